This is an optimization exercise on Yosys and OpenROAD, whose aim is small area, a short achievable clock period and few clock cycles per item, not a production implementation. At most, simulation tests tie the RTL to the original design; equivalence was not proved. Order is by start time. A run may have started before the one above it ended, and the first run may already hold edits. The series may have gaps, and a smaller design here may also do less where the tests do not look. Function not checked in runs 2 to 4: the RTL went through the layout flow alone. Power and IR drop assume default switching activity.

## flow/config.mk

```make
export PLATFORM = sky130hd
export DESIGN_NAME = alu_adder
export DESIGN_NICKNAME = alu_adder
export VERILOG_FILES = /design/flow/design.v
export SDC_FILE = /design/flow/constraint.sdc
export NUM_CORES = 4
export LEC_CHECK = 0
export CAP_MARGIN = 20
export CORE_MARGIN = 2
export CORE_UTILIZATION = 40
export SLEW_MARGIN = 20
```

## flow/constraint.sdc

```tcl
create_clock -name core_clock -period 13.0 [get_ports {clk}]
set_input_delay 2.6000 -clock core_clock [delete_from_list [all_inputs] [get_ports {clk}]]
set_output_delay 2.6000 -clock core_clock [all_outputs]
set_load 0.01 [all_outputs]
```

## flow/design.v

```verilog
module alu_adder (
    input             clk,
    input             rst,
    input             req_valid,
    output            req_ready,
    input      [7:0]  ctrl,
    input      [31:0] src,
    input      [31:0] dest,
    input             flag_we,
    input      [5:0]  flag_wdata,
    output reg        resp_valid,
    output reg [31:0] result,
    output     [5:0]  flags,
    output reg        faulted,
    output reg [2:0]  fault_cause
);
    localparam OP_ADD = 5'd0,  OP_ADC = 5'd1,  OP_SUB = 5'd2,  OP_SBB = 5'd3;
    localparam OP_MUL = 5'd4,  OP_IMUL = 5'd5, OP_DIV = 5'd6,  OP_IDIV = 5'd7;
    localparam OP_MOD = 5'd8,  OP_IMOD = 5'd9, OP_AND = 5'd10, OP_OR = 5'd11;
    localparam OP_XOR = 5'd12, OP_SHL = 5'd13, OP_SHR = 5'd14, OP_SAR = 5'd15;
    localparam OP_SAL = 5'd16;
    localparam CAUSE_DIV_ZERO = 3'd2, CAUSE_DIV_OVF = 3'd3;
    localparam CAUSE_ILL_OP = 3'd4, CAUSE_ILL_W = 3'd5;
    reg cf, pf, af, zf, sf, of;
    assign flags = {of, sf, zf, af, pf, cf};
    reg        busy;
    reg [5:0]  div_count;
    reg [31:0] div_quo;       
    reg [31:0] div_rem;
    reg [31:0] div_divisor;
    reg        div_neg_q;
    reg        div_neg_r;
    reg        div_want_rem;
    reg [31:0] div_mask;
    assign req_ready = !busy && !faulted;
    wire accept = req_valid && req_ready;
    wire [4:0] op = ctrl[4:0];
    wire [1:0] wc = ctrl[6:5];
    wire illegal_op = ctrl[7] || (op > OP_SAL);
    wire illegal_w  = (wc == 2'b11);
    wire w8  = (wc == 2'b00);
    wire w16 = (wc == 2'b01);
    wire [31:0] mask = w8 ? 32'h0000_00FF : w16 ? 32'h0000_FFFF : 32'hFFFF_FFFF;
    wire [31:0] s = src & mask;
    wire [31:0] d = dest & mask;
    function msb_w(input [31:0] x, input is8, input is16);
        msb_w = is8 ? x[7] : is16 ? x[15] : x[31];
    endfunction
    function [31:0] sext_w(input [31:0] x, input is8, input is16);
        sext_w = is8 ? {{24{x[7]}}, x[7:0]} : is16 ? {{16{x[15]}}, x[15:0]} : x;
    endfunction
    function bit_w(input [63:0] x, input is8, input is16);
        bit_w = is8 ? x[8] : is16 ? x[16] : x[32];
    endfunction
    wire s_msb = msb_w(s, w8, w16);
    wire d_msb = msb_w(d, w8, w16);
    wire [31:0] s_sx = sext_w(s, w8, w16);
    wire [31:0] d_sx = sext_w(d, w8, w16);
    wire is_div_family = (op == OP_DIV) || (op == OP_IDIV) || (op == OP_MOD) || (op == OP_IMOD);
    wire is_signed_div = (op == OP_IDIV) || (op == OP_IMOD);
    wire is_shift = (op == OP_SHL) || (op == OP_SHR) || (op == OP_SAR) || (op == OP_SAL);
    wire div_by_zero = is_div_family && (s == 32'd0);
    wire div_overflow = is_signed_div && (s == mask) && (d == (mask ^ (mask >> 1)));
    wire cin = ((op == OP_ADC) || (op == OP_SBB)) ? cf : 1'b0;
    wire [32:0] sum  = {1'b0, d} + {1'b0, s} + {32'd0, cin};
    wire [32:0] diff = {1'b0, d} - {1'b0, s} - {32'd0, cin};
    wire        mul_signed = (op == OP_IMUL);
    wire [32:0] mul_a = mul_signed ? {s_sx[31], s_sx} : {1'b0, s};
    wire [32:0] mul_b = mul_signed ? {d_sx[31], d_sx} : {1'b0, d};
    wire [65:0] prod  = $signed(mul_a) * $signed(mul_b);
    wire [31:0] prod_w = prod[31:0] & mask;
    wire [31:0] prod_w_sx = sext_w(prod_w, w8, w16);
    wire [65:0] prod_fit = mul_signed ? {{34{prod_w_sx[31]}}, prod_w_sx} : {34'd0, prod_w};
    wire        mul_ovf = (prod != prod_fit);
    wire [4:0]  cnt = src[4:0];
    wire [63:0] shl_wide = {32'd0, d} << cnt;
    wire [32:0] shr_wide = {d, 1'b0} >> cnt;
    wire [32:0] sar_wide = $signed({d_sx, 1'b0}) >>> cnt;
    reg [31:0] r;
    reg        n_cf, n_of;
    reg        write_flags;
    always @(*) begin
        r = 32'd0;
        n_cf = cf;
        n_of = of;
        write_flags = 1'b1;
        case (op)
            OP_ADD, OP_ADC: begin
                r = sum[31:0] & mask;
                n_cf = bit_w({31'd0, sum}, w8, w16);
                n_of = (s_msb == d_msb) && (msb_w(r, w8, w16) != s_msb);
            end
            OP_SUB, OP_SBB: begin
                r = diff[31:0] & mask;
                n_cf = bit_w({31'd0, diff}, w8, w16);
                n_of = (s_msb != d_msb) && (msb_w(r, w8, w16) != d_msb);
            end
            OP_MUL, OP_IMUL: begin
                r = prod_w;
                n_cf = mul_ovf;
                n_of = mul_ovf;
            end
            OP_AND: begin r = s & d; n_cf = 1'b0; n_of = 1'b0; end
            OP_OR:  begin r = s | d; n_cf = 1'b0; n_of = 1'b0; end
            OP_XOR: begin r = s ^ d; n_cf = 1'b0; n_of = 1'b0; end
            OP_SHL, OP_SAL: begin
                r = shl_wide[31:0] & mask;
                n_cf = bit_w(shl_wide, w8, w16);
                n_of = msb_w(r, w8, w16) ^ n_cf;
            end
            OP_SHR: begin
                r = shr_wide[32:1] & mask;
                n_cf = shr_wide[0];
                n_of = d_msb;
            end
            OP_SAR: begin
                r = sar_wide[32:1] & mask;
                n_cf = sar_wide[0];
                n_of = 1'b0;
            end
            default: begin
                r = 32'd0;
                write_flags = 1'b0;
            end
        endcase
        if (is_shift && cnt == 5'd0) begin
            r = d;
            write_flags = 1'b0;
        end
    end
    wire n_zf = (r == 32'd0);
    wire n_sf = msb_w(r, w8, w16);
    wire n_pf = ~^r[7:0];
    wire [31:0] div_a = is_signed_div ? d_sx : d;
    wire [31:0] div_b = is_signed_div ? s_sx : s;
    wire        neg_a = is_signed_div && div_a[31];
    wire        neg_b = is_signed_div && div_b[31];
    wire [31:0] mag_a = neg_a ? -div_a : div_a;
    wire [31:0] mag_b = neg_b ? -div_b : div_b;
    wire [32:0] rem_shift = {div_rem, div_quo[31]};
    wire [32:0] rem_sub   = rem_shift - {1'b0, div_divisor};
    wire        q_bit     = !rem_sub[32];
    wire [31:0] q_final = div_neg_q ? -div_quo : div_quo;
    wire [31:0] r_final = div_neg_r ? -div_rem : div_rem;
    always @(posedge clk) begin
        if (rst) begin
            resp_valid  <= 1'b0;
            result      <= 32'd0;
            faulted     <= 1'b0;
            fault_cause <= 3'd0;
            busy        <= 1'b0;
            div_count   <= 6'd0;
            {of, sf, zf, af, pf, cf} <= 6'd0;
        end else begin
            resp_valid <= 1'b0;
            if (accept) begin
                if (illegal_op) begin
                    faulted <= 1'b1;
                    fault_cause <= CAUSE_ILL_OP;
                end else if (illegal_w) begin
                    faulted <= 1'b1;
                    fault_cause <= CAUSE_ILL_W;
                end else if (div_by_zero) begin
                    faulted <= 1'b1;
                    fault_cause <= CAUSE_DIV_ZERO;
                end else if (div_overflow) begin
                    faulted <= 1'b1;
                    fault_cause <= CAUSE_DIV_OVF;
                end else if (is_div_family) begin
                    busy         <= 1'b1;
                    div_count    <= 6'd32;
                    div_quo      <= mag_a;
                    div_rem      <= 32'd0;
                    div_divisor  <= mag_b;
                    div_neg_q    <= neg_a ^ neg_b;
                    div_neg_r    <= neg_a;
                    div_want_rem <= (op == OP_MOD) || (op == OP_IMOD);
                    div_mask     <= mask;
                end else begin
                    resp_valid <= 1'b1;
                    result     <= r;
                    if (write_flags) begin
                        cf <= n_cf;
                        pf <= n_pf;
                        zf <= n_zf;
                        sf <= n_sf;
                        of <= n_of;
                    end
                end
            end else if (busy) begin
                if (div_count != 6'd0) begin
                    div_count <= div_count - 6'd1;
                    div_quo   <= {div_quo[30:0], q_bit};
                    div_rem   <= q_bit ? rem_sub[31:0] : rem_shift[31:0];
                end else begin
                    busy       <= 1'b0;
                    resp_valid <= 1'b1;
                    result     <= (div_want_rem ? r_final : q_final) & div_mask;
                end
            end else if (flag_we) begin
                {of, sf, zf, af, pf, cf} <= flag_wdata;
            end
        end
    end
endmodule
```

## flow/run.sh

```bash
#!/bin/bash
# synth_recipe.tcl (not shown) runs the flow's synth.tcl, then flattens the netlist and writes it again
# the make line also repeats each setting of config.mk as NAME=value (left out here)
make -C /OpenROAD-flow-scripts/flow DESIGN_CONFIG=/design/flow/config.mk WORK_HOME=/design/flow/orfs CLKGATE_MAP_FILE= SYNTH_SCRIPT=/design/flow/synth_recipe.tcl finish
```

==> impl_results.md, run 1 <==
- Asr flop ratio synth: 0
- Worst clock skew: 11.7 ps
- Worst Setup EP: cf$_SDFFE_PP0P_
- Setup violators final: 0
- Pre-CTS setup slack: -971 ps
- Worst EP required: 13300 ps
- Commonest cells after routing, fill and taps aside: 1149 x fa_1, 1097 x inv_1, 1006 x nand2_1
- Initial DRC count: 6640
- Die ar.: 0.157 mm2
- Post-synth EDFFs: 101
- Status: timing/DRC/antenna clean
- CP max-delay cell: fa_1
- Post-route ant nets: 0
- Tightest Pin Transition: 1250 ps
- Reg2reg path depth: 24
- I/O Buffers: 125
- Vias in the first global route: 61.8k
- Worst Path Buf+Inv: 7
- Starting Density: 0.402
- Largest delay share family, worst path: adder cells
- Post-synthesis register bit count: 151
- Gpl congestion: 1.09
- Number of cells produced by synthesis: 7567
- Post-CTS Hold Buffers: 0
- Yosys cell types: 102
- Vias: 60.6k
- Final core occ: 0.464
- Largest cells by area after synthesis: fa_1 37%, ha_1 7.9%, inv_1 6.7%
- Area leader, netlist: fa_1
- Fin Hold WS: 454 ps
- Critical path depth: 37
- Final WL: 316000 um
- Clock sink count: 151
- Fin. Hold Viols: 0
- H-tree depth: 4
- Fmax: 78.3 MHz
- Drt drc: 0
- Seq/Total Area, Yosys: 0.0654
- Synth Area per Inst: 8.15 um2
- Num CTS Buffers: 17
- Min Clock Period, post-route: 12780 ps
- Register Area: 0.00403 mm2
- # rows: 144
- Crit start category: primary input
- Area occupied by multi-input gates: 0.0519 mm2
- Core ar.: 0.154 mm2
- RSZ-0062 raised after global routing: no
- Final-layout fill cell count: 15.4k
- Clock slew seen by the registers of the worst setup and hold paths: 70 ps
- Critical Path AT: 13080 ps
- First-pass GRT wire length: 450000 um
- Main synth FF type: edfxtp_1
- FF-to-FF Start: cf$_SDFFE_PP0P_
- Final Instance Area: 0.0712 mm2
- Class of the worst hold path: reg -> reg
- Synth Warn #: 1
- Chip height: 397 um
- Syn_nets: 9187
- Post-synth top area share: 0.373
- Longest Clk Path Bufs: 2
- Post-route setup slack: 221 ps
- Final nets: 9664
- CTS tree: done
- Critical path startpoint: ctrl[1]
- Final worst path period share: 0.983
- Root Buffer: clkbuf_16
- GRT overflow: 0
- Share of layout cells above drive strength 1: 0.128
- Area Overhead vs Synth: 15.5%
- Crit-path max cell delay: 590 ps
- Reg-to-reg endpoint: zf$_SDFFE_PP0P_
- Commonest non-fill, non-tap cell in the layout: fa_1
- Flop2flop setup slack: 5520 ps
- Router iterations before antenna repair: 7
- Post-DR wirelength/cell: 31.2 um
- Post-synthesis cell area: 0.0617 mm2
- Max Slew Vio Count: 0
- Total track usage: 0.400
- Dpl hpwl: 263000 um
- Die W: 397 um
- Worst Setup End Kind: flop
- Largest net degree at the start of global routing: 79
- # IOs: 126
- Most numerous cell on the critical path: fa_1
- DP Area: 0.0703 mm2
- Max Cap Violations: 0
- WS Path Type: in -> reg
- Vias per inst: 5.99
- Critical path fanouts, max: 20
- Initial antenna violation count: 18
- Relative slew slack: 0.155
- Clock latency (worst-skew pair): 450 ps
## cells by family after synthesis
family                   count (synthesis)  share of synthesized area
AND/OR/NAND/NOR                       2552                      0.177
buffers and inverters                 1596                     0.0992
adder cells (fa/ha/maj)               1538                      0.452
AO/OA/AOI/OAI                         1338                      0.140
XOR/XNOR                               235                     0.0334
multiplexers                           157                     0.0331
flip-flops                             151                     0.0654
## layout make-up
cell class                 count  area share
clock buffer                  22     0.00742
multi-input combinational   5820       0.728
clock inverter                10     0.00109
tap                         2044      0.0359
inverter                    1113      0.0587
timing repair buffer         941       0.111
sequential                   151      0.0567
antenna                       15    0.000527
## per-layer routing
layer | share of wire | global-route usage | up-vias
li1 | - | - | 25500
met5 | 0.00022 | 0 | -
met2 | 0.44 | 0.621 | 3640
met1 | 0.38 | 0.510 | 30600
met4 | 0.080 | 0.254 | 12
met3 | 0.096 | 0.0827 | 897
## worst min-delay path, delay by kind of cell, from the launching register on
kind	cells	cell delay, ps
AO/OA/AOI/OAI	1	50
flip-flops	1	310
AND/OR/NAND/NOR	1	50
## what timing repair did
action | CTS | global route
hold endpoints to repair | 0 | 0
gates resized for setup | 10 | 43
gates cloned | 0 | 0
pin swaps | 2 | 9
setup buffers | 0 | 3
setup endpoints to repair | 2 | 2
## cells in the mapped netlist (all sizes together), types with 69 or more instances
master / count
inv: 1107
fa: 1150
nor3: 107
a21o: 69
o21ai: 347
nand3: 106
xor2: 83
nand2: 1011
edfxtp: 101
clkbuf: 393
xnor2: 152
a21oi: 349
buf: 90
ha: 388
nor2: 965
mux2i: 111
## registers in the layout, summed over array words and instances (netlist names), 2 cells and up
| name | flops |
|---|---|
| div_count | 6 |
| div_divisor | 32 |
| div_mask | 2 |
| div_quo | 32 |
| div_rem | 32 |
| fault_cause | 3 |
| result | 32 |
## how the worst min path moves through the flow
stage / from / end / cells after the start
floorplan: sf$_SDFFE_PP0P_ / sf$_SDFFE_PP0P_ / 2
global placement: fault_cause[0]$_SDFFE_PP0P_ / fault_cause[0]$_SDFFE_PP0P_ / 2
finish: fault_cause[0]$_SDFFE_PP0P_ / fault_cause[0]$_SDFFE_PP0P_ / 2
detailed placement: fault_cause[0]$_SDFFE_PP0P_ / fault_cause[0]$_SDFFE_PP0P_ / 2
CTS: fault_cause[0]$_SDFFE_PP0P_ / fault_cause[0]$_SDFFE_PP0P_ / 2
global route: fault_cause[2]$_SDFFE_PP0P_ / fault_cause[2]$_SDFFE_PP0P_ / 2
## through the flow
step	instances	setup TNS, ps
finish	10100	0
global route	10100	0
CTS	10100	0
detailed placement	10100	-1670
global placement	10100	-1690
floorplan	7567	0
Power of run 1 is not shown: default switching activity piles up to over one toggle a cycle in this logic, so the estimate is an artifact.
==> inputs of run 2 (changes only) <==
==> flow/design.v (replaced) <==
module alu_adder (
    input             clk,
    input             rst,
    input             req_valid,
    output            req_ready,
    input      [7:0]  ctrl,
    input      [31:0] src,
    input      [31:0] dest,
    input             flag_we,
    input      [5:0]  flag_wdata,
    output reg        resp_valid,
    output     [31:0] result,
    output     [5:0]  flags,
    output reg        faulted,
    output reg [2:0]  fault_cause
);
    localparam OP_ADD = 5'd0,  OP_ADC = 5'd1,  OP_SUB = 5'd2,  OP_SBB = 5'd3;
    localparam OP_MUL = 5'd4,  OP_IMUL = 5'd5, OP_DIV = 5'd6,  OP_IDIV = 5'd7;
    localparam OP_MOD = 5'd8,  OP_IMOD = 5'd9, OP_AND = 5'd10, OP_OR = 5'd11;
    localparam OP_XOR = 5'd12, OP_SHL = 5'd13, OP_SHR = 5'd14, OP_SAR = 5'd15;
    localparam OP_SAL = 5'd16;
    localparam CAUSE_DIV_ZERO = 3'd2, CAUSE_DIV_OVF = 3'd3;
    localparam CAUSE_ILL_OP = 3'd4, CAUSE_ILL_W = 3'd5;
    localparam S_IDLE = 3'd0;    
    localparam S_MUL  = 3'd1;    
    localparam S_MFIN = 3'd2;    
    localparam S_DNEG = 3'd3;    
    localparam S_DALN = 3'd4;    
    localparam S_DIT  = 3'd5;    
    localparam S_DFIN = 3'd6;    
    reg cf, pf, af, zf, sf, of;
    assign flags = {of, sf, zf, af, pf, cf};
    reg        ready_r;
    reg        v;
    reg [4:0]  op;
    reg [1:0]  wc;
    reg [31:0] sr, dr;
    reg [35:0] acc;
    reg [2:0]  st;
    reg [4:0]  cnt;
    reg        yprev;
    reg        neg_sel;       
    reg        want_rem;
    assign req_ready = ready_r;
    assign result = acc[31:0];
    wire [4:0] in_op = ctrl[4:0];
    wire [1:0] in_wc = ctrl[6:5];
    wire [31:0] in_mask = (in_wc == 2'b00) ? 32'h0000_00FF :
                          (in_wc == 2'b01) ? 32'h0000_FFFF : 32'hFFFF_FFFF;
    wire in_muldiv = (in_op >= OP_MUL) && (in_op <= OP_IMOD) && !ctrl[7] && (in_wc != 2'b11);
    wire illegal_op = (op > OP_SAL);
    wire illegal_w  = (wc == 2'b11);
    wire w8  = (wc == 2'b00);
    wire w16 = (wc == 2'b01);
    wire [31:0] mask = w8 ? 32'h0000_00FF : w16 ? 32'h0000_FFFF : 32'hFFFF_FFFF;
    function msb_w(input [31:0] x, input is8, input is16);
        msb_w = is8 ? x[7] : is16 ? x[15] : x[31];
    endfunction
    function [31:0] sext_w(input [31:0] x, input is8, input is16);
        sext_w = is8 ? {{24{x[7]}}, x[7:0]} : is16 ? {{16{x[15]}}, x[15:0]} : x;
    endfunction
    function [31:0] rev32(input [31:0] x);
        integer k;
        for (k = 0; k < 32; k = k + 1) rev32[k] = x[31 - k];
    endfunction
    function [5:0] clz32(input [31:0] x);
        integer k;
        begin
            clz32 = 6'd32;
            for (k = 0; k < 32; k = k + 1)
                if (x[k]) clz32 = 6'd31 - k[5:0];
        end
    endfunction
    wire is_add   = (op == OP_ADD) || (op == OP_ADC);
    wire is_sub   = (op == OP_SUB) || (op == OP_SBB);
    wire is_logic = (op == OP_AND) || (op == OP_OR) || (op == OP_XOR);
    wire is_shift = (op == OP_SHL) || (op == OP_SHR) || (op == OP_SAR) || (op == OP_SAL);
    wire is_mul   = (op == OP_MUL) || (op == OP_IMUL);
    wire is_div   = (op == OP_DIV) || (op == OP_IDIV) || (op == OP_MOD) || (op == OP_IMOD);
    wire is_sdiv  = (op == OP_IDIV) || (op == OP_IMOD);
    wire is_rem   = (op == OP_MOD) || (op == OP_IMOD);
    wire sh_l     = (op == OP_SHL) || (op == OP_SAL);
    wire sh_ar    = (op == OP_SAR);
    wire s_msb = msb_w(sr, w8, w16);
    wire d_msb = msb_w(dr, w8, w16);
    wire [31:0] d_sx = sext_w(dr, w8, w16);
    reg        a_xen, a_xinv, a_yen, a_yinv, a_cin;
    wire [31:0] ax = (dr & {32{a_xen}}) ^ {32{a_xinv}};
    wire [32:0] ay = {1'b0, sr & {32{a_yen}}} ^ {33{a_yinv}};
    wire [32:0] asum = {1'b0, ax} + ay + {32'd0, a_cin};
    wire [31:0] r_add = asum[31:0] & mask;
    wire        a_cf = w8 ? asum[8] : w16 ? asum[16] : asum[32];
    wire        a_of = (msb_w(ay[31:0], w8, w16) == d_msb) && (msb_w(r_add, w8, w16) != d_msb);
    reg  [31:0] shx;
    reg  [4:0]  shc;
    reg         shfill;
    wire [33:0] shw = $signed({shfill, shx, 1'b0}) >>> shc;
    wire [32:0] shz = shw[32:0];
    wire [31:0] sh_lv = rev32(shz[32:1]);
    wire [31:0] r_sh = (sh_l ? sh_lv : shz[32:1]) & mask;
    wire        sh_cf = sh_l ? (w8 ? shz[24] : w16 ? shz[16] : shz[0]) : shz[0];
    wire        sh_of = sh_l ? (msb_w(r_sh, w8, w16) ^ sh_cf) : sh_ar ? 1'b0 : d_msb;
    reg [31:0] r_alu;
    reg        r_cf, r_of;
    always @(*) begin
        if (is_add || is_sub) begin
            r_alu = r_add; r_cf = a_cf; r_of = a_of;
        end else if (is_shift) begin
            r_alu = r_sh; r_cf = sh_cf; r_of = sh_of;
        end else begin
            r_alu = (op == OP_AND) ? (sr & dr) : (op == OP_OR) ? (sr | dr) : (sr ^ dr);
            r_cf = 1'b0; r_of = 1'b0;
        end
    end
    wire alu_wflags = !(is_shift && sr[4:0] == 5'd0);
    wire r_zf = (r_alu == 32'd0);
    wire r_sf = msb_w(r_alu, w8, w16);
    wire r_pf = ~^r_alu[7:0];
    wire        first = (st == S_IDLE);
    wire signed [35:0] mD = (op == OP_IMUL) ? {{4{d_sx[31]}}, d_sx} : {4'd0, dr};
    wire [2:0]  bd0 = {sr[1], sr[0], first ? 1'b0 : yprev};
    wire [2:0]  bd1 = {sr[3], sr[2], sr[1]};
    function [36:0] booth_sel(input [2:0] y, input [35:0] D);
        reg one, two;
        begin
            one = y[1] ^ y[0];
            two = (y[2] & ~y[1] & ~y[0]) | (~y[2] & y[1] & y[0]);
            booth_sel = one ? {D[35], D} : two ? {D, 1'b0} : 37'd0;
            booth_sel = y[2] ? ~booth_sel : booth_sel;
        end
    endfunction
    wire [36:0] pp0 = booth_sel(bd0, mD);
    wire [36:0] pp1 = booth_sel(bd1, mD);
    wire [35:0] macc_in = first ? 36'd0 : acc;
    wire [39:0] msum = {{4{macc_in[35]}}, macc_in} + {{3{pp0[36]}}, pp0}
                     + {pp1[36], pp1, 2'b00} + {39'd0, bd0[2]} + {37'd0, bd1[2], 2'b00};
    wire [31:0] mul_lo = w8 ? {24'd0, sr[31:24]} : w16 ? {16'd0, sr[31:16]} : sr;
    wire [35:0] mz_y = yprev ? mD : 36'd0;
    wire [35:0] mz_p = acc ^ mz_y;
    wire [35:0] mz_k = acc | mz_y;
    wire        mz_zero = (mz_p == {mz_k[34:0], 1'b0});
    wire        mul_ovf = (op == OP_IMUL) ? (acc != {36{sr[31]}}) : !mz_zero;
    wire div_sa = is_sdiv && d_msb;
    wire div_sb = is_sdiv && s_msb;
    wire div_by_zero = (sr == 32'd0);
    wire div_overflow = is_sdiv && (sr == mask) && (dr == (mask ^ (mask >> 1)));
    wire [5:0] clz_s = clz32(sr);
    wire [5:0] clz_d = clz32(dr);
    wire [6:0] aln_n = {1'b0, clz_s} - {1'b0, clz_d};
    wire       aln_neg = aln_n[6];
    wire       dq = !asum[32];                  
    wire [31:0] q_next = {acc[30:0], dq};
    wire [31:0] rem_next = dq ? asum[31:0] : dr;
    reg        n_ready, n_v, n_resp;
    reg [2:0]  n_st;
    reg        do_fault;
    reg [2:0]  n_cause;
    reg        w_alu_flags, w_cfof;
    reg        n_cf, n_of;
    always @(*) begin
        a_xen = 1'b1; a_xinv = 1'b0; a_yen = 1'b1;
        a_yinv = is_sub;
        a_cin = is_sub ? !((op == OP_SBB) && cf) : ((op == OP_ADC) && cf);
        shx = sh_l ? rev32(dr) : sh_ar ? d_sx : dr;
        shc = sr[4:0];
        shfill = sh_ar & d_sx[31];
        do_fault = 1'b0; n_cause = 3'd0;
        n_resp = 1'b0;
        n_st = st;
        w_alu_flags = 1'b0; w_cfof = 1'b0;
        n_cf = r_cf; n_of = r_of;
        case (st)
            S_IDLE: begin
                if (v && !faulted) begin
                    if (illegal_op) begin
                        do_fault = 1'b1; n_cause = CAUSE_ILL_OP;
                    end else if (illegal_w) begin
                        do_fault = 1'b1; n_cause = CAUSE_ILL_W;
                    end else if (is_div) begin
                        if (div_by_zero) begin
                            do_fault = 1'b1; n_cause = CAUSE_DIV_ZERO;
                        end else if (div_overflow) begin
                            do_fault = 1'b1; n_cause = CAUSE_DIV_OVF;
                        end else if (div_sb) begin
                            a_xen = 1'b0; a_yinv = 1'b1; a_cin = 1'b1;
                            n_st = div_sa ? S_DNEG : S_DALN;
                        end else if (div_sa) begin
                            a_xinv = 1'b1; a_yen = 1'b0; a_yinv = 1'b0; a_cin = 1'b1;
                            n_st = S_DALN;
                        end else begin
                            shx = rev32(sr); shc = aln_n[4:0]; shfill = 1'b0;
                            n_st = aln_neg ? S_DFIN : S_DIT;
                        end
                    end else if (is_mul) begin
                        n_st = S_MUL;
                    end else begin
                        n_resp = 1'b1;
                        w_alu_flags = alu_wflags;
                    end
                end
            end
            S_MUL: begin
                if (cnt == 5'd0) n_st = S_MFIN;
            end
            S_MFIN: begin
                n_resp = 1'b1;
                w_cfof = 1'b1;
                n_cf = mul_ovf; n_of = mul_ovf;
                n_st = S_IDLE;
            end
            S_DNEG: begin
                a_xinv = 1'b1; a_yen = 1'b0; a_yinv = 1'b0; a_cin = 1'b1;
                n_st = S_DALN;
            end
            S_DALN: begin
                shx = rev32(sr); shc = aln_n[4:0]; shfill = 1'b0;
                n_st = aln_neg ? S_DFIN : S_DIT;
            end
            S_DIT: begin
                a_yinv = 1'b1; a_cin = 1'b1;
                if (cnt == 5'd0) begin
                    if (neg_sel) n_st = S_DFIN;
                    else begin n_st = S_IDLE; n_resp = 1'b1; end
                end
            end
            S_DFIN: begin
                a_xinv = neg_sel; a_yen = 1'b0; a_yinv = 1'b0; a_cin = neg_sel;
                n_resp = 1'b1;
                n_st = S_IDLE;
            end
            default: n_st = S_IDLE;
        endcase
    end
    wire done_now = n_resp || do_fault;
    wire cap = ready_r;    
    wire nv = cap ? req_valid : (v && !done_now);
    wire in_single = !in_muldiv;
    reg  n_rdy;
    reg [4:0] n_cnt;
    reg       n_negsel;
    always @(*) begin
        if (cap) n_rdy = !req_valid || in_single;
        else if (!nv) n_rdy = 1'b1;
        else case (n_st)
            S_MFIN, S_DFIN: n_rdy = 1'b1;
            S_DIT: n_rdy = (n_cnt == 5'd0) && !n_negsel;
            default: n_rdy = 1'b0;
        endcase
    end
    always @(*) begin
        n_cnt = cnt;
        n_negsel = neg_sel;
        if (st == S_IDLE) begin
            n_cnt = (wc == 2'b00) ? 5'd0 : (wc == 2'b01) ? 5'd2 : 5'd6;
            n_negsel = is_rem ? div_sa : (div_sa ^ div_sb);
            if (is_div) n_cnt = aln_n[4:0];
        end else if (st == S_DALN) begin
            n_cnt = aln_n[4:0];
        end else if (cnt != 5'd0) begin
            n_cnt = cnt - 5'd1;
        end
    end
    always @(posedge clk) begin
        if (rst) begin
            ready_r     <= 1'b1;
            v           <= 1'b0;
            st          <= S_IDLE;
            resp_valid  <= 1'b0;
            faulted     <= 1'b0;
            fault_cause <= 3'd0;
            {of, sf, zf, af, pf, cf} <= 6'd0;
        end else begin
            resp_valid <= n_resp && v && !faulted;
            if (do_fault) begin
                faulted <= 1'b1;
                fault_cause <= n_cause;
            end
            ready_r <= n_rdy && !do_fault && !faulted;
            v  <= nv;
            st <= (v && !faulted) ? n_st : S_IDLE;
            cnt <= n_cnt;
            neg_sel <= n_negsel;
            if (st == S_IDLE) want_rem <= is_rem;
            if (flag_we) begin
                {of, sf, zf, af, pf, cf} <= flag_wdata;
            end else if (w_alu_flags && !faulted) begin
                cf <= r_cf; of <= r_of; zf <= r_zf; sf <= r_sf; pf <= r_pf;
            end else if (w_cfof && !faulted) begin
                cf <= n_cf; of <= n_of;
            end
            case (st)
                S_IDLE: begin
                    if (is_mul) begin
                        acc <= msum[39:4];
                    end else if (is_div) begin
                        acc <= 36'd0;
                    end else begin
                        acc <= {4'd0, r_alu};
                    end
                    yprev <= sr[3];
                end
                S_MUL: begin
                    acc <= msum[39:4];
                    yprev <= sr[3];
                end
                S_MFIN: acc <= {4'd0, mul_lo};
                S_DIT: begin
                    if (cnt == 5'd0 && !neg_sel)
                        acc <= {4'd0, (want_rem ? rem_next : q_next) & mask};
                    else
                        acc <= {4'd0, q_next};
                end
                S_DFIN: acc <= {4'd0, r_add};
                default: ;
            endcase
            if (cap) begin
                op <= ctrl[7] ? 5'd31 : in_op;
                wc <= in_wc;
                sr <= src & in_mask;
                dr <= dest & in_mask;
            end else begin
                case (st)
                    S_IDLE: begin
                        if (is_mul) begin
                            sr <= {msum[3:0], sr[31:4]};
                        end else if (is_div) begin
                            if (div_sb) sr <= r_add;
                            else if (div_sa) dr <= r_add;
                            else if (aln_neg) dr <= is_rem ? dr : 32'd0;
                            else sr <= sh_lv;
                        end
                    end
                    S_MUL: sr <= {msum[3:0], sr[31:4]};
                    S_DNEG: dr <= r_add;
                    S_DALN: begin
                        if (aln_neg) dr <= want_rem ? dr : 32'd0;
                        else sr <= sh_lv;
                    end
                    S_DIT: begin
                        sr <= {1'b0, sr[31:1]};
                        if (cnt == 5'd0) dr <= want_rem ? rem_next : q_next;
                        else dr <= rem_next;
                    end
                    default: ;
                endcase
            end
        end
    end
endmodule
--- a/flow/config.mk
+++ b/flow/config.mk
@@ -5,6 +5,7 @@
 export SDC_FILE = /design/flow/constraint.sdc
 export NUM_CORES = 4
 export LEC_CHECK = 0
+export ABC_AREA = 1
 export CAP_MARGIN = 20
 export CORE_MARGIN = 2
 export CORE_UTILIZATION = 40
==> impl_results.md, run 2 <==
- Asr flop ratio synth: 0
- Worst clock skew: 36.3 ps
- Critical path fanouts, max: 41
- Chip height: 266 um
- # IOs: 126
- Final WL: 184000 um
- Largest cells by area after synthesis: nand2_1 18%, edfxtp_1 13%, ha_1 11%
- Vias in the first global route: 31.9k
- Crit start category: flop
- First-pass GRT wire length: 249000 um
- Post-synth top area share: 0.182
- Reg-to-reg endpoint: dr[27]$_DFFE_PP_
- Min Clock Period, post-route: 10040 ps
- Register Area: 0.00377 mm2
- Final-layout fill cell count: 7552
- Hold EP: of$_SDFFE_PP0P_
- Yosys cell types: 74
- Crit-path max cell delay: 860 ps
- Vias per inst: 6.67
- Post-synthesis cell area: 0.0275 mm2
- Dpl hpwl: 138000 um
- Post-CTS Hold Buffers: 0
- Worst Hold Path Cells: 2
- Initial antenna violation count: 17
- H-tree depth: 4
- Router iterations before antenna repair: 7
- CTS tree: done
- Post-synth EDFFs: 115
- Number of cells produced by synthesis: 4507
- Post-cts sizing count: 0
- Worst vdd ir: 93.9 uV
- Commonest non-fill, non-tap cell in the layout: nand2_1
- Initial DRC count: 6298
- Post-route ant nets: 0
- Setup violators final: 0
- Clock sink count: 131
- Die ar.: 0.0708 mm2
- Area Overhead vs Synth: 9.82%
- Final worst path period share: 0.772
- Core ar.: 0.0683 mm2
- Relative slew slack: 0.180
- HP Start: of$_SDFFE_PP0P_
- Reg2reg path depth: 42
- Final nets: 4826
- Post-synthesis register bit count: 131
- Class of the worst hold path: reg -> reg
- I/O Buffers: 125
- GRT overflow: 0
- Largest registers: acc x36, dr x32, sr x32
- Critical Path AT: 10320 ps
- DP Area: 0.0295 mm2
- Post-DR wirelength/cell: 34.2 um
- CP max-delay cell: nand2_1
- Vias: 35.9k
- Share of layout cells above drive strength 1: 0.0611
- Most frequent cells after synthesis: 1334 x nand2_1, 401 x inv_1, 377 x nand3_1
- Clock slew seen by the registers of the worst setup and hold paths: 100 ps
- Total track usage: 0.505
- Num CTS Buffers: 17
- PD cells: 145 mW/mm2
- Most common cell in the netlist: nand2_1
- Fin. Hold Viols: 0
- Seq/Total Area, Yosys: 0.137
- Drt drc: 0
- Worst EP required: 13280 ps
- Synth Area per Inst: 6.09 um2
- Tightest Pin Transition: 1230 ps
- FF-to-FF Start: wc[1]$_DFFE_PP_
- Starting Density: 0.402
- Gpl congestion: 1.16
- Fin Hold WS: 499 ps
- Area leader, netlist: nand2_1
- Worst Setup End Kind: flop
- Area occupied by multi-input gates: 0.0209 mm2
- Die W: 266 um
- Longest Clk Path Bufs: 2
- Clock latency (worst-skew pair): 530 ps
- Biggest register: acc
- Status: timing/DRC/antenna clean
- Most numerous cell on the critical path: nand2_1
- Max Cap Violations: 0
- Final Instance Area: 0.0302 mm2
- Commonest cells after routing, fill and taps aside: 1329 x nand2_1, 397 x inv_1, 376 x nand3_1
- Fmax: 99.6 MHz
- Max Slew Vio Count: 0
- Largest net degree at the start of global routing: 56
- Syn_nets: 4863
- Flop2flop setup slack: 2960 ps
- P_leak: 14.2 nW
- # rows: 96
- Total negative slack: 0 ps
- Root Buffer: clkbuf_16
- Synth Warn #: 1
- Post-CTS Setup Inserts: 0
- RSZ-0062 raised after global routing: no
- WS Path Type: reg -> reg
- Max reg flops: 36
- Main synth FF type: edfxtp_1
run 2: per-layer routing:
metal / wire length, um / GRT usage / up-vias
li1: - / - / 15200
met1: 71000 / 0.640 / 16800
met2: 68100 / 0.664 / 3059
met3: 29000 / 0.241 / 788
met4: 15600 / 0.340 / 16
met5: 204 / 0.0236 / -
run 2: worst max-delay path by stage:
| stage | from | to | slack [ps] |
|---|---|---|---|
| finish | wc[1]$_DFFE_PP_ | dr[27]$_DFFE_PP_ | 2960 |
| global route | wc[1]$_DFFE_PP_ | dr[27]$_DFFE_PP_ | 2380 |
| CTS | wc[1]$_DFFE_PP_ | dr[27]$_DFFE_PP_ | 3450 |
| detailed placement | wc[1]$_DFFE_PP_ | dr[27]$_DFFE_PP_ | 3490 |
| global placement | wc[1]$_DFFE_PP_ | dr[27]$_DFFE_PP_ | 3640 |
| floorplan | wc[1]$_DFFE_PP_ | dr[23]$_DFFE_PP_ | 6190 |
run 2: cell families after synthesis:
family,count (synthesis),share of synthesized area
buf+inv,732,0.109
flops,131,0.137
simple gates,2143,0.326
xor+xnor,208,0.0663
fa+ha+maj,274,0.135
mux,1,0.000364
compound gates,1018,0.225
run 2: cell type report:
class	instances	area share
Timing Repair Buffer	243	0.0708
Tap cell	882	0.0366
Antenna cell	20	0.00166
Clock inverter	15	0.00606
Clock buffer	17	0.0141
Multi-Input combinational cell	3644	0.692
Sequential cell	131	0.125
Inverter	433	0.0540
run 2: report_power, final:
part | leakage, nW | switching (mW) | internal (mW) | total (mW)
Combinational | 12.6 | 2.30 | 0.895 | 3.19
Sequential | 1.27 | 0.110 | 0.522 | 0.631
Clock | 0.299 | 0.283 | 0.276 | 0.559
Total | 14.2 | 2.69 | 1.69 | 4.38
run 2: metrics by stage:
step / power (mW) / setup WS [ps] / utilization / std cells
floorplan: 2.36 / 6190 / - / 4507
global placement: 3.58 / 3640 / 0.431 / 5332
detailed placement: 3.57 / 3490 / 0.431 / 5332
CTS: 4.14 / 3450 / 0.440 / 5364
global route: 4.50 / 2380 / 0.441 / 5367
finish: 4.38 / 2960 / 0.441 / 5385
run 2: critical path, delay by kind of cell, from the launching register on:
| kind | cells | cell delay (ps) |
|---|---|---|
| flops | 1 | 330 |
| simple gates | 23 | 4550 |
| buf+inv | 5 | 1290 |
| compound gates | 11 | 2420 |
| xor+xnor | 1 | 200 |
| fa+ha+maj | 2 | 940 |
==> inputs of run 3 (changes only) <==
==> flow/design.v (replaced) <==
module alu_adder (
    input             clk,
    input             rst,
    input             req_valid,
    output            req_ready,
    input      [7:0]  ctrl,
    input      [31:0] src,
    input      [31:0] dest,
    input             flag_we,
    input      [5:0]  flag_wdata,
    output reg        resp_valid,
    output     [31:0] result,
    output     [5:0]  flags,
    output reg        faulted,
    output reg [2:0]  fault_cause
);
    localparam OP_ADD = 5'd0,  OP_ADC = 5'd1,  OP_SUB = 5'd2,  OP_SBB = 5'd3;
    localparam OP_MUL = 5'd4,  OP_IMUL = 5'd5, OP_DIV = 5'd6,  OP_IDIV = 5'd7;
    localparam OP_MOD = 5'd8,  OP_IMOD = 5'd9, OP_AND = 5'd10, OP_OR = 5'd11;
    localparam OP_XOR = 5'd12, OP_SHL = 5'd13, OP_SHR = 5'd14, OP_SAR = 5'd15;
    localparam OP_SAL = 5'd16;
    localparam CAUSE_DIV_ZERO = 3'd2, CAUSE_DIV_OVF = 3'd3;
    localparam CAUSE_ILL_OP = 3'd4, CAUSE_ILL_W = 3'd5;
    localparam I_IDLE = 0;    
    localparam I_MUL  = 1;    
    localparam I_MFIN = 2;    
    localparam I_DNEG = 3;    
    localparam I_DCLZ = 4;    
    localparam I_DALN = 5;    
    localparam I_DIT  = 6;    
    localparam I_DFIN = 7;    
    localparam [7:0] S_IDLE = 8'd1 << I_IDLE, S_MUL = 8'd1 << I_MUL, S_MFIN = 8'd1 << I_MFIN,
                     S_DNEG = 8'd1 << I_DNEG, S_DCLZ = 8'd1 << I_DCLZ, S_DALN = 8'd1 << I_DALN,
                     S_DIT = 8'd1 << I_DIT, S_DFIN = 8'd1 << I_DFIN;
    function [31:0] rev32(input [31:0] x);
        integer k;
        for (k = 0; k < 32; k = k + 1) rev32[k] = x[31 - k];
    endfunction
    function [5:0] clz32(input [31:0] x);
        integer k;
        begin
            clz32 = 6'd32;
            for (k = 0; k < 32; k = k + 1)
                if (x[k]) clz32 = 6'd31 - k[5:0];
        end
    endfunction
    function msb_w(input [31:0] x, input is8, input is16);
        msb_w = is8 ? x[7] : is16 ? x[15] : x[31];
    endfunction
    reg cf, pf, af, zf, sf, of;
    assign flags = {of, sf, zf, af, pf, cf};
    reg        ready_r;
    reg        v;
    reg [31:0] sr, dr;
    reg [35:0] acc;
    reg [7:0]  st;
    reg [4:0]  cnt;
    reg        yprev;
    reg        neg_sel;       
    reg        aln_lt;        
    reg        w8, w16;
    reg        c_ill_op, c_ill_w;
    reg        c_add, c_sub, c_cin;    
    reg        c_and, c_or, c_xor;
    reg        c_shl, c_shr, c_sar;
    reg        c_mul, c_imul, c_div, c_sdiv, c_rem;
    reg        k_xdr, k_xinv, k_ysr, k_yinv, k_c1, k_calu;
    assign req_ready = ready_r;
    assign result = acc[31:0];
    wire s_idle = st[I_IDLE], s_mul = st[I_MUL], s_mfin = st[I_MFIN], s_dneg = st[I_DNEG];
    wire s_dclz = st[I_DCLZ], s_daln = st[I_DALN], s_dit = st[I_DIT], s_dfin = st[I_DFIN];
    wire [4:0] in_op = ctrl[4:0];
    wire [1:0] in_wc = ctrl[6:5];
    wire in_w8  = (in_wc == 2'b00);
    wire in_w16 = (in_wc == 2'b01);
    wire in_ill_op = ctrl[7] || (in_op > OP_SAL);
    wire in_ill_w  = (in_wc == 2'b11);
    wire in_add  = (in_op == OP_ADD) || (in_op == OP_ADC);
    wire in_sub  = (in_op == OP_SUB) || (in_op == OP_SBB);
    wire in_sdiv = (in_op == OP_IDIV) || (in_op == OP_IMOD);
    wire in_dsx  = (in_op == OP_IMUL) || in_sdiv || (in_op == OP_SAR);
    wire in_muldiv = !in_ill_op && !in_ill_w && (in_op >= OP_MUL) && (in_op <= OP_IMOD);
    wire in_s_neg = in_sdiv && msb_w(src, in_w8, in_w16);
    wire in_d_neg = in_sdiv && msb_w(dest, in_w8, in_w16);
    wire [31:0] in_s = in_w8 ? {{24{in_sdiv & src[7]}}, src[7:0]} :
                       in_w16 ? {{16{in_sdiv & src[15]}}, src[15:0]} : src;
    wire [31:0] in_d = in_w8 ? {{24{in_dsx & dest[7]}}, dest[7:0]} :
                       in_w16 ? {{16{in_dsx & dest[15]}}, dest[15:0]} : dest;
    wire [31:0] mask = w8 ? 32'h0000_00FF : w16 ? 32'h0000_FFFF : 32'hFFFF_FFFF;
    wire d_msb = msb_w(dr, w8, w16);
    wire c_shift = c_shl | c_shr | c_sar;
    wire c_arith = c_add | c_sub;
    wire        a_cin = k_c1 | (k_calu & (c_sub ^ (c_cin & cf)));
    wire [31:0] ax = (dr & {32{k_xdr}}) ^ {32{k_xinv}};
    wire [31:0] ay = (sr & {32{k_ysr}}) ^ {32{k_yinv}};
    wire [33:0] asum_x = {1'b0, ax, a_cin} + {k_yinv, ay, 1'b1};
    wire [32:0] asum = asum_x[33:1];
    wire [31:0] r_add = asum[31:0] & mask;
    wire        a_cf = w8 ? asum[8] : w16 ? asum[16] : asum[32];
    wire        a_of = (msb_w(ay, w8, w16) == d_msb) && (msb_w(asum[31:0], w8, w16) != d_msb);
    wire [31:0] az_p = ax ^ ay;
    wire [31:0] az_k = {ax[30:0] | ay[30:0], a_cin};
    wire        a_zf = &((~(az_p ^ az_k)) | ~mask);
    wire        sh_aln = s_daln;
    wire [31:0] shx = (c_shl | sh_aln) ? rev32(sh_aln ? sr : dr) : dr;
    wire [4:0]  shc = sh_aln ? cnt : sr[4:0];
    wire        shfill = c_sar & dr[31] & !sh_aln;
    wire [33:0] shw = $signed({shfill, shx, 1'b0}) >>> shc;
    wire [32:0] shz = shw[32:0];
    wire [31:0] sh_lv = rev32(shz[32:1]);
    wire [31:0] r_sh = (c_shl ? sh_lv : shz[32:1]) & mask;
    wire        sh_cf = c_shl ? (w8 ? shz[24] : w16 ? shz[16] : shz[0]) : shz[0];
    wire        sh_of = c_shl ? (msb_w(r_sh, w8, w16) ^ sh_cf) : c_sar ? 1'b0 : d_msb;
    wire [31:0] r_log = ({32{c_and}} & (sr & dr)) | ({32{c_or}} & (sr | dr)) | ({32{c_xor}} & (sr ^ dr));
    wire [31:0] r_nonarith = c_shift ? r_sh : r_log;
    wire [31:0] r_alu = c_arith ? r_add : r_nonarith;
    wire        r_cf = c_arith ? a_cf : c_shift ? sh_cf : 1'b0;
    wire        r_of = c_arith ? a_of : c_shift ? sh_of : 1'b0;
    wire alu_wflags = !(c_shift && sr[4:0] == 5'd0);
    wire r_zf = c_arith ? a_zf : (r_nonarith == 32'd0);
    wire r_sf = msb_w(r_alu, w8, w16);
    wire r_pf = ~^r_alu[7:0];
    wire [35:0] mD = {{4{dr[31] & c_imul}}, dr};
    wire [2:0]  bd0 = {sr[1], sr[0], yprev & !s_idle};
    wire [2:0]  bd1 = {sr[3], sr[2], sr[1]};
    function [36:0] booth_sel(input [2:0] y, input [35:0] D);
        reg one, two;
        begin
            one = y[1] ^ y[0];
            two = (y[2] & ~y[1] & ~y[0]) | (~y[2] & y[1] & y[0]);
            booth_sel = ({37{one}} & {D[35], D}) | ({37{two}} & {D, 1'b0});
            booth_sel = booth_sel ^ {37{y[2]}};
        end
    endfunction
    wire [36:0] pp0 = booth_sel(bd0, mD);
    wire [36:0] pp1 = booth_sel(bd1, mD);
    wire [35:0] macc_in = acc & {36{!s_idle}};
    wire [39:0] m_a = {{4{macc_in[35]}}, macc_in};
    wire [39:0] m_b = {{3{pp0[36]}}, pp0};
    wire [39:0] m_c = {pp1[36], pp1, bd1[2], bd1[2]};
    wire [39:0] m_s1 = m_a ^ m_b ^ m_c;
    wire [39:0] m_c1 = {(m_a[38:0] & m_b[38:0]) | (m_a[38:0] & m_c[38:0]) | (m_b[38:0] & m_c[38:0]), bd1[2]};
    wire [40:0] msum_x = {m_s1, bd0[2]} + {m_c1, 1'b1};
    wire [39:0] msum = msum_x[40:1];
    wire [31:0] mul_lo = w8 ? {24'd0, sr[31:24]} : w16 ? {16'd0, sr[31:16]} : sr;
    wire [35:0] mz_y = yprev ? mD : 36'd0;
    wire [35:0] mz_p = acc ^ mz_y;
    wire [35:0] mz_k = acc | mz_y;
    wire        mz_zero = (mz_p == {mz_k[34:0], 1'b0});
    wire        mul_ovf = c_imul ? (acc != {36{sr[31]}}) : !mz_zero;
    wire div_sa = c_sdiv && dr[31];
    wire div_sb = c_sdiv && sr[31];
    wire div_by_zero = (sr == 32'd0);
    wire div_overflow = c_sdiv && (sr == 32'hFFFF_FFFF) && (dr == ~(mask >> 1));
    wire [5:0] clz_s = clz32(sr);
    wire [5:0] clz_d = clz32(dr);
    wire [6:0] aln_n = {1'b0, clz_s} - {1'b0, clz_d};
    wire       dq = !asum[32];                  
    wire [31:0] q_next = {acc[30:0], dq};
    wire [31:0] rem_next = dq ? asum[31:0] : dr;
    wire act = v && !faulted;
    wire idle_fault = act && s_idle && (c_ill_op || c_ill_w || (c_div && (div_by_zero || div_overflow)));
    wire [2:0] idle_cause = c_ill_op ? CAUSE_ILL_OP : c_ill_w ? CAUSE_ILL_W :
                            div_by_zero ? CAUSE_DIV_ZERO : CAUSE_DIV_OVF;
    wire idle_alu = act && s_idle && !c_ill_op && !c_ill_w && !c_mul && !c_div;
    wire dit_last = s_dit && (cnt == 5'd0);
    wire n_resp = idle_alu || (act && (s_mfin || s_dfin || (dit_last && !neg_sel)));
    wire done_now = n_resp || idle_fault;
    reg [7:0] n_st;
    always @(*) begin
        n_st = st;
        if (!act) n_st = S_IDLE;
        else if (s_idle) begin
            if (idle_fault || idle_alu) n_st = S_IDLE;
            else if (c_mul) n_st = S_MUL;
            else if (div_sb && div_sa) n_st = S_DNEG;
            else if (div_sb || div_sa) n_st = S_DCLZ;
            else n_st = S_DALN;
        end
        else if (s_mul) n_st = (cnt == 5'd0) ? S_MFIN : S_MUL;
        else if (s_mfin || s_dfin) n_st = S_IDLE;
        else if (s_dneg) n_st = S_DCLZ;
        else if (s_dclz) n_st = S_DALN;
        else if (s_daln) n_st = aln_lt ? S_DFIN : S_DIT;
        else if (s_dit) n_st = (cnt != 5'd0) ? S_DIT : neg_sel ? S_DFIN : S_IDLE;
    end
    reg [4:0] n_cnt;
    always @(*) begin
        if (s_idle) begin
            n_cnt = c_div ? aln_n[4:0] : w8 ? 5'd0 : w16 ? 5'd2 : 5'd6;
        end else if (s_dclz) begin
            n_cnt = aln_n[4:0];
        end else if (s_daln) begin
            n_cnt = cnt;
        end else begin
            n_cnt = cnt - 5'd1;
        end
    end
    wire n_negsel = s_idle ? (c_rem ? div_sa : (div_sa ^ div_sb)) : neg_sel;
    wire cap = ready_r;
    wire cap_v = cap && req_valid;
    wire nv = cap ? req_valid : (v && !done_now);
    wire n_rdy = cap ? (!req_valid || !in_muldiv) :
                 !nv ? 1'b1 :
                 (n_st[I_MFIN] || n_st[I_DFIN] || (n_st[I_DIT] && n_cnt == 5'd0 && !n_negsel));
    reg nk_xdr, nk_xinv, nk_ysr, nk_yinv, nk_c1, nk_calu;
    always @(*) begin
        nk_xdr = 1'b1; nk_xinv = 1'b0; nk_ysr = 1'b1; nk_yinv = in_sub; nk_c1 = 1'b0; nk_calu = 1'b1;
        if (cap_v) begin
            if (in_s_neg) begin
                nk_xdr = 1'b0; nk_yinv = 1'b1; nk_c1 = 1'b1; nk_calu = 1'b0;
            end else if (in_d_neg) begin
                nk_xinv = 1'b1; nk_ysr = 1'b0; nk_yinv = 1'b0; nk_c1 = 1'b1; nk_calu = 1'b0;
            end
        end else if (n_st[I_DNEG]) begin
            nk_xinv = 1'b1; nk_ysr = 1'b0; nk_yinv = 1'b0; nk_c1 = 1'b1; nk_calu = 1'b0;
        end else if (n_st[I_DFIN]) begin
            nk_xinv = n_negsel; nk_ysr = 1'b0; nk_yinv = 1'b0; nk_c1 = n_negsel; nk_calu = 1'b0;
        end else begin
            nk_yinv = 1'b1; nk_c1 = 1'b1; nk_calu = 1'b0;
        end
    end
    always @(posedge clk) begin
        if (rst) begin
            ready_r     <= 1'b1;
            v           <= 1'b0;
            st          <= S_IDLE;
            resp_valid  <= 1'b0;
            faulted     <= 1'b0;
            fault_cause <= 3'd0;
            {of, sf, zf, af, pf, cf} <= 6'd0;
        end else begin
            resp_valid <= n_resp;
            if (idle_fault) begin
                faulted <= 1'b1;
                fault_cause <= idle_cause;
            end
            ready_r <= n_rdy && !idle_fault && !faulted;
            v  <= nv;
            st <= n_st;
            if (flag_we) begin
                {of, sf, zf, af, pf, cf} <= flag_wdata;
            end else if (idle_alu && alu_wflags) begin
                cf <= r_cf; of <= r_of; zf <= r_zf; sf <= r_sf; pf <= r_pf;
            end else if (act && s_mfin) begin
                cf <= mul_ovf; of <= mul_ovf;
            end
        end
        cnt <= n_cnt;
        neg_sel <= n_negsel;
        aln_lt <= aln_n[6];
        {k_xdr, k_xinv, k_ysr, k_yinv, k_c1, k_calu} <= {nk_xdr, nk_xinv, nk_ysr, nk_yinv, nk_c1, nk_calu};
        if (s_idle) begin
            if (c_mul) acc <= msum[39:4];
            else if (c_div) acc <= 36'd0;
            else acc <= {4'd0, r_alu};
        end else if (s_mul) begin
            acc <= msum[39:4];
        end else if (s_mfin) begin
            acc <= {4'd0, mul_lo};
        end else if (s_dit) begin
            if (cnt == 5'd0 && !neg_sel)
                acc <= {4'd0, (c_rem ? rem_next : q_next) & mask};
            else
                acc <= {4'd0, q_next};
        end else if (s_dfin) begin
            acc <= {4'd0, r_add};
        end
        yprev <= sr[3];
        if (cap) begin
            w8 <= in_w8; w16 <= in_w16;
            c_ill_op <= in_ill_op;
            c_ill_w  <= in_ill_w;
            c_add <= in_add;
            c_sub <= in_sub;
            c_cin <= (in_op == OP_ADC) || (in_op == OP_SBB);
            c_and <= (in_op == OP_AND);
            c_or  <= (in_op == OP_OR);
            c_xor <= (in_op == OP_XOR);
            c_shl <= (in_op == OP_SHL) || (in_op == OP_SAL);
            c_shr <= (in_op == OP_SHR);
            c_sar <= (in_op == OP_SAR);
            c_mul <= (in_op == OP_MUL) || (in_op == OP_IMUL);
            c_imul <= (in_op == OP_IMUL);
            c_div <= (in_op >= OP_DIV) && (in_op <= OP_IMOD);
            c_sdiv <= in_sdiv;
            c_rem <= (in_op == OP_MOD) || (in_op == OP_IMOD);
            sr <= in_s;
            dr <= in_d;
        end else begin
            if (s_idle) begin
                if (c_mul) sr <= {msum[3:0], sr[31:4]};
                else if (div_sb) sr <= asum[31:0];
                else if (div_sa) dr <= asum[31:0];
            end
            if (s_mul) sr <= {msum[3:0], sr[31:4]};
            if (s_dneg) dr <= asum[31:0];
            if (s_daln) begin
                if (aln_lt) dr <= c_rem ? dr : 32'd0;
                else sr <= sh_lv;
            end
            if (s_dit) begin
                sr <= {1'b0, sr[31:1]};
                if (cnt == 5'd0) dr <= c_rem ? rem_next : q_next;
                else dr <= rem_next;
            end
        end
    end
endmodule
==> impl_results.md, run 3 <==
- Vias in the first global route: 31.1k
- Commonest non-fill, non-tap cell in the layout: nand2_1
- Min Clock Period, post-route: 5930 ps
- WS Path Type: reg -> reg
- FF-to-FF Start: sr[1]$_DFF_P_
- DR WL met3: 28100 um
- Worst EP required: 13290 ps
- Met1 Routed Length: 67900 um
- Post-CTS Hold Buffers: 0
- Vias per inst: 6.60
- Hold EP: fault_cause[2]$_SDFFE_PP0P_
- Clock slew seen by the registers of the worst setup and hold paths: 80 ps
- Status: timing/DRC/antenna clean
- Most frequent cells after synthesis: 1232 x nand2_1, 420 x inv_1, 362 x nand3_1
- Dpl hpwl: 134000 um
- Chip height: 266 um
- Worst Hold Path Cells: 2
- Yosys cell types: 72
- Flop2flop setup slack: 7070 ps
- Fin. Hold Viols: 0
- Core ar.: 0.0675 mm2
- Max reg flops: 36
- CP max-delay cell: buf_4
- Post-synth EDFFs: 86
- RSZ-0062 raised after global routing: no
- Final WL: 179000 um
- Post-synthesis register bit count: 153
- Area Overhead vs Synth: 8.95%
- P_leak: 13.9 nW
- Drt drc: 0
- Total negative slack: 0 ps
- Syn_nets: 4840
- Largest registers: acc x36, dr x32, sr x32
- Worst Setup End Kind: flop
- Biggest register: acc
- Reg-to-reg endpoint: acc[26]$_DFFE_PP_
- Router iterations before antenna repair: 9
- Largest cells by area after synthesis: nand2_1 17%, ha_1 9.6%, edfxtp_1 9.4%
- Longest Clk Path Bufs: 2
- Setup violators final: 0
- Die W: 266 um
- Synth Warn #: 1
- Post-synth top area share: 0.169
- Worst clock skew: 45.6 ps
- Initial antenna violation count: 29
- Seq/Total Area, Yosys: 0.143
- Clock latency (worst-skew pair): 550 ps
- # IOs: 126
- Class of the worst hold path: reg -> reg
- Most common cell in the netlist: nand2_1
- # rows: 95
- Root Buffer: clkbuf_16
- Final worst path period share: 0.456
- Met2 wire len: 67400 um
- Fmax: 169 MHz
- Synth Area per Inst: 6.07 um2
- CTS tree: done
- Vias: 35.4k
- Post-DR wirelength/cell: 33.4 um
- Post-synthesis cell area: 0.0274 mm2
- Asr flop ratio synth: 0
- Relative slew slack: 0.0915
- Area leader, netlist: nand2_1
- Max Slew Vio Count: 0
- Post-CTS Setup Inserts: 0
- HP Start: fault_cause[2]$_SDFFE_PP0P_
- GRT overflow: 0
- Number of cells produced by synthesis: 4511
- Critical path startpoint: sr[1]$_DFF_P_
- Register Area: 0.00394 mm2
- Post-route ant nets: 0
- Crit start category: flop
- Critical Path AT: 6220 ps
- Clock sink count: 153
- Initial DRC count: 6543
- H-tree depth: 4
- Final-layout fill cell count: 7441
- Largest net degree at the start of global routing: 62
- Most numerous cell on the critical path: nand2_1
- Die ar.: 0.0705 mm2
- Final nets: 4790
- I/O Buffers: 125
- Critical path fanouts, max: 39
- First-pass GRT wire length: 244000 um
- Starting Density: 0.405
- Commonest cells after routing, fill and taps aside: 1231 x nand2_1, 420 x inv_1, 362 x nand3_1
- Main synth FF type: edfxtp_1
- Num CTS Buffers: 17
- Area occupied by multi-input gates: 0.0202 mm2
- Reg2reg path depth: 26
- Tightest Pin Transition: 1360 ps
- Worst vdd ir: 124 uV
- Share of layout cells above drive strength 1: 0.0619
- Total track usage: 0.492
- PnR Total Power: 7.10 mW
- Post-cts sizing count: 0
- PD cells: 238 mW/mm2
- Max Cap Violations: 0
- Crit-path max cell delay: 580 ps
- Fin Hold WS: 477 ps
- Gpl congestion: 1.11
- Uppermost layer routed: met5
[run 3: worst max-delay path, delay by kind of cell, from the launching register on]
family	cells	cell delay, ps
xor gates and xnor gates	1	230
and+or+nand+nor	10	1130
DFF	1	450
AOI/OAI and AO/OA	8	1840
adders and majority gates	2	790
buffers and inverters	5	1250
[run 3: worst max path at each step]
stage,endpoint,cells past startpoint,slack (ps)
2_1_floorplan,acc[26]$_DFFE_PP_,27,8400
3_3_place_gp,acc[26]$_DFFE_PP_,26,7340
3_5_place_dp,acc[26]$_DFFE_PP_,26,7250
4_1_cts,acc[26]$_DFFE_PP_,26,7250
5_1_grt,acc[30]$_DFFE_PP_,24,6750
6_report,acc[26]$_DFFE_PP_,26,7070
[run 3: cell families after synthesis]
kind of cell | Yosys count | synth area share
compound gates | 1036 | 0.228
xor+xnor | 221 | 0.0707
fa+ha+maj | 247 | 0.123
buf+inv | 790 | 0.119
flops | 153 | 0.143
mux | 4 | 0.00146
simple gates | 2060 | 0.314
[run 3: routing by layer]
metal | GRT usage | up-vias
met5 | 0.00901 | -
met4 | 0.347 | 26
met3 | 0.216 | 796
met2 | 0.657 | 3083
met1 | 0.625 | 16400
li1 | - | 15100
[run 3: metrics by stage]
step,instance area (um2),worst slack [ps],utilization,std cells
floorplan,27400,8400,-,4511
global placement,29200,7340,0.433,5314
detailed placement,29200,7250,0.433,5314
CTS,29800,7250,0.441,5346
global route,29800,6750,0.441,5347
finish,29800,7070,0.442,5363
[run 3: final cells by class]
| type | count | area share |
|---|---|---|
| Inverter | 467 | 0.0589 |
| Clock buffer | 19 | 0.0145 |
| Clock inverter | 13 | 0.00319 |
| Multi-Input combinational cell | 3568 | 0.679 |
| Sequential cell | 153 | 0.132 |
| Antenna cell | 16 | 0.00134 |
| Timing Repair Buffer | 254 | 0.0745 |
| Tap cell | 873 | 0.0366 |
[run 3: power breakdown]
part           leakage (nW)  internal, mW  switching (mW)
registers              1.52         0.646           0.222
logic                  12.2          1.58            4.12
clock network         0.256         0.246           0.287
total                  13.9          2.47            4.63
==> inputs of run 4 (changes only) <==
--- a/flow/design.v
+++ b/flow/design.v
@@ -25,23 +25,42 @@
     localparam I_MUL  = 1;    
     localparam I_MFIN = 2;    
     localparam I_DNEG = 3;    
+    localparam I_DNS  = 8;    
     localparam I_DCLZ = 4;    
     localparam I_DALN = 5;    
     localparam I_DIT  = 6;    
     localparam I_DFIN = 7;    
-    localparam [7:0] S_IDLE = 8'd1 << I_IDLE, S_MUL = 8'd1 << I_MUL, S_MFIN = 8'd1 << I_MFIN,
+    localparam [8:0] S_IDLE = 8'd1 << I_IDLE, S_MUL = 8'd1 << I_MUL, S_MFIN = 8'd1 << I_MFIN,
                      S_DNEG = 8'd1 << I_DNEG, S_DCLZ = 8'd1 << I_DCLZ, S_DALN = 8'd1 << I_DALN,
-                     S_DIT = 8'd1 << I_DIT, S_DFIN = 8'd1 << I_DFIN;
+                     S_DIT = 8'd1 << I_DIT, S_DFIN = 8'd1 << I_DFIN, S_DNS = 9'd1 << I_DNS;
     function [31:0] rev32(input [31:0] x);
         integer k;
         for (k = 0; k < 32; k = k + 1) rev32[k] = x[31 - k];
     endfunction
     function [5:0] clz32(input [31:0] x);
+        reg [15:0] z1; reg [15:0] c1;        
+        reg [7:0]  z2; reg [15:0] c2;        
+        reg [3:0]  z3; reg [11:0] c3;        
+        reg [1:0]  z4; reg [7:0]  c4;        
         integer k;
         begin
-            clz32 = 6'd32;
-            for (k = 0; k < 32; k = k + 1)
-                if (x[k]) clz32 = 6'd31 - k[5:0];
+            for (k = 0; k < 16; k = k + 1) begin
+                z1[k] = !x[2*k+1] && !x[2*k];
+                c1[k] = !x[2*k+1];
+            end
+            for (k = 0; k < 8; k = k + 1) begin
+                z2[k] = z1[2*k+1] && z1[2*k];
+                c2[2*k +: 2] = z1[2*k+1] ? {1'b1, c1[2*k]} : {1'b0, c1[2*k+1]};
+            end
+            for (k = 0; k < 4; k = k + 1) begin
+                z3[k] = z2[2*k+1] && z2[2*k];
+                c3[3*k +: 3] = z2[2*k+1] ? {1'b1, c2[2*(2*k) +: 2]} : {1'b0, c2[2*(2*k+1) +: 2]};
+            end
+            for (k = 0; k < 2; k = k + 1) begin
+                z4[k] = z3[2*k+1] && z3[2*k];
+                c4[4*k +: 4] = z3[2*k+1] ? {1'b1, c3[3*(2*k) +: 3]} : {1'b0, c3[3*(2*k+1) +: 3]};
+            end
+            clz32 = (z4[1] && z4[0]) ? 6'd32 : z4[1] ? {2'b01, c4[3:0]} : {2'b00, c4[7:4]};
         end
     endfunction
     function msb_w(input [31:0] x, input is8, input is16);
@@ -53,22 +72,26 @@
     reg        v;
     reg [31:0] sr, dr;
     reg [35:0] acc;
-    reg [7:0]  st;
+    reg [8:0]  st;
     reg [4:0]  cnt;
-    reg        yprev;
+    reg        b_one0, b_two0, b_neg0, b_one1, b_two1, b_neg1;
     reg        neg_sel;       
     reg        aln_lt;        
     reg        w8, w16;
+    reg        m_mid, m_hi;    
+    reg        x_mid, x_hi;    
     reg        c_ill_op, c_ill_w;
     reg        c_add, c_sub, c_cin;    
     reg        c_and, c_or, c_xor;
     reg        c_shl, c_shr, c_sar;
     reg        c_mul, c_imul, c_div, c_sdiv, c_rem;
+    reg        s_neg, d_neg;   
     reg        k_xdr, k_xinv, k_ysr, k_yinv, k_c1, k_calu;
     assign req_ready = ready_r;
     assign result = acc[31:0];
     wire s_idle = st[I_IDLE], s_mul = st[I_MUL], s_mfin = st[I_MFIN], s_dneg = st[I_DNEG];
     wire s_dclz = st[I_DCLZ], s_daln = st[I_DALN], s_dit = st[I_DIT], s_dfin = st[I_DFIN];
+    wire s_dns = st[I_DNS];
     wire [4:0] in_op = ctrl[4:0];
     wire [1:0] in_wc = ctrl[6:5];
     wire in_w8  = (in_wc == 2'b00);
@@ -79,19 +102,15 @@
     wire in_sub  = (in_op == OP_SUB) || (in_op == OP_SBB);
     wire in_sdiv = (in_op == OP_IDIV) || (in_op == OP_IMOD);
     wire in_dsx  = (in_op == OP_IMUL) || in_sdiv || (in_op == OP_SAR);
-    wire in_muldiv = !in_ill_op && !in_ill_w && (in_op >= OP_MUL) && (in_op <= OP_IMOD);
-    wire in_s_neg = in_sdiv && msb_w(src, in_w8, in_w16);
-    wire in_d_neg = in_sdiv && msb_w(dest, in_w8, in_w16);
-    wire [31:0] in_s = in_w8 ? {{24{in_sdiv & src[7]}}, src[7:0]} :
-                       in_w16 ? {{16{in_sdiv & src[15]}}, src[15:0]} : src;
-    wire [31:0] in_d = in_w8 ? {{24{in_dsx & dest[7]}}, dest[7:0]} :
-                       in_w16 ? {{16{in_dsx & dest[15]}}, dest[15:0]} : dest;
-    wire [31:0] mask = w8 ? 32'h0000_00FF : w16 ? 32'h0000_FFFF : 32'hFFFF_FFFF;
+    wire in_muldiv = (in_op >= OP_MUL) && (in_op <= OP_IMOD);
+    wire [31:0] in_mask = {{16{!in_w8 && !in_w16}}, {8{!in_w8}}, 8'hFF};
+    wire [31:0] mask = {{16{m_hi}}, {8{m_mid}}, 8'hFF};
     wire d_msb = msb_w(dr, w8, w16);
+    wire [31:0] d_sx = dr | {{16{x_hi}}, {8{x_mid}}, 8'h00};
     wire c_shift = c_shl | c_shr | c_sar;
     wire c_arith = c_add | c_sub;
     wire        a_cin = k_c1 | (k_calu & (c_sub ^ (c_cin & cf)));
-    wire [31:0] ax = (dr & {32{k_xdr}}) ^ {32{k_xinv}};
+    wire [31:0] ax = (dr & {32{k_xdr}}) ^ {32{k_xinv}};    
     wire [31:0] ay = (sr & {32{k_ysr}}) ^ {32{k_yinv}};
     wire [33:0] asum_x = {1'b0, ax, a_cin} + {k_yinv, ay, 1'b1};
     wire [32:0] asum = asum_x[33:1];
@@ -102,9 +121,9 @@
     wire [31:0] az_k = {ax[30:0] | ay[30:0], a_cin};
     wire        a_zf = &((~(az_p ^ az_k)) | ~mask);
     wire        sh_aln = s_daln;
-    wire [31:0] shx = (c_shl | sh_aln) ? rev32(sh_aln ? sr : dr) : dr;
+    wire [31:0] shx = (c_shl | sh_aln) ? rev32(sh_aln ? sr : dr) : d_sx;
     wire [4:0]  shc = sh_aln ? cnt : sr[4:0];
-    wire        shfill = c_sar & dr[31] & !sh_aln;
+    wire        shfill = c_sar & d_neg & !sh_aln;
     wire [33:0] shw = $signed({shfill, shx, 1'b0}) >>> shc;
     wire [32:0] shz = shw[32:0];
     wire [31:0] sh_lv = rev32(shz[32:1]);
@@ -120,20 +139,14 @@
     wire r_zf = c_arith ? a_zf : (r_nonarith == 32'd0);
     wire r_sf = msb_w(r_alu, w8, w16);
     wire r_pf = ~^r_alu[7:0];
-    wire [35:0] mD = {{4{dr[31] & c_imul}}, dr};
-    wire [2:0]  bd0 = {sr[1], sr[0], yprev & !s_idle};
-    wire [2:0]  bd1 = {sr[3], sr[2], sr[1]};
-    function [36:0] booth_sel(input [2:0] y, input [35:0] D);
-        reg one, two;
-        begin
-            one = y[1] ^ y[0];
-            two = (y[2] & ~y[1] & ~y[0]) | (~y[2] & y[1] & y[0]);
-            booth_sel = ({37{one}} & {D[35], D}) | ({37{two}} & {D, 1'b0});
-            booth_sel = booth_sel ^ {37{y[2]}};
-        end
+    wire [35:0] mD = {{4{d_neg}}, d_sx};
+    function [2:0] booth_enc(input [2:0] y);    
+        booth_enc = {y[2], (y[2] & ~y[1] & ~y[0]) | (~y[2] & y[1] & y[0]), y[1] ^ y[0]};
     endfunction
-    wire [36:0] pp0 = booth_sel(bd0, mD);
-    wire [36:0] pp1 = booth_sel(bd1, mD);
+    wire [36:0] pp0 = (({37{b_one0}} & {mD[35], mD}) | ({37{b_two0}} & {mD, 1'b0})) ^ {37{b_neg0}};
+    wire [36:0] pp1 = (({37{b_one1}} & {mD[35], mD}) | ({37{b_two1}} & {mD, 1'b0})) ^ {37{b_neg1}};
+    wire [2:0]  bd0 = {b_neg0, 2'b00};
+    wire [2:0]  bd1 = {b_neg1, 2'b00};
     wire [35:0] macc_in = acc & {36{!s_idle}};
     wire [39:0] m_a = {{4{macc_in[35]}}, macc_in};
     wire [39:0] m_b = {{3{pp0[36]}}, pp0};
@@ -143,15 +156,16 @@
     wire [40:0] msum_x = {m_s1, bd0[2]} + {m_c1, 1'b1};
     wire [39:0] msum = msum_x[40:1];
     wire [31:0] mul_lo = w8 ? {24'd0, sr[31:24]} : w16 ? {16'd0, sr[31:16]} : sr;
-    wire [35:0] mz_y = yprev ? mD : 36'd0;
+    wire [35:0] mz_y = yprev ? mD : 36'd0;    
     wire [35:0] mz_p = acc ^ mz_y;
     wire [35:0] mz_k = acc | mz_y;
     wire        mz_zero = (mz_p == {mz_k[34:0], 1'b0});
     wire        mul_ovf = c_imul ? (acc != {36{sr[31]}}) : !mz_zero;
-    wire div_sa = c_sdiv && dr[31];
-    wire div_sb = c_sdiv && sr[31];
+    reg         yprev;
+    wire div_sa = c_sdiv && d_neg;
+    wire div_sb = c_sdiv && s_neg;
     wire div_by_zero = (sr == 32'd0);
-    wire div_overflow = c_sdiv && (sr == 32'hFFFF_FFFF) && (dr == ~(mask >> 1));
+    wire div_overflow = c_sdiv && (sr == mask) && (dr == (mask ^ (mask >> 1)));
     wire [5:0] clz_s = clz32(sr);
     wire [5:0] clz_d = clz32(dr);
     wire [6:0] aln_n = {1'b0, clz_s} - {1'b0, clz_d};
@@ -166,19 +180,20 @@
     wire dit_last = s_dit && (cnt == 5'd0);
     wire n_resp = idle_alu || (act && (s_mfin || s_dfin || (dit_last && !neg_sel)));
     wire done_now = n_resp || idle_fault;
-    reg [7:0] n_st;
+    reg [8:0] n_st;
     always @(*) begin
         n_st = st;
         if (!act) n_st = S_IDLE;
         else if (s_idle) begin
             if (idle_fault || idle_alu) n_st = S_IDLE;
             else if (c_mul) n_st = S_MUL;
-            else if (div_sb && div_sa) n_st = S_DNEG;
-            else if (div_sb || div_sa) n_st = S_DCLZ;
+            else if (div_sb) n_st = S_DNS;
+            else if (div_sa) n_st = S_DNEG;
             else n_st = S_DALN;
         end
         else if (s_mul) n_st = (cnt == 5'd0) ? S_MFIN : S_MUL;
         else if (s_mfin || s_dfin) n_st = S_IDLE;
+        else if (s_dns) n_st = div_sa ? S_DNEG : S_DCLZ;
         else if (s_dneg) n_st = S_DCLZ;
         else if (s_dclz) n_st = S_DALN;
         else if (s_daln) n_st = aln_lt ? S_DFIN : S_DIT;
@@ -190,7 +205,7 @@
             n_cnt = c_div ? aln_n[4:0] : w8 ? 5'd0 : w16 ? 5'd2 : 5'd6;
         end else if (s_dclz) begin
             n_cnt = aln_n[4:0];
-        end else if (s_daln) begin
+        end else if (s_daln || s_dns || s_dneg) begin
             n_cnt = cnt;
         end else begin
             n_cnt = cnt - 5'd1;
@@ -200,18 +215,16 @@
     wire cap = ready_r;
     wire cap_v = cap && req_valid;
     wire nv = cap ? req_valid : (v && !done_now);
-    wire n_rdy = cap ? (!req_valid || !in_muldiv) :
-                 !nv ? 1'b1 :
-                 (n_st[I_MFIN] || n_st[I_DFIN] || (n_st[I_DIT] && n_cnt == 5'd0 && !n_negsel));
+    wire next_last = (s_mul && cnt == 5'd0) || (s_daln && aln_lt) ||
+                     (s_dit && ((cnt == 5'd0) ? neg_sel : (cnt == 5'd1 && !neg_sel))) ||
+                     (s_daln && !aln_lt && cnt == 5'd0 && !neg_sel);
+    wire n_rdy = cap ? (!req_valid || !in_muldiv) : (!v || done_now || next_last);
     reg nk_xdr, nk_xinv, nk_ysr, nk_yinv, nk_c1, nk_calu;
     always @(*) begin
         nk_xdr = 1'b1; nk_xinv = 1'b0; nk_ysr = 1'b1; nk_yinv = in_sub; nk_c1 = 1'b0; nk_calu = 1'b1;
         if (cap_v) begin
-            if (in_s_neg) begin
-                nk_xdr = 1'b0; nk_yinv = 1'b1; nk_c1 = 1'b1; nk_calu = 1'b0;
-            end else if (in_d_neg) begin
-                nk_xinv = 1'b1; nk_ysr = 1'b0; nk_yinv = 1'b0; nk_c1 = 1'b1; nk_calu = 1'b0;
-            end
+        end else if (n_st[I_DNS]) begin
+            nk_xdr = 1'b0; nk_yinv = 1'b1; nk_c1 = 1'b1; nk_calu = 1'b0;
         end else if (n_st[I_DNEG]) begin
             nk_xinv = 1'b1; nk_ysr = 1'b0; nk_yinv = 1'b0; nk_c1 = 1'b1; nk_calu = 1'b0;
         end else if (n_st[I_DFIN]) begin
@@ -267,8 +280,15 @@
             acc <= {4'd0, r_add};
         end
         yprev <= sr[3];
+        if (cap) {b_neg0, b_two0, b_one0, b_neg1, b_two1, b_one1} <=
+                     {booth_enc({src[1:0], 1'b0}), booth_enc(src[3:1])};
+        else {b_neg0, b_two0, b_one0, b_neg1, b_two1, b_one1} <=
+                     {booth_enc(sr[5:3]), booth_enc(sr[7:5])};
         if (cap) begin
             w8 <= in_w8; w16 <= in_w16;
+            m_mid <= !in_w8; m_hi <= !in_w8 && !in_w16;
+            x_mid <= in_dsx && in_w8 && dest[7];
+            x_hi <= in_dsx && (in_w8 ? dest[7] : in_w16 && dest[15]);
             c_ill_op <= in_ill_op;
             c_ill_w  <= in_ill_w;
             c_add <= in_add;
@@ -285,16 +305,15 @@
             c_div <= (in_op >= OP_DIV) && (in_op <= OP_IMOD);
             c_sdiv <= in_sdiv;
             c_rem <= (in_op == OP_MOD) || (in_op == OP_IMOD);
-            sr <= in_s;
-            dr <= in_d;
+            s_neg <= in_sdiv && msb_w(src, in_w8, in_w16);
+            d_neg <= in_dsx && msb_w(dest, in_w8, in_w16);
+            sr <= src & in_mask;
+            dr <= dest & in_mask;
         end else begin
-            if (s_idle) begin
-                if (c_mul) sr <= {msum[3:0], sr[31:4]};
-                else if (div_sb) sr <= asum[31:0];
-                else if (div_sa) dr <= asum[31:0];
-            end
+            if (s_idle && c_mul) sr <= {msum[3:0], sr[31:4]};
+            if (s_dns) sr <= r_add;
             if (s_mul) sr <= {msum[3:0], sr[31:4]};
-            if (s_dneg) dr <= asum[31:0];
+            if (s_dneg) dr <= r_add;
             if (s_daln) begin
                 if (aln_lt) dr <= c_rem ? dr : 32'd0;
                 else sr <= sh_lv;
--- a/flow/config.mk
+++ b/flow/config.mk
@@ -6,7 +6,8 @@
 export NUM_CORES = 4
 export LEC_CHECK = 0
 export ABC_AREA = 1
-export CAP_MARGIN = 20
+export CAP_MARGIN = 50
 export CORE_MARGIN = 2
-export CORE_UTILIZATION = 40
-export SLEW_MARGIN = 20
+export CORE_UTILIZATION = 60
+export MIN_ROUTING_LAYER = met2
+export SLEW_MARGIN = 50
==> impl_results.md, run 4 <==
- Chip height: 218 um
- Post-CTS Setup Inserts: 0
- Root Buffer: clkbuf_16
- I/O Buffers: 125
- # rows: 78
- Largest cells by area after synthesis: nand2_1 14%, edfxtp_1 11%, ha_1 9.6%
- Post-synth EDFFs: 97
- Area leader, netlist: nand2_1
- Halt Stage: 5_1_grt
- Starting Density: 0.607
- Die W: 218 um
- Yosys cell types: 70
- Status: aborted with a tool error
- Syn_nets: 4764
- Longest Clk Path Bufs: 2
- Seq/Total Area, Yosys: 0.156
- Most common cell in the netlist: nand2_1
- Total track usage: 1.02
- Synth Area per Inst: 6.20 um2
- Main synth FF type: edfxtp_1
- Asr flop ratio synth: 0
- Post-CTS Hold Buffers: 0
- Largest net degree at the start of global routing: 70
- # IOs: 126
- Gpl congestion: 1.52
- Post-synth top area share: 0.143
- Most frequent cells after synthesis: 1048 x nand2_1, 476 x nand3_1, 466 x inv_1
- Stop Error: [ERROR GRT-0116] Global routing finished with congestion. Check the congestion regions in the DRC Viewer.
- Post-cts sizing count: 0
- Vias in the first global route: 50.8k
- Post-synthesis cell area: 0.0275 mm2
- Num CTS Buffers: 17
- Post-synthesis register bit count: 166
- First-pass GRT wire length: 241000 um
- Clock sink count: 166
- Dpl hpwl: 113000 um
- Synth Warn #: 1
- Number of cells produced by synthesis: 4434
- H-tree depth: 4
- GRT overflow: 2302
-- run 4: cell count changes after synthesis, sizes merged, moves of 24 or more --
cell | before | now
nand2 | 1237 | 1056
nand3 | 364 | 485
a21oi | 328 | 237
o21ai | 301 | 373
o211ai | 129 | 71
clkbuf | 201 | 155
inv | 450 | 489
a22o | 3 | 31
a31oi | 44 | 20
nor2 | 310 | 334
-- run 4: cells by family after synthesis --
group	Yosys count	share of synthesized area
and+or+nand+nor	2036	0.318
AOI/OAI and AO/OA	984	0.215
buffers and inverters	787	0.120
adders and majority gates	248	0.123
xor gates and xnor gates	212	0.0676
DFF	166	0.156
muxes	1	0.000410
-- run 4: per-stage QoR --
stage          cell area [um2]  hold slack, ps   util  std cells  worst slack, ps
2_1_floorplan            27500             356      -       4434             8870
3_3_place_gp             28600             453  0.632       4943             8090
3_5_place_dp             28700             465  0.634       4946             7950
4_1_cts                  29400             474  0.648       4978             7940
-- run 4: per-layer routing --
metal,GRT usage,overflow
met1,-,-
met2,0.972,368
met3,1.18,1546
met4,0.881,232
met5,1.05,156
-- run 4: worst max path at each step --
stage / slack [ps] / cells past startpoint / end
after floorplan: 8870 / 23 / acc[28]$_DFFE_PP_
after global placement: 8090 / 22 / acc[28]$_DFFE_PP_
after detailed placement: 7950 / 22 / acc[28]$_DFFE_PP_
after CTS: 7940 / 22 / acc[28]$_DFFE_PP_
==> inputs of run 5 (changes only) <==
--- a/flow/design.v
+++ b/flow/design.v
@@ -26,13 +26,15 @@
     localparam I_MFIN = 2;    
     localparam I_DNEG = 3;    
     localparam I_DNS  = 8;    
+    localparam I_DMFIN = 9;   
     localparam I_DCLZ = 4;    
     localparam I_DALN = 5;    
     localparam I_DIT  = 6;    
     localparam I_DFIN = 7;    
-    localparam [8:0] S_IDLE = 8'd1 << I_IDLE, S_MUL = 8'd1 << I_MUL, S_MFIN = 8'd1 << I_MFIN,
+    localparam [9:0] S_IDLE = 8'd1 << I_IDLE, S_MUL = 8'd1 << I_MUL, S_MFIN = 8'd1 << I_MFIN,
                      S_DNEG = 8'd1 << I_DNEG, S_DCLZ = 8'd1 << I_DCLZ, S_DALN = 8'd1 << I_DALN,
-                     S_DIT = 8'd1 << I_DIT, S_DFIN = 8'd1 << I_DFIN, S_DNS = 9'd1 << I_DNS;
+                     S_DIT = 8'd1 << I_DIT, S_DFIN = 8'd1 << I_DFIN, S_DNS = 10'd1 << I_DNS,
+                     S_DMFIN = 10'd1 << I_DMFIN;
     function [31:0] rev32(input [31:0] x);
         integer k;
         for (k = 0; k < 32; k = k + 1) rev32[k] = x[31 - k];
@@ -71,12 +73,14 @@
     reg        ready_r;
     reg        v;
     reg [31:0] sr, dr;
-    reg [35:0] acc;
-    reg [8:0]  st;
+    reg [31:0] acc;        
+    reg [35:0] mh;         
+    reg [9:0]  st;
     reg [4:0]  cnt;
-    reg        b_one0, b_two0, b_neg0, b_one1, b_two1, b_neg1;
+    reg        b_p1_0, b_n1_0, b_p2_0, b_n2_0, b_p1_1, b_n1_1, b_p2_1, b_n2_1;
     reg        neg_sel;       
     reg        aln_lt;        
+    reg        rneg;          
     reg        w8, w16;
     reg        m_mid, m_hi;    
     reg        x_mid, x_hi;    
@@ -86,12 +90,12 @@
     reg        c_shl, c_shr, c_sar;
     reg        c_mul, c_imul, c_div, c_sdiv, c_rem;
     reg        s_neg, d_neg;   
-    reg        k_xdr, k_xinv, k_ysr, k_yinv, k_c1, k_calu;
+    reg        k_xdr, k_xinv, k_ysr, k_yinv, k_c1, k_calu, k_xtop;
     assign req_ready = ready_r;
-    assign result = acc[31:0];
+    assign result = acc;
     wire s_idle = st[I_IDLE], s_mul = st[I_MUL], s_mfin = st[I_MFIN], s_dneg = st[I_DNEG];
     wire s_dclz = st[I_DCLZ], s_daln = st[I_DALN], s_dit = st[I_DIT], s_dfin = st[I_DFIN];
-    wire s_dns = st[I_DNS];
+    wire s_dns = st[I_DNS], s_dmfin = st[I_DMFIN];
     wire [4:0] in_op = ctrl[4:0];
     wire [1:0] in_wc = ctrl[6:5];
     wire in_w8  = (in_wc == 2'b00);
@@ -112,7 +116,7 @@
     wire        a_cin = k_c1 | (k_calu & (c_sub ^ (c_cin & cf)));
     wire [31:0] ax = (dr & {32{k_xdr}}) ^ {32{k_xinv}};    
     wire [31:0] ay = (sr & {32{k_ysr}}) ^ {32{k_yinv}};
-    wire [33:0] asum_x = {1'b0, ax, a_cin} + {k_yinv, ay, 1'b1};
+    wire [33:0] asum_x = {k_xtop & rneg, ax, a_cin} + {k_yinv, ay, 1'b1};
     wire [32:0] asum = asum_x[33:1];
     wire [31:0] r_add = asum[31:0] & mask;
     wire        a_cf = w8 ? asum[8] : w16 ? asum[16] : asum[32];
@@ -140,14 +144,21 @@
     wire r_sf = msb_w(r_alu, w8, w16);
     wire r_pf = ~^r_alu[7:0];
     wire [35:0] mD = {{4{d_neg}}, d_sx};
-    function [2:0] booth_enc(input [2:0] y);    
-        booth_enc = {y[2], (y[2] & ~y[1] & ~y[0]) | (~y[2] & y[1] & y[0]), y[1] ^ y[0]};
+    function [3:0] booth_enc(input [2:0] y);    
+        reg one, two;
+        begin
+            one = y[1] ^ y[0];
+            two = (y[2] & ~y[1] & ~y[0]) | (~y[2] & y[1] & y[0]);
+            booth_enc = {two & y[2], two & ~y[2], one & y[2], one & ~y[2]};
+        end
     endfunction
-    wire [36:0] pp0 = (({37{b_one0}} & {mD[35], mD}) | ({37{b_two0}} & {mD, 1'b0})) ^ {37{b_neg0}};
-    wire [36:0] pp1 = (({37{b_one1}} & {mD[35], mD}) | ({37{b_two1}} & {mD, 1'b0})) ^ {37{b_neg1}};
-    wire [2:0]  bd0 = {b_neg0, 2'b00};
-    wire [2:0]  bd1 = {b_neg1, 2'b00};
-    wire [35:0] macc_in = acc & {36{!s_idle}};
+    wire [36:0] mD1 = {mD[35], mD};
+    wire [36:0] mD2 = {mD, 1'b0};
+    wire [36:0] pp0 = ({37{b_p1_0}} & mD1) | ({37{b_n1_0}} & ~mD1) | ({37{b_p2_0}} & mD2) | ({37{b_n2_0}} & ~mD2);
+    wire [36:0] pp1 = ({37{b_p1_1}} & mD1) | ({37{b_n1_1}} & ~mD1) | ({37{b_p2_1}} & mD2) | ({37{b_n2_1}} & ~mD2);
+    wire [2:0]  bd0 = {b_n1_0 | b_n2_0, 2'b00};
+    wire [2:0]  bd1 = {b_n1_1 | b_n2_1, 2'b00};
+    wire [35:0] macc_in = mh & {36{!s_idle}};
     wire [39:0] m_a = {{4{macc_in[35]}}, macc_in};
     wire [39:0] m_b = {{3{pp0[36]}}, pp0};
     wire [39:0] m_c = {pp1[36], pp1, bd1[2], bd1[2]};
@@ -157,10 +168,10 @@
     wire [39:0] msum = msum_x[40:1];
     wire [31:0] mul_lo = w8 ? {24'd0, sr[31:24]} : w16 ? {16'd0, sr[31:16]} : sr;
     wire [35:0] mz_y = yprev ? mD : 36'd0;    
-    wire [35:0] mz_p = acc ^ mz_y;
-    wire [35:0] mz_k = acc | mz_y;
+    wire [35:0] mz_p = mh ^ mz_y;
+    wire [35:0] mz_k = mh | mz_y;
     wire        mz_zero = (mz_p == {mz_k[34:0], 1'b0});
-    wire        mul_ovf = c_imul ? (acc != {36{sr[31]}}) : !mz_zero;
+    wire        mul_ovf = c_imul ? (mh != {36{sr[31]}}) : !mz_zero;
     reg         yprev;
     wire div_sa = c_sdiv && d_neg;
     wire div_sb = c_sdiv && s_neg;
@@ -169,18 +180,16 @@
     wire [5:0] clz_s = clz32(sr);
     wire [5:0] clz_d = clz32(dr);
     wire [6:0] aln_n = {1'b0, clz_s} - {1'b0, clz_d};
-    wire       dq = !asum[32];                  
-    wire [31:0] q_next = {acc[30:0], dq};
-    wire [31:0] rem_next = dq ? asum[31:0] : dr;
+    wire [31:0] q_next = {acc[30:0], !asum[32]};
     wire act = v && !faulted;
     wire idle_fault = act && s_idle && (c_ill_op || c_ill_w || (c_div && (div_by_zero || div_overflow)));
     wire [2:0] idle_cause = c_ill_op ? CAUSE_ILL_OP : c_ill_w ? CAUSE_ILL_W :
                             div_by_zero ? CAUSE_DIV_ZERO : CAUSE_DIV_OVF;
     wire idle_alu = act && s_idle && !c_ill_op && !c_ill_w && !c_mul && !c_div;
     wire dit_last = s_dit && (cnt == 5'd0);
-    wire n_resp = idle_alu || (act && (s_mfin || s_dfin || (dit_last && !neg_sel)));
+    wire n_resp = idle_alu || (act && (s_mfin || s_dfin || ((dit_last && !c_rem || s_dmfin) && !neg_sel)));
     wire done_now = n_resp || idle_fault;
-    reg [8:0] n_st;
+    reg [9:0] n_st;
     always @(*) begin
         n_st = st;
         if (!act) n_st = S_IDLE;
@@ -197,7 +206,8 @@
         else if (s_dneg) n_st = S_DCLZ;
         else if (s_dclz) n_st = S_DALN;
         else if (s_daln) n_st = aln_lt ? S_DFIN : S_DIT;
-        else if (s_dit) n_st = (cnt != 5'd0) ? S_DIT : neg_sel ? S_DFIN : S_IDLE;
+        else if (s_dit) n_st = (cnt != 5'd0) ? S_DIT : c_rem ? S_DMFIN : neg_sel ? S_DFIN : S_IDLE;
+        else if (s_dmfin) n_st = neg_sel ? S_DFIN : S_IDLE;
     end
     reg [4:0] n_cnt;
     always @(*) begin
@@ -216,12 +226,16 @@
     wire cap_v = cap && req_valid;
     wire nv = cap ? req_valid : (v && !done_now);
     wire next_last = (s_mul && cnt == 5'd0) || (s_daln && aln_lt) ||
-                     (s_dit && ((cnt == 5'd0) ? neg_sel : (cnt == 5'd1 && !neg_sel))) ||
-                     (s_daln && !aln_lt && cnt == 5'd0 && !neg_sel);
+                     (s_dit && ((cnt == 5'd0) ? (c_rem ? !neg_sel : neg_sel)
+                                             : (cnt == 5'd1 && !neg_sel && !c_rem))) ||
+                     (s_daln && !aln_lt && cnt == 5'd0 && !neg_sel && !c_rem) ||
+                     (s_dmfin && neg_sel);
+    wire n_rneg = s_dit & asum[32];
     wire n_rdy = cap ? (!req_valid || !in_muldiv) : (!v || done_now || next_last);
-    reg nk_xdr, nk_xinv, nk_ysr, nk_yinv, nk_c1, nk_calu;
+    reg nk_xdr, nk_xinv, nk_ysr, nk_yinv, nk_c1, nk_calu, nk_xtop;
     always @(*) begin
         nk_xdr = 1'b1; nk_xinv = 1'b0; nk_ysr = 1'b1; nk_yinv = in_sub; nk_c1 = 1'b0; nk_calu = 1'b1;
+        nk_xtop = 1'b0;
         if (cap_v) begin
         end else if (n_st[I_DNS]) begin
             nk_xdr = 1'b0; nk_yinv = 1'b1; nk_c1 = 1'b1; nk_calu = 1'b0;
@@ -229,8 +243,10 @@
             nk_xinv = 1'b1; nk_ysr = 1'b0; nk_yinv = 1'b0; nk_c1 = 1'b1; nk_calu = 1'b0;
         end else if (n_st[I_DFIN]) begin
             nk_xinv = n_negsel; nk_ysr = 1'b0; nk_yinv = 1'b0; nk_c1 = n_negsel; nk_calu = 1'b0;
+        end else if (n_st[I_DMFIN]) begin
+            nk_ysr = n_rneg; nk_yinv = 1'b0; nk_c1 = 1'b0; nk_calu = 1'b0; nk_xtop = 1'b1;
         end else begin
-            nk_yinv = 1'b1; nk_c1 = 1'b1; nk_calu = 1'b0;
+            nk_yinv = !n_rneg; nk_c1 = !n_rneg; nk_calu = 1'b0; nk_xtop = 1'b1;
         end
     end
     always @(posedge clk) begin
@@ -262,27 +278,23 @@
         cnt <= n_cnt;
         neg_sel <= n_negsel;
         aln_lt <= aln_n[6];
-        {k_xdr, k_xinv, k_ysr, k_yinv, k_c1, k_calu} <= {nk_xdr, nk_xinv, nk_ysr, nk_yinv, nk_c1, nk_calu};
+        {k_xdr, k_xinv, k_ysr, k_yinv, k_c1, k_calu, k_xtop} <= {nk_xdr, nk_xinv, nk_ysr, nk_yinv, nk_c1, nk_calu, nk_xtop};
+        rneg <= n_rneg;
+        mh <= msum[39:4];
         if (s_idle) begin
-            if (c_mul) acc <= msum[39:4];
-            else if (c_div) acc <= 36'd0;
-            else acc <= {4'd0, r_alu};
-        end else if (s_mul) begin
-            acc <= msum[39:4];
+            if (c_div) acc <= 32'd0;
+            else acc <= r_alu;
         end else if (s_mfin) begin
-            acc <= {4'd0, mul_lo};
+            acc <= mul_lo;
         end else if (s_dit) begin
-            if (cnt == 5'd0 && !neg_sel)
-                acc <= {4'd0, (c_rem ? rem_next : q_next) & mask};
-            else
-                acc <= {4'd0, q_next};
-        end else if (s_dfin) begin
-            acc <= {4'd0, r_add};
+            acc <= q_next;
+        end else if (s_dmfin || s_dfin) begin
+            acc <= r_add;
         end
         yprev <= sr[3];
-        if (cap) {b_neg0, b_two0, b_one0, b_neg1, b_two1, b_one1} <=
+        if (cap) {b_n2_0, b_p2_0, b_n1_0, b_p1_0, b_n2_1, b_p2_1, b_n1_1, b_p1_1} <=
                      {booth_enc({src[1:0], 1'b0}), booth_enc(src[3:1])};
-        else {b_neg0, b_two0, b_one0, b_neg1, b_two1, b_one1} <=
+        else {b_n2_0, b_p2_0, b_n1_0, b_p1_0, b_n2_1, b_p2_1, b_n1_1, b_p1_1} <=
                      {booth_enc(sr[5:3]), booth_enc(sr[7:5])};
         if (cap) begin
             w8 <= in_w8; w16 <= in_w16;
@@ -319,10 +331,10 @@
                 else sr <= sh_lv;
             end
             if (s_dit) begin
-                sr <= {1'b0, sr[31:1]};
-                if (cnt == 5'd0) dr <= c_rem ? rem_next : q_next;
-                else dr <= rem_next;
+                if (cnt != 5'd0) sr <= {1'b0, sr[31:1]};
+                dr <= (cnt == 5'd0 && !c_rem) ? q_next : asum[31:0];
             end
+            if (s_dmfin) dr <= asum[31:0];
         end
     end
 endmodule
--- a/flow/config.mk
+++ b/flow/config.mk
@@ -9,5 +9,4 @@
 export CAP_MARGIN = 50
 export CORE_MARGIN = 2
 export CORE_UTILIZATION = 60
-export MIN_ROUTING_LAYER = met2
 export SLEW_MARGIN = 50
==> impl_results.md, run 5 <==
- Total track usage: 0.557
- Final nets: 4753
- Asr flop ratio synth: 0
- Reg2reg path depth: 20
- Critical path fanouts, max: 14
- Fin. Hold Viols: 0
- I/O Buffers: 125
- Dpl hpwl: 105000 um
- Worst clock skew: 28.4 ps
- Root Buffer: clkbuf_16
- Seq pwr share: 0.187
- Share of layout cells above drive strength 1: 0.0507
- PD cells: 198 mW/mm2
- Tightest Pin Transition: 866 ps
- Most common cell in the netlist: nand2_1
- Final-layout fill cell count: 4153
- Worst EP required: 13490 ps
- Clock sink count: 203
- Sw power: 3.36 mW
- Internal power: 2.60 mW
- Chip height: 219 um
- Max Cap Violations: 0
- Commonest non-fill, non-tap cell in the layout: nand2_1
- Fin Hold WS: 496 ps
- Die ar.: 0.0481 mm2
- Crit-path max cell delay: 800 ps
- Vias: 35.2k
- Core ar.: 0.0456 mm2
- Logic pwr share: 0.676
- Initial antenna violation count: 7
- Initial DRC count: 7341
- Met3 usage: 0.268
- Grt met2 use: 0.756
- Inst Count DP: 4992
- CP max-delay cell: edfxtp_1
- Worst Path Buf+Inv: 2
- Clock slew seen by the registers of the worst setup and hold paths: 70 ps
- Register Area: 0.00501 mm2
- Relative slew slack: 0.416
- CTS tree: done
- Gpl congestion: 1.11
- Post-synth top area share: 0.150
- Num CTS Buffers: 26
- Syn_nets: 4797
- Largest delay share family, worst path: simple AND/OR/NAND/NOR gates
- Most frequent cells after synthesis: 1111 x nand2_1, 479 x nand3_1, 436 x inv_1
- Synth Warn #: 1
- Crit start category: flop
- Post-route ant nets: 0
- Largest net degree at the start of global routing: 57
- # rows: 78
- Largest cells by area after synthesis: nand2_1 15%, edfxtp_1 10%, ha_1 9.5%
- Worst Setup EP: sr[18]$_DFF_P_
- Die W: 219 um
- Worst vdd ir: 191 uV
- Area occupied by multi-input gates: 0.0199 mm2
- Worst Setup End Kind: flop
- Clock power share: 0.138
- Area leader, netlist: nand2_1
- Post-cts sizing count: 0
- Reg-to-reg endpoint: sr[18]$_DFF_P_
- Switching share of power: 0.564
- Drt drc: 0
- Final core occ: 0.661
- Critical Path AT: 5330 ps
- Post-synth EDFFs: 93
- P_leak: 14.4 nW
- Starting Density: 0.610
- WS Path Type: reg -> reg
- Main synth FF type: dfxtp_1
- Yosys cell types: 71
- Post-synthesis register bit count: 203
- Max Slew Vio Count: 0
- RSZ-0062 raised after global routing: no
- Router iterations before antenna repair: 13
- Vias in the first global route: 32.0k
- Grt peak-use layer: met2
- Class of the worst hold path: reg -> reg
- Area Overhead vs Synth: 8.39%
- Setup violators final: 0
- Total negative slack: 0 ps
- Biggest register: mh
- Post-synthesis cell area: 0.0278 mm2
- Clock latency (worst-skew pair): 620 ps
- Number of cells produced by synthesis: 4465
- First-pass GRT wire length: 201000 um
- Critical path startpoint: dr[0]$_DFFE_PP_
- Post-CTS Hold Buffers: 0
- Commonest cells after routing, fill and taps aside: 1111 x nand2_1, 479 x nand3_1, 430 x inv_1
- Critical path depth: 20
- Longest Clk Path Bufs: 3
- Post-CTS Setup Inserts: 0
- Final worst path period share: 0.372
- Flop2flop setup slack: 8170 ps
- Max reg flops: 36
- Vias per inst: 6.98
- # IOs: 126
- Min Clock Period, post-route: 4830 ps
- Worst path cell trace: nand2_1 -> xor2_1 -> inv_1 -> ha_1 -> nand3_1 -> nand2_1 -> a21boi_0 -> o21ai_0 -> nand2_1 -> nand2_1 -> nand2_1 -> nand2_1 -> xnor2_1 -> nor2_1 -> inv_1 -> a21oi_1 -> o21ai_0 -> nand2_1 -> nand2_1 -> nand2_1
- Post-DR wirelength/cell: 27.4 um
- FF-to-FF Start: dr[0]$_DFFE_PP_
- Met1 Use GR: 0.703
- H-tree depth: 1
- Synth Area per Inst: 6.23 um2
- Status: timing/DRC/antenna clean
- GRT overflow: 0
- Final WL: 138000 um
- Fmax: 207 MHz
- Post-route insts no fill: 5044
- Most numerous cell on the critical path: nand2_1
- Seq/Total Area, Yosys: 0.180
## run 5: cell types whose count changed after synthesis, moves of 40 or more
cell and delta:
o22ai_1 -80, o211ai_1 +40, o21ai_0 +110, o21ai_1 -57, xor2_1 -58, nand2_1 +63, dfxtp_1 +41
## run 5: area by class of cell
cell class              instances  area share
diodes                          3    0.000249
well taps                     600      0.0249
inverters                     476      0.0595
repair buffers                188      0.0573
clock inverters                15     0.00648
flip-flops and latches        203       0.166
clock buffers                  33      0.0245
multi-input cells            3526       0.661
## run 5: power by group through the flow
stage	Sequential, mW	Clock (mW)	Combinational (mW)
after global placement	1.09	0	3.69
after detailed placement	1.09	0	3.74
after CTS	1.08	0.805	3.77
after floorplan	0.984	0	2.56
final	1.11	0.821	4.02
after global routing	1.10	0.822	4.25
## run 5: worst reg2reg max path, stage by stage, from the launching register on
cell	delay, ps
edfxtp_1	800
nand2_1	330
xor2_1	410
inv_1	90
ha_1	330
nand3_1	110
nand2_1	90
a21boi_0	420
o21ai_0	360
nand2_1	130
nand2_1	90
nand2_1	80
nand2_1	160
xnor2_1	320
nor2_1	90
inv_1	160
a21oi_1	90
o21ai_0	410
nand2_1	110
nand2_1	80
nand2_1	50
## run 5: metal layers
layer,wire [um],vias to the layer above,part of all wire
met4,12000,8,0.087
li1,-,15000,-
met2,51500,3448,0.37
met3,26200,940,0.19
met5,89,-,0.00064
met1,48300,15800,0.35
## run 5: how the worst min path moves through the flow
| stage | startpoint | to | depth (start not counted) |
|---|---|---|---|
| after global placement | fault_cause[1]$_SDFFE_PP0P_ | fault_cause[1]$_SDFFE_PP0P_ | 2 |
| after CTS | fault_cause[1]$_SDFFE_PP0P_ | fault_cause[1]$_SDFFE_PP0P_ | 2 |
| after detailed placement | fault_cause[1]$_SDFFE_PP0P_ | fault_cause[1]$_SDFFE_PP0P_ | 2 |
| after global routing | zf$_SDFFE_PP0P_ | zf$_SDFFE_PP0P_ | 2 |
| after floorplan | sr[3]$_DFF_P_ | yprev$_DFF_P_ | 0 |
| final | zf$_SDFFE_PP0P_ | zf$_SDFFE_PP0P_ | 2 |
## run 5: through the flow
stage	cell area, um2	setup slack [ps]	power [mW]
after CTS	30100	8330	5.66
after floorplan	27800	9220	3.55
after detailed placement	29100	8320	4.83
after global placement	29100	8360	4.78
after global routing	30100	8040	6.18
final	30100	8170	5.96
## run 5: logic make-up after synthesis
logic type | synth area share
fa+ha+maj | 0.123
compound gates | 0.218
buf+inv | 0.106
simple gates | 0.321
flops | 0.180
xor+xnor | 0.0520
Testbench counts for the RTL of run 5, summed over its fixed seeds: cycles 55,703, items 24,000.
==> inputs of run 6 (changes only) <==
--- a/flow/design.v
+++ b/flow/design.v
@@ -74,7 +74,7 @@
     reg        v;
     reg [31:0] sr, dr;
     reg [31:0] acc;        
-    reg [35:0] mh;         
+    reg [33:0] mh;         
     reg [9:0]  st;
     reg [4:0]  cnt;
     reg        b_p1_0, b_n1_0, b_p2_0, b_n2_0, b_p1_1, b_n1_1, b_p2_1, b_n2_1;
@@ -143,7 +143,7 @@
     wire r_zf = c_arith ? a_zf : (r_nonarith == 32'd0);
     wire r_sf = msb_w(r_alu, w8, w16);
     wire r_pf = ~^r_alu[7:0];
-    wire [35:0] mD = {{4{d_neg}}, d_sx};
+    wire [33:0] mD = {{2{d_neg}}, d_sx};
     function [3:0] booth_enc(input [2:0] y);    
         reg one, two;
         begin
@@ -152,26 +152,26 @@
             booth_enc = {two & y[2], two & ~y[2], one & y[2], one & ~y[2]};
         end
     endfunction
-    wire [36:0] mD1 = {mD[35], mD};
-    wire [36:0] mD2 = {mD, 1'b0};
-    wire [36:0] pp0 = ({37{b_p1_0}} & mD1) | ({37{b_n1_0}} & ~mD1) | ({37{b_p2_0}} & mD2) | ({37{b_n2_0}} & ~mD2);
-    wire [36:0] pp1 = ({37{b_p1_1}} & mD1) | ({37{b_n1_1}} & ~mD1) | ({37{b_p2_1}} & mD2) | ({37{b_n2_1}} & ~mD2);
+    wire [34:0] mD1 = {mD[33], mD};
+    wire [34:0] mD2 = {mD, 1'b0};
+    wire [34:0] pp0 = ({35{b_p1_0}} & mD1) | ({35{b_n1_0}} & ~mD1) | ({35{b_p2_0}} & mD2) | ({35{b_n2_0}} & ~mD2);
+    wire [34:0] pp1 = ({35{b_p1_1}} & mD1) | ({35{b_n1_1}} & ~mD1) | ({35{b_p2_1}} & mD2) | ({35{b_n2_1}} & ~mD2);
     wire [2:0]  bd0 = {b_n1_0 | b_n2_0, 2'b00};
     wire [2:0]  bd1 = {b_n1_1 | b_n2_1, 2'b00};
-    wire [35:0] macc_in = mh & {36{!s_idle}};
-    wire [39:0] m_a = {{4{macc_in[35]}}, macc_in};
-    wire [39:0] m_b = {{3{pp0[36]}}, pp0};
-    wire [39:0] m_c = {pp1[36], pp1, bd1[2], bd1[2]};
-    wire [39:0] m_s1 = m_a ^ m_b ^ m_c;
-    wire [39:0] m_c1 = {(m_a[38:0] & m_b[38:0]) | (m_a[38:0] & m_c[38:0]) | (m_b[38:0] & m_c[38:0]), bd1[2]};
-    wire [40:0] msum_x = {m_s1, bd0[2]} + {m_c1, 1'b1};
-    wire [39:0] msum = msum_x[40:1];
+    wire [33:0] macc_in = mh & {34{!s_idle}};
+    wire [37:0] m_a = {{4{macc_in[33]}}, macc_in};
+    wire [37:0] m_b = {{3{pp0[34]}}, pp0};
+    wire [37:0] m_c = {pp1[34], pp1, bd1[2], bd1[2]};
+    wire [37:0] m_s1 = m_a ^ m_b ^ m_c;
+    wire [37:0] m_c1 = {(m_a[36:0] & m_b[36:0]) | (m_a[36:0] & m_c[36:0]) | (m_b[36:0] & m_c[36:0]), bd1[2]};
+    wire [38:0] msum_x = {m_s1, bd0[2]} + {m_c1, 1'b1};
+    wire [37:0] msum = msum_x[38:1];
     wire [31:0] mul_lo = w8 ? {24'd0, sr[31:24]} : w16 ? {16'd0, sr[31:16]} : sr;
-    wire [35:0] mz_y = yprev ? mD : 36'd0;    
-    wire [35:0] mz_p = mh ^ mz_y;
-    wire [35:0] mz_k = mh | mz_y;
-    wire        mz_zero = (mz_p == {mz_k[34:0], 1'b0});
-    wire        mul_ovf = c_imul ? (mh != {36{sr[31]}}) : !mz_zero;
+    wire [33:0] mz_y = yprev ? mD : 34'd0;    
+    wire [33:0] mz_p = mh ^ mz_y;
+    wire [33:0] mz_k = mh | mz_y;
+    wire        mz_zero = (mz_p == {mz_k[32:0], 1'b0});
+    wire        mul_ovf = c_imul ? (mh != {34{sr[31]}}) : !mz_zero;
     reg         yprev;
     wire div_sa = c_sdiv && d_neg;
     wire div_sb = c_sdiv && s_neg;
@@ -280,7 +280,7 @@
         aln_lt <= aln_n[6];
         {k_xdr, k_xinv, k_ysr, k_yinv, k_c1, k_calu, k_xtop} <= {nk_xdr, nk_xinv, nk_ysr, nk_yinv, nk_c1, nk_calu, nk_xtop};
         rneg <= n_rneg;
-        mh <= msum[39:4];
+        mh <= msum[37:4];
         if (s_idle) begin
             if (c_div) acc <= 32'd0;
             else acc <= r_alu;
--- a/flow/config.mk
+++ b/flow/config.mk
@@ -6,7 +6,7 @@
 export NUM_CORES = 4
 export LEC_CHECK = 0
 export ABC_AREA = 1
-export CAP_MARGIN = 50
+export CAP_MARGIN = 65
 export CORE_MARGIN = 2
 export CORE_UTILIZATION = 60
-export SLEW_MARGIN = 50
+export SLEW_MARGIN = 65
==> impl_results.md, run 6 <==
- Setup violators final: 0
- # rows: 78
- H-tree depth: 1
- Final-layout fill cell count: 4160
- Area occupied by multi-input gates: 0.0198 mm2
- Total negative slack: 0 ps
- Die ar.: 0.0471 mm2
- Most common cell in the netlist: nand2_1
- Drt drc: 0
- Commonest non-fill, non-tap cell in the layout: nand2_1
- Initial antenna violation count: 5
- Starting Density: 0.604
- PnR Total Power: 5.58 mW
- Post-cts sizing count: 0
- Post-CTS Setup Inserts: 0
- Worst clock skew: 26.2 ps
- Post-synth top area share: 0.153
- Longest Clk Path Bufs: 3
- Worst EP required: 13330 ps
- Largest net degree at the start of global routing: 61
- Final WL: 130000 um
- Commonest cells after routing, fill and taps aside: 1113 x nand2_1, 417 x nand3_1, 416 x o21ai_0
- Main synth FF type: dfxtp_1
- Yosys cell types: 66
- Dpl hpwl: 99200 um
- Worst vdd ir: 171 uV
- Core ar.: 0.0451 mm2
- Post-DR wirelength/cell: 26.2 um
- First-pass GRT wire length: 189000 um
- Relative slew slack: 0.595
- Max Cap Violations: 0
- Class of the worst hold path: reg -> reg
- P_leak: 14.3 nW
- Clock sink count: 201
- Post-synth EDFFs: 93
- DP Area: 0.0290 mm2
- Router iterations before antenna repair: 12
- RSZ-0062 raised after global routing: no
- Status: timing/DRC/antenna clean
- # IOs: 126
- Total track usage: 0.532
- Number of cells produced by synthesis: 4359
- Crit start category: flop
- Tightest Pin Transition: 607 ps
- Final nets: 4665
- Synth Area per Inst: 6.25 um2
- Final worst path period share: 0.379
- Worst Setup End Kind: flop
- Post-CTS Hold Buffers: 0
- Min Clock Period, post-route: 4930 ps
- Final core occ: 0.666
- Most frequent cells after synthesis: 1113 x nand2_1, 427 x o21ai_0, 418 x nand3_1
- Clock slew seen by the registers of the worst setup and hold paths: 60 ps
- Biggest register: mh
- Initial DRC count: 6559
- Synth Warn #: 1
- Post-synthesis register bit count: 201
- Seq/Total Area, Yosys: 0.182
- Max Slew Vio Count: 0
- Register Area: 0.00500 mm2
- I/O Buffers: 125
- Root Buffer: clkbuf_16
- Gpl congestion: 1.08
- Chip height: 217 um
- Max reg flops: 34
- Largest cells by area after synthesis: nand2_1 15%, edfxtp_1 10%, ha_1 9.6%
- Fin. Hold Viols: 0
- Final Instance Area: 0.0300 mm2
- GRT overflow: 0
- WS Path Type: reg -> reg
- Post-synthesis cell area: 0.0272 mm2
- Vias in the first global route: 30.2k
- Critical path fanouts, max: 32
- Area leader, netlist: nand2_1
- Area Overhead vs Synth: 10.3%
- Critical Path AT: 5260 ps
- Clock latency (worst-skew pair): 610 ps
- Syn_nets: 4689
- Share of layout cells above drive strength 1: 0.0611
- Num CTS Buffers: 25
- Vias per inst: 6.79
- PD cells: 186 mW/mm2
- Vias: 33.7k
- Die W: 217 um
- Fmax: 203 MHz
- CTS tree: done
- Asr flop ratio synth: 0
- Post-route ant nets: 0
run 6: cell count changes in the layout (fill, tap and decap cells not counted), sizes merged, moves of 6 or more:
cell and delta:
o221ai -9, nand3 -37, o21a -7, o21ai +7, a21oi +33, nor2 -21, a31oi -14, xor2 +15
nand2 +6, clkinv -9, buf +7, xnor2 -14, or2 -6, inv -32
run 6: worst max-delay path, stage by stage (launching register included):
cell and delay, ps:
dfxtp_4 630, nand2_1 330, xor2_1 300, inv_1 70, ha_1 380, a21oi_1 150, nand2_1 110, a21oi_1 360
o21bai_1 160, a21oi_1 260, o21ai_1 150, a21oi_1 410, inv_1 170, nand2_1 120, nand2_1 70, nand2_1 100
nand2_1 120, nand2_1 230, inv_1 90, o21ai_0 160, nand2_1 70, o211ai_1 80, o21ai_0 100
run 6: layer usage:
layer,GRT usage,vias to the layer above,part of all wire
met3,0.203,754,0.17
li1,-,14700,-
met4,0.313,4,0.083
met1,0.698,15100,0.37
met2,0.735,3069,0.38
met5,0,-,0.00021
run 6: power by group:
group / switching (mW) / total [mW] / internal [mW]
clock: 0.328 / 0.782 / 0.454
combinational: 2.52 / 3.71 / 1.20
sequential: 0.233 / 1.08 / 0.847
run 6: worst paths after layout:
check                         from          endpoint  slack [ps]  cells after the start
hold / removal     sf$_SDFFE_PP0P_   sf$_SDFFE_PP0P_         480                      2
setup reg to reg  k_xdr$_SDFF_PP1_  dr[31]$_DFFE_PP_        8070                     22
setup / recovery  k_xdr$_SDFF_PP1_  dr[31]$_DFFE_PP_        8070                     22
hold reg to reg    sf$_SDFFE_PP0P_   sf$_SDFFE_PP0P_         480                      2
run 6: logic make-up after synthesis:
family | Yosys count | share of synthesized area
adder cells (fa/ha/maj) | 248 | 0.124
flip-flops | 201 | 0.182
AND/OR/NAND/NOR | 2033 | 0.319
buffers and inverters | 685 | 0.101
XOR/XNOR | 166 | 0.0534
AO/OA/AOI/OAI | 1026 | 0.221
run 6: final cells by class:
cell class,count,share of cell area
diodes,5,0.000416
clock buffers,34,0.0229
clock inverters,12,0.00625
inverters,437,0.0555
multi-input cells,3473,0.660
flip-flops and latches,201,0.166
well taps,600,0.0250
repair buffers,197,0.0640
run 6: metrics by stage:
stage	instances	setup WS [ps]	hold slack [ps]
6_report	4959	8070	477
5_1_grt	4954	7870	523
4_1_cts	4947	8470	480
3_5_place_dp	4901	8510	472
3_3_place_gp	4886	7770	471
2_1_floorplan	4359	8960	354
Testbench counts for the RTL of run 6, summed over its fixed seeds: cycles 55,703, items 24,000.
==> inputs of run 7 (changes only) <==
--- a/flow/design.v
+++ b/flow/design.v
@@ -74,7 +74,8 @@
     reg        v;
     reg [31:0] sr, dr;
     reg [31:0] acc;        
-    reg [33:0] mh;         
+    reg [33:0] mh;
+    reg [31:0] md;         
     reg [9:0]  st;
     reg [4:0]  cnt;
     reg        b_p1_0, b_n1_0, b_p2_0, b_n2_0, b_p1_1, b_n1_1, b_p2_1, b_n2_1;
@@ -143,7 +144,7 @@
     wire r_zf = c_arith ? a_zf : (r_nonarith == 32'd0);
     wire r_sf = msb_w(r_alu, w8, w16);
     wire r_pf = ~^r_alu[7:0];
-    wire [33:0] mD = {{2{d_neg}}, d_sx};
+    wire [33:0] mD = {{2{d_neg}}, md | {{16{x_hi}}, {8{x_mid}}, 8'h00}};
     function [3:0] booth_enc(input [2:0] y);    
         reg one, two;
         begin
@@ -321,6 +322,7 @@
             d_neg <= in_dsx && msb_w(dest, in_w8, in_w16);
             sr <= src & in_mask;
             dr <= dest & in_mask;
+            md <= dest & in_mask;
         end else begin
             if (s_idle && c_mul) sr <= {msum[3:0], sr[31:4]};
             if (s_dns) sr <= r_add;
==> impl_results.md, run 7 <==
- Status: timing/DRC/antenna clean
- Post-synthesis cell area: 0.0283 mm2
- Post-cts sizing count: 0
- Fin Hold WS: 480 ps
- Die W: 221 um
- Worst EP required: 13370 ps
- Post-synth top area share: 0.141
- Num CTS Buffers: 29
- Gpl congestion: 1.18
- Post-synthesis register bit count: 233
- I/O Buffers: 125
- Critical path depth: 20
- Reg2reg path depth: 20
- Main synth FF type: edfxtp_1
- Seq pwr share: 0.200
- Clock sink count: 233
- Most frequent cells after synthesis: 1067 x nand2_1, 452 x nand3_1, 449 x inv_1
- Worst vdd ir: 201 uV
- Total negative slack: 0 ps
- Total track usage: 0.584
- Crit-path max cell delay: 620 ps
- Seq/Total Area, Yosys: 0.209
- Commonest cells after routing, fill and taps aside: 1067 x nand2_1, 449 x nand3_1, 432 x inv_1
- Final-layout fill cell count: 4127
- Clock slew seen by the registers of the worst setup and hold paths: 70 ps
- Dpl hpwl: 109000 um
- Drt drc: 0
- Critical path fanouts, max: 6
- Number of cells produced by synthesis: 4437
- Pre-CTS setup slack: 8560 ps
- Post-route ant nets: 0
- Clock latency (worst-skew pair): 620 ps
- Worst path cell trace: buf_4 -> nand2_1 -> xor2_1 -> inv_1 -> ha_1 -> a21oi_1 -> nand2_1 -> a21oi_1 -> o21ai_1 -> a21oi_2 -> o21ai_2 -> a21oi_1 -> o21bai_1 -> xor2_2 -> nand2_1 -> inv_1 -> o21ai_0 -> o21ai_0 -> nand2_1 -> nand2_1
- Largest cells by area after synthesis: nand2_1 14%, edfxtp_1 13%, ha_1 9.3%
- Largest net degree at the start of global routing: 67
- Final nets: 4772
- # rows: 79
- First-pass GRT wire length: 212000 um
- Post-synth EDFFs: 125
- Vias per inst: 7.03
- PnR Total Power: 6.04 mW
- RSZ-0062 raised after global routing: no
- CP max-delay cell: edfxtp_1
- Tightest Pin Transition: 633 ps
- Post-DR wirelength/cell: 29.3 um
- Most numerous cell on the critical path: nand2_1
- Class of the worst hold path: reg -> reg
- Max reg flops: 34
- Worst Hold Path Cells: 2
- P_leak: 14.9 nW
- PD cells: 191 mW/mm2
- Commonest non-fill, non-tap cell in the layout: nand2_1
- H-tree depth: 1
- Max Cap Violations: 0
- Die ar.: 0.0490 mm2
- Post-CTS Hold Buffers: 0
- Internal power: 2.70 mW
- Area Overhead vs Synth: 11.4%
- Fmax: 212 MHz
- Chip height: 221 um
- Asr flop ratio synth: 0
- Initial DRC count: 6911
- Vias in the first global route: 31.4k
- Core ar.: 0.0466 mm2
- Vias: 35.8k
- Critical Path AT: 5090 ps
- Crit start category: flop
- Final WL: 149000 um
- DP Area: 0.0303 mm2
- Synth Area per Inst: 6.39 um2
- Clock power share: 0.150
- Final Instance Area: 0.0316 mm2
- Most common cell in the netlist: nand2_1
- Fin. Hold Viols: 0
- Yosys cell types: 70
- Syn_nets: 4767
- Post-route setup slack: 8270 ps
- Switching share of power: 0.552
- Sw power: 3.34 mW
- Final worst path period share: 0.364
- Max Slew Vio Count: 0
- Largest delay share family, worst path: compound AO/OA/AOI/OAI gates
- Worst Path Buf+Inv: 3
- Worst clock skew: 26.5 ps
- Biggest register: mh
- Longest Clk Path Bufs: 3
- Synth Warn #: 1
- GRT overflow: 0
- Router iterations before antenna repair: 9
- Starting Density: 0.609
- Relative slew slack: 0.575
- # IOs: 126
- Logic pwr share: 0.650
- Share of layout cells above drive strength 1: 0.0701
- Area leader, netlist: nand2_1
- Root Buffer: clkbuf_16
- Initial antenna violation count: 20
- CTS tree: done
- Setup violators final: 0
- Min Clock Period, post-route: 4730 ps
- Post-CTS Setup Inserts: 0
- WS Path Type: reg -> reg
- Worst Setup End Kind: flop
==> run 7: cell types whose count changed after synthesis, sizes merged, moves of 8 or more <==
cell / delta
o22ai: +11
nand3: +17
edfxtp: +32
inv: +34
nand2: -51
o311ai: +10
a21oi: -37
o211ai: -8
o21ai: +31
a31oi: +12
nor2: +14
==> run 7: path summary, 6_finish.rpt <==
path | slack [ps] | start | endpoint
max | 8270 | dr[2]$_DFFE_PP_ | acc[21]$_DFFE_PP_
min | 480 | sf$_SDFFE_PP0P_ | sf$_SDFFE_PP0P_
min reg2reg | 480 | sf$_SDFFE_PP0P_ | sf$_SDFFE_PP0P_
max reg2reg | 8270 | dr[2]$_DFFE_PP_ | acc[21]$_DFFE_PP_
==> run 7: power groups by stage <==
stage | combinational (mW) | clock [mW] | sequential (mW)
after detailed placement | 3.57 | 0 | 1.19
after floorplan | 2.37 | 0 | 1.11
after global routing | 4.12 | 0.911 | 1.20
final | 3.93 | 0.904 | 1.21
after global placement | 3.43 | 0 | 1.23
after CTS | 3.61 | 0.883 | 1.18
==> run 7: worst reg2reg max path, delay by kind of cell, from the launching register on <==
family | cells | cell delay (ps)
AND/OR/NAND/NOR | 5 | 690
flip-flops | 1 | 620
XOR/XNOR | 2 | 470
adder cells (fa/ha/maj) | 1 | 380
buffers and inverters | 3 | 460
AO/OA/AOI/OAI | 9 | 1870
==> run 7: routing by layer <==
metal	vias up	global-route usage	share of wire	wire length (um)
met2	3635	0.779	0.37	55300
met5	-	0.0264	0.0026	387
met3	1113	0.347	0.19	28600
li1	15100	-	-	-
met4	18	0.442	0.11	16000
met1	16000	0.675	0.33	49000
==> run 7: cell type report <==
cell class                 instances  area, um2  share of cell area
multi-input combinational       3469      19800               0.627
sequential                       233       5960               0.189
timing repair buffer             234       2170              0.0688
inverter                         475       1810              0.0574
clock buffer                      37        871              0.0276
tap                              607        759              0.0240
clock inverter                    16        150             0.00475
antenna                           19       47.5             0.00151
==> run 7: cells by family (layout without fill, tap and decap cells) <==
kind of cell	after synthesis	after routing	share of synthesized area
AOI/OAI and AO/OA	1055	1055	0.220
adders and majority gates	248	248	0.120
and+or+nand+nor	2005	2005	0.299
xor gates and xnor gates	161	161	0.0500
other	0	19	0
DFF	233	233	0.209
buffers and inverters	735	762	0.102
==> run 7: through the flow <==
stage / instances / utilization
5_1_grt: 5073 / 0.677
3_5_place_dp: 5010 / 0.650
6_report: 5090 / 0.678
2_1_floorplan: 4437 / -
3_3_place_gp: 4977 / 0.640
4_1_cts: 5063 / 0.672
Testbench counts for the RTL of run 7, summed over its fixed seeds: cycles 55,703, items 24,000.

[afterwards: timing with drivers on the ports]
The flow's constraints put no driver on any port. The routed layouts listed below were extracted and timed again, unchanged, in two steps. Step 1: set_driving_cell puts a clkbuf_16 on clk and a buf_2 on each other input, an assumption about the parent block. Step 2 also shifts input and output timing later by t, the mid clock arrival at the registers, as if the neighbouring blocks saw the same clock. a / b / c = ideal / step 1 / step 2; a / b = the first two.
run	shift t [ns]	slack for setup (ns)	hold slack, ns	clock arrival spread, ns
run 1	0.490	0.221 / 0.246 / -0.244	0.454 / 0.454 / 0.454	0.011 / 0.012
run 2	0.575	2.961 / 2.961 / 2.961	0.499 / 0.499 / 0.499	0.036 / 0.037
run 3	0.591	7.066 / 7.066 / 7.066	0.477 / 0.477 / 0.477	0.046 / 0.045
run 5	0.667	8.166 / 8.166 / 8.166	0.496 / 0.496 / 0.496	0.028 / 0.028
run 6	0.662	8.074 / 8.074 / 8.074	0.477 / 0.477 / 0.477	0.026 / 0.026
run 7	0.672	8.272 / 8.272 / 8.272	0.480 / 0.480 / 0.480	0.026 / 0.026
With both steps, setup timing fails in run 1, where it was met with ideal ports. The setup slack of run 1, which loses most, moves by +0.025 ns with the drivers and by -0.465 ns with both steps.
